This design comes from an exercise in tuning for small area, a short achievable clock period and few clock cycles on the open sky130 flow, not from production work.
RTL that was checked went through simulation tests only; none was proved equivalent to the original.
Runs are listed by start time; runs that overlapped did not see each other's results, and the first one shown may already differ from the original design.
Not every run is shown, and edits may drop behaviour that the tests do not exercise.
Function not checked in runs 2 and 3: the RTL went through the layout flow alone.
Power and IR drop assume default switching activity.

## run.sh

```bash
#!/bin/bash
# synth_recipe.tcl (not shown) runs the flow's synth.tcl, then flattens the netlist and writes it again
# the make line also repeats each setting of config.mk as NAME=value (left out here)
make -C /OpenROAD-flow-scripts/flow DESIGN_CONFIG=/design/flow/config.mk WORK_HOME=/design/flow/orfs CLKGATE_MAP_FILE= SYNTH_SCRIPT=/design/flow/synth_recipe.tcl finish
```

## config.mk

```make
export PLATFORM = sky130hd
export DESIGN_NAME = asim_core
export DESIGN_NICKNAME = asim_core
export VERILOG_FILES = /design/flow/design.v
export SDC_FILE = /design/flow/constraint.sdc
export NUM_CORES = 4
export LEC_CHECK = 0
export CAP_MARGIN = 20
export CORE_MARGIN = 2
export CORE_UTILIZATION = 40
export SLEW_MARGIN = 20
```

## design.v

```verilog
module asim_core (
    input  wire        clk,
    input  wire        rst,           
    output wire        imem_req,
    output wire [31:0] imem_addr,
    input  wire [31:0] imem_rdata,
    input  wire        imem_fault,
    output wire        dmem_req,
    output wire        dmem_we,
    output wire [31:0] dmem_addr,
    output wire [31:0] dmem_wdata,
    input  wire [31:0] dmem_rdata,
    input  wire        dmem_fault,
    output wire        halted,
    output wire        faulted,
    output wire [1:0]  fault_code,
    output wire [31:0] pc_out,
    input  wire [4:0]  dbg_addr,
    output wire [31:0] dbg_rdata
);
    localparam [31:0] RST_WORD     = 32'h0000007B;
    localparam [31:0] HALT_WORD    = 32'h0000007F;
    localparam [31:0] VHALT_WORD   = 32'h00000063;
    localparam [31:0] RVRS_MASK    = 32'hFFF0707F;
    localparam [31:0] RVRS_MATCH   = 32'h0000000B;
    localparam [6:0] OP_REG    = 7'b0110011;
    localparam [6:0] OP_IMM    = 7'b0010011;
    localparam [6:0] OP_LOAD   = 7'b0000011;
    localparam [6:0] OP_STORE  = 7'b0100011;
    localparam [6:0] OP_BRANCH = 7'b1100011;
    localparam [6:0] OP_JALR   = 7'b1100111;
    localparam [6:0] OP_JAL    = 7'b1101111;
    localparam [6:0] OP_LUI    = 7'b0110111;
    localparam [6:0] OP_AUIPC  = 7'b0010111;
    localparam [1:0] X_NONE = 2'd0;
    localparam [1:0] X_HALT = 2'd3;
    reg [31:0] rf [1:31];
    reg [31:1] rv;                
    reg        done;              
    reg        st_fault;
    reg [1:0]  fcode;
    reg [31:0] d_pc;              
    reg        d_valid;
    reg        e_valid;
    reg [31:0] e_pc;
    reg [31:0] e_a, e_b;
    reg        e_fa, e_fb;        
    reg        e_lu;              
    reg        e_mph;             
    reg [11:0] e_imm;             
    reg [31:0] e_pcimm;           
    reg [4:0]  e_rd;
    reg        e_we, e_load, e_store, e_br, e_jal, e_jalr, e_rsti;
    reg        e_useimm, e_inv;
    reg        e_rsum, e_rslt, e_rsltu, e_rlog, e_rsh, e_rmul, e_rpci, e_rlink;
    reg        e_shl, e_rev;
    reg [2:0]  e_f3;
    reg [1:0]  e_exc;
    reg        w_valid;
    reg [31:0] w_pc;
    reg [31:0] w_res;
    reg [4:0]  w_rd;
    reg        w_we, w_load, w_mem, w_rsti;
    reg [1:0]  w_exc;
    function [31:0] rstval;
        input [4:0] r;
        rstval = (r == 5'd2) ? 32'd256 : 32'd0;
    endfunction
    wire [4:0]  d_rs1 = imem_rdata[19:15];
    wire [4:0]  d_rs2 = imem_rdata[24:20];
    wire [4:0]  p1a   = done ? dbg_addr : d_rs1;
    wire [31:0] p1v = (p1a != 5'd0 && rv[p1a])   ? rf[p1a]   : rstval(p1a);
    wire [31:0] p2v = (d_rs2 != 5'd0 && rv[d_rs2]) ? rf[d_rs2] : rstval(d_rs2);
    assign dbg_rdata = p1v;
    wire [31:0] ir = imem_rdata;
    wire [6:0]  op = ir[6:0];
    wire [2:0]  f3 = ir[14:12];
    wire [6:0]  f7 = ir[31:25];
    wire [4:0]  d_rd = ir[11:7];
    wire is_reg   = (op == OP_REG);
    wire is_imm   = (op == OP_IMM);
    wire is_load  = (op == OP_LOAD);
    wire is_store = (op == OP_STORE);
    wire is_br    = (op == OP_BRANCH);
    wire is_jalr  = (op == OP_JALR);
    wire is_jal   = (op == OP_JAL);
    wire is_lui   = (op == OP_LUI);
    wire is_auipc = (op == OP_AUIPC);
    wire is_rsti  = (ir == RST_WORD);
    wire is_rvrs  = ((ir & RVRS_MASK) == RVRS_MATCH);
    reg legal;
    always @(*) begin
        case (op)
            OP_REG:    legal = (f7 == 7'b0000000) ||
                               (f7 == 7'b0100000 && (f3 == 3'b000 || f3 == 3'b111));
            OP_IMM:    legal = (f3 == 3'b000) || (f3 == 3'b011);
            OP_LOAD:   legal = (f3 == 3'b010);
            OP_STORE:  legal = (f3 == 3'b010);
            OP_JALR:   legal = (f3 == 3'b000);
            OP_BRANCH: legal = (f3 != 3'b010) && (f3 != 3'b011);
            OP_LUI, OP_AUIPC, OP_JAL: legal = 1'b1;
            default:   legal = is_rsti || is_rvrs;
        endcase
    end
    wire d_halt = (ir == HALT_WORD) || (ir == VHALT_WORD);
    wire [1:0] d_exc = imem_fault ? 2'd1 : d_halt ? X_HALT : !legal ? 2'd2 : X_NONE;
    wire d_ok = (d_exc == X_NONE);
    wire r_mul = is_reg && f7[5] && (f3 == 3'b111);
    wire r_sub = is_reg && f7[5] && (f3 == 3'b000);
    wire d_we    = d_ok && (d_rd != 5'd0) &&
                   (is_reg || is_imm || is_load || is_lui || is_auipc || is_jal || is_jalr || is_rvrs);
    wire d_use1  = is_reg || is_imm || is_load || is_store || is_br || is_jalr || is_rvrs;
    wire d_use2  = is_reg || is_store || is_br;
    wire [31:0] imm_b = {{19{ir[31]}}, ir[31], ir[7], ir[30:25], ir[11:8], 1'b0};
    wire [31:0] imm_u = {ir[31:12], 12'b0};
    wire [31:0] imm_j = {{11{ir[31]}}, ir[31], ir[19:12], ir[20], ir[30:21], 1'b0};
    wire [31:0] d_pcimm = (is_lui ? 32'd0 : d_pc) +
                          ((is_lui || is_auipc) ? imm_u : is_jal ? imm_j : imm_b);
    wire e_wr1 = e_valid && e_we && (e_rd == d_rs1);
    wire e_wr2 = e_valid && e_we && (e_rd == d_rs2);
    wire e_rs  = e_valid && e_rsti;
    wire w_wr1 = w_valid && w_we && (w_rd == d_rs1);
    wire w_wr2 = w_valid && w_we && (w_rd == d_rs2);
    wire w_rs  = w_valid && w_rsti;
    wire [31:0] w_val = w_load ? dmem_rdata : w_res;
    wire [31:0] d_a = e_rs ? rstval(d_rs1) : w_wr1 ? w_val : w_rs ? rstval(d_rs1) : p1v;
    wire [31:0] d_b = e_rs ? rstval(d_rs2) : w_wr2 ? w_val : w_rs ? rstval(d_rs2) : p2v;
    wire d_fa = e_wr1 && !e_rs;
    wire d_fb = e_wr2 && !e_rs;
    wire d_lu = e_valid && e_load && ((d_use1 && e_wr1) || (d_use2 && e_wr2));
    wire [31:0] a = e_fa ? w_res : e_a;
    wire [31:0] b = e_fb ? w_res : e_b;
    wire        estall = e_valid && (e_lu || (e_rmul && !e_mph));
    wire [31:0] immx = {{20{e_imm[11]}}, e_imm};
    wire [31:0] op2  = e_useimm ? immx : b;
    wire [32:0] sum33 = {1'b0, a} + {1'b0, op2 ^ {32{e_inv}}} + {32'd0, e_inv};
    wire [31:0] sum  = sum33[31:0];
    wire        ltu  = ~sum33[32];
    wire        lt   = (a[31] ^ op2[31]) ? a[31] : sum[31];
    wire        eq   = (a == b);
    wire        cond  = e_f3[2] ? (e_f3[1] ? ltu : lt) : eq;
    wire        taken = e_jal || e_jalr || (e_br && (cond ^ e_f3[0]));
    wire        redirect = e_valid && !estall && taken && !done;
    wire [31:0] target = e_jalr ? sum : e_pcimm;
    function [31:0] rev32;
        input [31:0] x;
        integer k;
        for (k = 0; k < 32; k = k + 1) rev32[k] = x[31 - k];
    endfunction
    wire [31:0] shin  = (e_shl || e_rev) ? rev32(a) : a;
    wire [4:0]  shamt = e_rev ? 5'd0 : b[4:0];
    wire [31:0] shout = shin >> shamt;
    wire [31:0] shres = e_shl ? rev32(shout) : shout;
    reg [31:0] logres;
    always @(*) begin
        case (e_f3[1:0])
            2'b00:   logres = a ^ b;
            2'b10:   logres = a | b;
            default: logres = a & b;
        endcase
    end
    wire [15:0] mb    = e_mph ? b[31:16] : b[15:0];
    wire [31:0] mprod = a * {16'd0, mb};
    wire [31:0] mulres = e_mph ? {w_res[31:16] + mprod[15:0], w_res[15:0]} : mprod;
    wire [31:0] link = e_pc + 32'd4;
    wire [31:0] result =
        ({32{e_rsum}}  & sum) |
        ({32{e_rslt}}  & {31'd0, e_rsltu ? ltu : lt}) |
        ({32{e_rlog}}  & logres) |
        ({32{e_rsh}}   & shres) |
        ({32{e_rmul}}  & mulres) |
        ({32{e_rpci}}  & e_pcimm) |
        ({32{e_rlink}} & link);
    wire w_dfault = w_mem && dmem_fault;
    wire w_term   = w_valid && ((w_exc != X_NONE) || w_dfault);
    wire w_wen    = w_valid && w_we && !(w_load && dmem_fault) && !done;
    wire [31:0] fetch_seq = d_pc + 32'd4;
    wire [31:0] fetch_addr = redirect ? target : (estall ? d_pc : fetch_seq);
    assign imem_req   = 1'b1;
    assign imem_addr  = fetch_addr;
    assign dmem_req   = e_valid && (e_load || e_store) && !estall && !done && !w_term;
    assign dmem_we    = e_store;
    assign dmem_addr  = sum;
    assign dmem_wdata = b;
    assign halted     = done && !st_fault;
    assign faulted    = done && st_fault;
    assign fault_code = fcode;
    assign pc_out     = w_pc;
    always @(posedge clk) begin
        if (w_wen)
            rf[w_rd] <= w_val;
    end
    always @(posedge clk) begin
        if (rst) begin
            rv <= 31'd0;
        end else if (!done) begin
            if (w_valid && w_rsti)
                rv <= 31'd0;
            else if (w_wen)
                rv[w_rd] <= 1'b1;
        end
    end
    always @(posedge clk) begin
        if (rst) begin
            done     <= 1'b0;
            st_fault <= 1'b0;
            fcode    <= 2'd0;
            d_pc     <= 32'hFFFFFFFC;
            d_valid  <= 1'b0;
            e_valid  <= 1'b0;
            w_valid  <= 1'b0;
        end else if (!done) begin
            if (w_term) begin
                done     <= 1'b1;
                st_fault <= (w_exc != X_HALT);
                fcode    <= (w_exc == X_NONE) ? 2'd3 : w_exc;
            end else begin
            d_pc    <= fetch_addr;
            d_valid <= 1'b1;
            if (!estall) begin
                e_valid  <= d_valid && !redirect;
                e_pc     <= d_pc;
                e_a      <= d_a;
                e_b      <= d_b;
                e_fa     <= d_fa;
                e_fb     <= d_fb;
                e_lu     <= d_lu;
                e_mph    <= 1'b0;
                e_imm    <= is_store ? {ir[31:25], ir[11:7]} : ir[31:20];
                e_pcimm  <= d_pcimm;
                e_rd     <= d_rd;
                e_we     <= d_we;
                e_load   <= d_ok && is_load;
                e_store  <= d_ok && is_store;
                e_br     <= d_ok && is_br;
                e_jal    <= d_ok && is_jal;
                e_jalr   <= d_ok && is_jalr;
                e_rsti   <= d_ok && is_rsti;
                e_useimm <= is_imm || is_load || is_store || is_jalr;
                e_inv    <= r_sub || (is_reg && (f3 == 3'b010 || f3 == 3'b011)) ||
                            (is_imm && f3 == 3'b011) || is_br;
                e_rsum   <= (is_reg && f3 == 3'b000) || (is_imm && f3 == 3'b000);
                e_rslt   <= (is_reg && (f3 == 3'b010 || f3 == 3'b011)) || (is_imm && f3 == 3'b011);
                e_rsltu  <= f3[0];
                e_rlog   <= is_reg && (f3 == 3'b100 || f3 == 3'b110 || (f3 == 3'b111 && !f7[5]));
                e_rsh    <= (is_reg && (f3 == 3'b001 || f3 == 3'b101)) || is_rvrs;
                e_shl    <= is_reg && f3 == 3'b001;
                e_rev    <= is_rvrs;
                e_rmul   <= d_ok && r_mul;
                e_rpci   <= is_lui || is_auipc;
                e_rlink  <= is_jal || is_jalr;
                e_f3     <= f3;
                e_exc    <= d_exc;
            end else begin
                e_a   <= e_fa ? w_val : e_a;
                e_b   <= e_fb ? w_val : e_b;
                e_fa  <= 1'b0;
                e_fb  <= 1'b0;
                e_lu  <= 1'b0;
                e_mph <= !e_lu;
            end
            w_valid <= e_valid && !estall;
            w_pc    <= e_pc;
            w_res   <= result;
            w_rd    <= e_rd;
            w_we    <= e_we;
            w_load  <= e_load;
            w_mem   <= e_load || e_store;
            w_rsti  <= e_rsti;
            w_exc   <= e_exc;
            end
        end
    end
endmodule
```

## constraint.sdc

```tcl
create_clock -name core_clock -period 12.0 [get_ports {clk}]
set_input_delay 2.4000 -clock core_clock [delete_from_list [all_inputs] [get_ports {clk}]]
set_output_delay 2.4000 -clock core_clock [all_outputs]
set_load 0.01 [all_outputs]
```

==> results.cfg, run 1 <==
[layout]
layout_commonest_cell = nand2_1
seqCellArea_um2 = 38600
layout.cells.non_filler = 10900
final_nets = 8539
post-route-util_pct = 45.3
drive_gt1_share_pct = 10.6
syn_to_final_growth_pct = 12.5
num-fill-cells = 19200
multi_input_area_um2 = 42400
final_cell_mix = nand2_1 (1,566), edfxtp_1 (1,239), inv_1 (449), nor2_1 (447), a21oi_1 (346)

[routing]
top_layer_used = met5
avgRoutedWirePerCell_um = 30.5
drt-met1-wl_um = 124000
avgViaCountPerCell = 6.27
vias = 68100
drc = 0
wl_met3_um = 34600
wl_um = 331000
met2_length_um = 147000
dr.pass1.iters = 9
first_iter_violations = 9761
drtAntennaViolNets = 0

[clock_network]
insertion_delay_ps = 820
cts_buffers = 141
cts_hold_buf = 0
clkTransAtPathRegs_ps = 60
clock-sinks = 1309
cts_max_path_buffers = 3
cts_tree = built
cts_root_buffer = clkbuf_16
htree_levels = 4
cts_post_setup_buffers_inserted = 0
cts-resized-gates = 0

[synthesis]
syn_nets = 8503
synth_simple_gate_area_share_pct = 14.4
synth_warnings = 1
syn-instance-count = 7899
ys_ff_latch = 1309
synth.top_cell.area_share_pct = 44.1
yosysSeqAreaShare_pct = 45.7
synth.avg_cell_area_um2 = 10.7
synth-xor-area-share_pct = 2.44
yosys-top-cells-area = edfxtp_1 (44%), fa_1 (7.3%), mux4_2 (7.1%), nand2_1 (7.0%), mux2i_1 (3.4%)
synth-main-ff-cell = edfxtp_1
synthMuxAreaShare_pct = 11.4
synthAdderAreaFrac_pct = 10.6
synth-edff-count = 1239
synth_comb_area_leader = simple AND/OR/NAND/NOR gates
syn-cell-area_um2 = 84400
synth_compound_area_share_pct = 10.8
yosys.area.top_type = edfxtp_1
async_flop_share_pct = 0
ys_types = 83

[timing]
setup_viol = 0
max_freq_ghz = 0.0935
hold_viol = 0
fin_crit_sh_pct = 89.2
finClkSkew_ps = 47.9
timing.hold.ws_ps = 421
slew_violations = 0
tns_ps = 0
tightestPinTransition_ps = 1280
relSlewSlack_pct = 14.0
rsz0062_at_grt = no
post-route-min-period_ps = 10700

[global_routing]
grt_pass1_wl_um = 471000
grt_use_total_pct = 30.0
grt_pass1_vias = 65300
grt_overflow = 0
antenna_found_initial = 6
grt_max_degree = 188

[worst_setup_path]
critPathSlowestCell = xnor2_1
required_ps = 9600
crit_type = primary input to output port
start_kind = primary input
cp-end-kind = output port
cp_max_fo = 101
cpMostUsedCell = clkdlybuf4s50_1
reg2reg_depth = 29
critPathMaxStageDelay_ps = 850
worstPathArrival_ps = 8300
cp_cell_sequence = clkdlybuf4s50_1 -> mux2_8 -> inv_8 -> ha_1 -> xnor2_1 -> mux4_2 -> nor2_1 -> a2111oi_0 -> a21oi_4 -> nor3_1 -> a41oi_1 -> o22ai_1 -> clkdlybuf4s50_1

[run]
drv_cap = 0

[floorplan]
die_w_um = 463
num_io_pins = 240
rows = 168
die_h_um = 463
start_util_pct = 40.3
dieArea_um2 = 215000
core_um2 = 210000

[placement]
numPlacedInstances = 10600
port_buffers = 238
place_congestion = 1.02
dp_hpwl_um = 217000

[hold_path]
whs_path_depth = 0
hold_class = flop to flop

[status]
status = finished clean
cell type report:
type / instances / area share, %
clock inverter: 85 / 0.868
antenna: 7 / 0.0184
sequential: 1309 / 40.7
inverter: 460 / 1.84
timing repair buffer: 458 / 4.39
multi-input combinational: 5565 / 44.6
clock buffer: 173 / 3.91
tap: 2805 / 3.70
synthesized netlist by cell type (8+ instances only):
library cell / count
a22oi_1: 14
fa_1: 307
nor2_1: 485
ha_1: 224
o2111ai_1: 11
a211oi_1: 59
o21ai_0: 253
xor2_1: 74
a221oi_1: 21
o31a_1: 9
inv_1: 451
o22ai_1: 43
edfxtp_1: 1239
a221o_1: 12
or2_2: 19
nor4_1: 27
a222oi_1: 29
clkbuf_1: 462
a21oi_1: 358
dfxtp_1: 70
nor3_1: 137
and2_1: 60
a21boi_0: 12
and3_1: 226
a21o_1: 65
o21bai_1: 8
mux2_2: 69
o221ai_1: 9
buf_1: 77
buf_2: 20
nand2b_1: 32
o211ai_1: 28
o32ai_1: 37
nand3_1: 161
o21a_1: 24
xnor2_1: 161
nor2b_1: 24
a31oi_1: 80
mux4_2: 265
nand2_1: 1567
a311oi_1: 221
mux2i_1: 283
nand4_1: 34
or3_1: 27
layer usage:
metal  global-route usage, %  vias to the layer above
met2                    46.0                     4495
met1                    38.6                    34000
li1                        -                    28700
met5                       0                        -
met3                    6.15                      943
met4                    19.8                        4
metrics by stage:
stage,area (µm²),worst slack [ps]
finish,95000,1300
CTS,94900,1490
global route,95000,1060
global placement,90400,1580
detailed placement,90400,1580
floorplan,84400,3160
flip-flops by register name (all words and copies together), names as in the netlist, 2 cells and up:
signal,cells
rf,992
e_pcimm,32
e_rd,5
w_exc,2
e_exc,2
d_pc,32
e_b,32
w_rd,5
rv,31
e_imm,12
w_res,32
e_pc,32
fcode,2
e_f3,3
w_pc,32
e_a,32
path summary, 6_finish.rpt:
path                 startpoint             endpoint  slack, ps
max              imem_rdata[15]         dbg_rdata[8]       1300
min          e_exc[1]$_DFFE_PP_   w_exc[1]$_DFFE_PP_        420
max reg2reg  e_fb$_SDFFCE_PP0P_  w_res[31]$_DFFE_PP_       2700
min reg2reg  e_exc[1]$_DFFE_PP_   w_exc[1]$_DFFE_PP_        420
worst max-delay path, delay by kind of cell:
family | cells | cell delay (ps)
AND/OR/NAND/NOR | 2 | 300
adder cells (fa/ha/maj) | 1 | 440
multiplexers | 2 | 1050
XOR/XNOR | 1 | 850
buffers and inverters | 3 | 1660
AO/OA/AOI/OAI | 4 | 1400
logic make-up after synthesis:
| kind of cell | count (synthesis) |
|---|---|
| compound gates | 1357 |
| xor+xnor | 235 |
| fa+ha+maj | 532 |
| buf+inv | 1025 |
| flops | 1309 |
| mux | 618 |
| other cells | 1 |
| simple gates | 2822 |
Testbench counts, summed over its fixed seeds: cycles 48,739.
Power of run 1 is left out: the tool's default activity adds up to more than one toggle a clock period on the data nets, which glitch-free logic cannot reach.
==> run 2: changes to the inputs <==
--- a/design.v
+++ b/design.v
@@ -48,5 +48,4 @@
     reg        e_lu;              
     reg        e_mph;             
-    reg [11:0] e_imm;             
     reg [31:0] e_pcimm;           
     reg [4:0]  e_rd;
@@ -115,6 +114,9 @@
     wire [31:0] imm_u = {ir[31:12], 12'b0};
     wire [31:0] imm_j = {{11{ir[31]}}, ir[31], ir[19:12], ir[20], ir[30:21], 1'b0};
-    wire [31:0] d_pcimm = (is_lui ? 32'd0 : d_pc) +
-                          ((is_lui || is_auipc) ? imm_u : is_jal ? imm_j : imm_b);
+    wire [31:0] imm_i = {{20{ir[31]}}, ir[31:20]};
+    wire [31:0] imm_s = {{20{ir[31]}}, ir[31:25], ir[11:7]};
+    wire [31:0] d_pcimm = ((is_auipc || is_jal || is_br) ? d_pc : 32'd0) +
+                          ((is_lui || is_auipc) ? imm_u : is_jal ? imm_j : is_br ? imm_b :
+                           is_store ? imm_s : imm_i);
     wire e_wr1 = e_valid && e_we && (e_rd == d_rs1);
     wire e_wr2 = e_valid && e_we && (e_rd == d_rs2);
@@ -126,12 +128,14 @@
     wire [31:0] d_a = e_rs ? rstval(d_rs1) : w_wr1 ? w_val : w_rs ? rstval(d_rs1) : p1v;
     wire [31:0] d_b = e_rs ? rstval(d_rs2) : w_wr2 ? w_val : w_rs ? rstval(d_rs2) : p2v;
-    wire d_fa = e_wr1 && !e_rs;
-    wire d_fb = e_wr2 && !e_rs;
-    wire d_lu = e_valid && e_load && ((d_use1 && e_wr1) || (d_use2 && e_wr2));
-    wire [31:0] a = e_fa ? w_res : e_a;
-    wire [31:0] b = e_fb ? w_res : e_b;
+    wire e_late = e_load || e_rmul;
+    wire d_fa = e_wr1 && e_late;
+    wire d_fb = e_wr2 && e_late;
+    wire d_ea = e_wr1 && !e_late;
+    wire d_eb = e_wr2 && !e_late;
+    wire d_lu = (d_use1 && d_fa) || (d_use2 && d_fb);
+    wire [31:0] a = e_a;
+    wire [31:0] b = e_b;
     wire        estall = e_valid && (e_lu || (e_rmul && !e_mph));
-    wire [31:0] immx = {{20{e_imm[11]}}, e_imm};
-    wire [31:0] op2  = e_useimm ? immx : b;
+    wire [31:0] op2  = e_useimm ? e_pcimm : b;
     wire [32:0] sum33 = {1'b0, a} + {1'b0, op2 ^ {32{e_inv}}} + {32'd0, e_inv};
     wire [31:0] sum  = sum33[31:0];
@@ -141,5 +145,5 @@
     wire        cond  = e_f3[2] ? (e_f3[1] ? ltu : lt) : eq;
     wire        taken = e_jal || e_jalr || (e_br && (cond ^ e_f3[0]));
-    wire        redirect = e_valid && !estall && taken && !done;
+    wire        redirect = e_valid && !estall && taken;
     wire [31:0] target = e_jalr ? sum : e_pcimm;
     function [31:0] rev32;
@@ -160,16 +164,15 @@
         endcase
     end
-    wire [15:0] mb    = e_mph ? b[31:16] : b[15:0];
-    wire [31:0] mprod = a * {16'd0, mb};
-    wire [31:0] mulres = e_mph ? {w_res[31:16] + mprod[15:0], w_res[15:0]} : mprod;
+    wire [31:0] msum   = a * b[15:0] + {16'd0, w_res[31:16] & {16{e_mph}}};
+    wire [31:0] mulres = e_mph ? {msum[15:0], w_res[15:0]} : msum;
     wire [31:0] link = e_pc + 32'd4;
-    wire [31:0] result =
+    wire [31:0] fresult =
         ({32{e_rsum}}  & sum) |
         ({32{e_rslt}}  & {31'd0, e_rsltu ? ltu : lt}) |
         ({32{e_rlog}}  & logres) |
         ({32{e_rsh}}   & shres) |
-        ({32{e_rmul}}  & mulres) |
         ({32{e_rpci}}  & e_pcimm) |
         ({32{e_rlink}} & link);
+    wire [31:0] result = e_rmul ? mulres : fresult;
     wire w_dfault = w_mem && dmem_fault;
     wire w_term   = w_valid && ((w_exc != X_NONE) || w_dfault);
@@ -206,69 +209,76 @@
             st_fault <= 1'b0;
             fcode    <= 2'd0;
-            d_pc     <= 32'hFFFFFFFC;
-            d_valid  <= 1'b0;
-            e_valid  <= 1'b0;
-            w_valid  <= 1'b0;
-        end else if (!done) begin
-            if (w_term) begin
-                done     <= 1'b1;
-                st_fault <= (w_exc != X_HALT);
-                fcode    <= (w_exc == X_NONE) ? 2'd3 : w_exc;
-            end else begin
+        end else if (!done && w_term) begin
+            done     <= 1'b1;
+            st_fault <= (w_exc != X_HALT);
+            fcode    <= (w_exc == X_NONE) ? 2'd3 : w_exc;
+        end
+    end
+    always @(posedge clk) begin
+        if (!done && !w_term)
+            w_pc <= e_pc;
+    end
+    always @(posedge clk) begin
+        if (rst) begin
+            d_pc    <= 32'hFFFFFFFC;
+            d_valid <= 1'b0;
+            e_valid <= 1'b0;
+            w_valid <= 1'b0;
+        end else begin
             d_pc    <= fetch_addr;
             d_valid <= 1'b1;
-            if (!estall) begin
-                e_valid  <= d_valid && !redirect;
-                e_pc     <= d_pc;
-                e_a      <= d_a;
-                e_b      <= d_b;
-                e_fa     <= d_fa;
-                e_fb     <= d_fb;
-                e_lu     <= d_lu;
-                e_mph    <= 1'b0;
-                e_imm    <= is_store ? {ir[31:25], ir[11:7]} : ir[31:20];
-                e_pcimm  <= d_pcimm;
-                e_rd     <= d_rd;
-                e_we     <= d_we;
-                e_load   <= d_ok && is_load;
-                e_store  <= d_ok && is_store;
-                e_br     <= d_ok && is_br;
-                e_jal    <= d_ok && is_jal;
-                e_jalr   <= d_ok && is_jalr;
-                e_rsti   <= d_ok && is_rsti;
-                e_useimm <= is_imm || is_load || is_store || is_jalr;
-                e_inv    <= r_sub || (is_reg && (f3 == 3'b010 || f3 == 3'b011)) ||
-                            (is_imm && f3 == 3'b011) || is_br;
-                e_rsum   <= (is_reg && f3 == 3'b000) || (is_imm && f3 == 3'b000);
-                e_rslt   <= (is_reg && (f3 == 3'b010 || f3 == 3'b011)) || (is_imm && f3 == 3'b011);
-                e_rsltu  <= f3[0];
-                e_rlog   <= is_reg && (f3 == 3'b100 || f3 == 3'b110 || (f3 == 3'b111 && !f7[5]));
-                e_rsh    <= (is_reg && (f3 == 3'b001 || f3 == 3'b101)) || is_rvrs;
-                e_shl    <= is_reg && f3 == 3'b001;
-                e_rev    <= is_rvrs;
-                e_rmul   <= d_ok && r_mul;
-                e_rpci   <= is_lui || is_auipc;
-                e_rlink  <= is_jal || is_jalr;
-                e_f3     <= f3;
-                e_exc    <= d_exc;
-            end else begin
-                e_a   <= e_fa ? w_val : e_a;
-                e_b   <= e_fb ? w_val : e_b;
-                e_fa  <= 1'b0;
-                e_fb  <= 1'b0;
-                e_lu  <= 1'b0;
-                e_mph <= !e_lu;
-            end
+            if (!estall)
+                e_valid <= d_valid && !redirect;
             w_valid <= e_valid && !estall;
-            w_pc    <= e_pc;
-            w_res   <= result;
-            w_rd    <= e_rd;
-            w_we    <= e_we;
-            w_load  <= e_load;
-            w_mem   <= e_load || e_store;
-            w_rsti  <= e_rsti;
-            w_exc   <= e_exc;
-            end
-        end
+        end
+    end
+    always @(posedge clk) begin
+        if (!estall) begin
+            e_pc     <= d_pc;
+            e_a      <= d_ea ? fresult : d_a;
+            e_b      <= d_eb ? fresult : d_b;
+            e_fa     <= d_fa;
+            e_fb     <= d_fb;
+            e_lu     <= d_lu;
+            e_mph    <= 1'b0;
+            e_pcimm  <= d_pcimm;
+            e_rd     <= d_rd;
+            e_we     <= d_we;
+            e_load   <= d_ok && is_load;
+            e_store  <= d_ok && is_store;
+            e_br     <= d_ok && is_br;
+            e_jal    <= d_ok && is_jal;
+            e_jalr   <= d_ok && is_jalr;
+            e_rsti   <= d_ok && is_rsti;
+            e_useimm <= is_imm || is_load || is_store || is_jalr;
+            e_inv    <= r_sub || (is_reg && (f3 == 3'b010 || f3 == 3'b011)) ||
+                        (is_imm && f3 == 3'b011) || is_br;
+            e_rsum   <= (is_reg && f3 == 3'b000) || (is_imm && f3 == 3'b000);
+            e_rslt   <= (is_reg && (f3 == 3'b010 || f3 == 3'b011)) || (is_imm && f3 == 3'b011);
+            e_rsltu  <= f3[0];
+            e_rlog   <= is_reg && (f3 == 3'b100 || f3 == 3'b110 || (f3 == 3'b111 && !f7[5]));
+            e_rsh    <= (is_reg && (f3 == 3'b001 || f3 == 3'b101)) || is_rvrs;
+            e_shl    <= is_reg && f3 == 3'b001;
+            e_rev    <= is_rvrs;
+            e_rmul   <= d_ok && r_mul;
+            e_rpci   <= is_lui || is_auipc;
+            e_rlink  <= is_jal || is_jalr;
+            e_f3     <= f3;
+            e_exc    <= d_exc;
+        end else begin
+            e_a   <= e_fa ? w_val : e_a;
+            e_b   <= e_lu ? (e_fb ? w_val : e_b) : {16'd0, e_b[31:16]};
+            e_fa  <= 1'b0;
+            e_fb  <= 1'b0;
+            e_lu  <= 1'b0;
+            e_mph <= !e_lu;
+        end
+        w_res   <= result;
+        w_rd    <= e_rd;
+        w_we    <= e_we;
+        w_load  <= e_load;
+        w_mem   <= e_load || e_store;
+        w_rsti  <= e_rsti;
+        w_exc   <= e_exc;
     end
 endmodule
--- a/config.mk
+++ b/config.mk
@@ -9,3 +9,4 @@
 export CORE_MARGIN = 2
 export CORE_UTILIZATION = 40
+export SETUP_SLACK_MARGIN = 5
 export SLEW_MARGIN = 20
==> results.cfg, run 2 <==
[clock_network]
htree_levels = 4
clock-sinks = 1297
cts_tree = built
insertion_delay_ps = 850
cts_buffers = 142
cts_max_path_buffers = 3
cts_root_buffer = clkbuf_16
cts_hold_buf = 0
clkTransAtPathRegs_ps = 60

[timing]
max_freq_ghz = 0.131
fin_crit_sh_pct = 63.8
timing.hold.ws_ps = 342
finClkSkew_ps = 50.1
hold_viol = 0
tightestPinTransition_ps = 1200
slew_violations = 0
post-route-min-period_ps = 7660
setup_viol = 0
relSlewSlack_pct = 19.9
rsz0062_at_grt = yes
tns_ps = 0

[power_and_ir_drop]
ir_worst_vdd_v = 0.000114
power.switching_mw = 4.35
seqPwrFrac_pct = 39.9
swShare_pct = 32.8
combPwrFrac_pct = 26.5
total_power_mw = 13.3
power.leakage_nw = 36.7
clkPwrFrac_pct = 33.6
powerDensity_nw_per_um2 = 133
p_int_mw = 8.91

[layout]
final_nets = 8612
syn_to_final_growth_pct = 17.7
top_register = rf
layout_commonest_cell = nand2_1
largest_reg_flops = 992
post-route-util_pct = 47.4
layout.cells.non_filler = 10900
drive_gt1_share_pct = 17.4
final_cell_mix = nand2_1 (1,509), edfxtp_1 (1,196), inv_1 (524), nor2_1 (373)

[synthesis]
synth-main-ff-cell = edfxtp_1
synthTopCellsByCount = nand2_1 (1,512), edfxtp_1 (1,196), inv_1 (533), nor2_1 (440), clkbuf_1 (377)
ys_ff_latch = 1297
async_flop_share_pct = 0
syn-cell-area_um2 = 84500
synth.avg_cell_area_um2 = 10.9
yosys-top-cells-area = edfxtp_1 (42%), mux4_2 (9.5%), fa_1 (7.6%), nand2_1 (6.7%), ha_1 (3.4%)
synth_warnings = 1
synth.top_cell.area_share_pct = 42.5
syn_nets = 8353
syn-instance-count = 7731
synth-edff-count = 1196
yosys.area.top_type = edfxtp_1
yosysSeqAreaShare_pct = 44.9
ys_types = 95
yosysMostFrequentCell = nand2_1

[routing]
drtAntennaViolNets = 0
avgRoutedWirePerCell_um = 32.0
top_layer_used = met5
first_iter_violations = 10000
avgViaCountPerCell = 6.32
dr.pass1.iters = 8
vias = 69000
wl_um = 349000
met2_length_um = 159000
wl_met3_um = 37500
drc = 0
drt-met1-wl_um = 124000

[global_routing]
grt_max_degree = 107
grt_use_total_pct = 31.7
grt_pass1_wl_um = 493000
grt_pass1_vias = 67100
grt_overflow = 0
antenna_found_initial = 20

[worst_setup_path]
critPathSlowestCell = edfxtp_1
cpMostUsedCell = buf_12
crit_family = compound AO/OA/AOI/OAI gates
crit_cells = 20
cp_max_fo = 8
required_ps = 9600
path_buf_inv = 7
start_kind = flop
critPathMaxStageDelay_ps = 410
worstPathArrival_ps = 5260
reg2reg_depth = 21
crit_type = flop to output port
cp_cell_sequence = buf_12 -> buf_12 -> buf_12 -> mux2i_2 -> xnor2_1 -> ha_1 -> buf_4 -> a21o_1 -> a31o_4 -> a32oi_4 -> and3b_2 -> a21oi_4 -> o31a_1 -> a31o_4 -> a21o_4 -> nand3_4 -> buf_12 -> buf_8 -> mux2i_4 -> buf_2
cp-end-kind = output port

[floorplan]
dieArea_um2 = 215000
core_um2 = 210000
num_io_pins = 240
die_w_um = 464
die_h_um = 464
rows = 168
start_util_pct = 40.3

[run]
drv_cap = 0

[placement]
numPlacedInstances = 10400
port_buffers = 238
place_congestion = 1.01
dp_hpwl_um = 218000

[hold_path]
whs_path_depth = 0
hold_class = flop to flop

[status]
status = finished clean
[run 2: cell types whose count changed in the layout (fill, tap and decap cells not counted), sizes merged, moves of 62 or more]
cell / before / now
and3: 226 / 133
buf: 224 / 469
nor3: 137 / 75
inv: 460 / 535
nand3: 161 / 360
clkdlybuf4s50: 233 / 148
a21oi: 359 / 258
o21ai: 258 / 166
mux4: 265 / 356
[run 2: worst paths after layout]
| kind | endpoint | slack [ps] | from |
|---|---|---|---|
| hold reg to reg | w_exc[0]$_DFF_P_ | 340 | e_exc[0]$_DFFE_PN_ |
| hold / removal | w_exc[0]$_DFF_P_ | 340 | e_exc[0]$_DFFE_PN_ |
| setup / recovery | imem_addr[29] | 4340 | e_useimm$_DFFE_PN_ |
| setup reg to reg | w_res[29]$_DFF_P_ | 5110 | e_b[6]$_DFFE_PP_ |
[run 2: final cells by class]
| class | count | area, µm² |
|---|---|---|
| inverter | 544 | 2120 |
| fill | 18800 | 110000 |
| clock buffer | 174 | 3770 |
| clock inverter | 82 | 970 |
| timing repair inverter | 6 | 97.6 |
| timing repair buffer | 651 | 6700 |
| sequential | 1297 | 37900 |
| antenna | 9 | 22.5 |
| tap | 2805 | 3510 |
| multi-input combinational | 5348 | 44400 |
[run 2: layer usage]
layer	global-route usage (%)	up-vias
met5	0	-
met4	22.2	14
met3	6.61	1115
met2	49.7	4767
met1	39.2	34500
li1	-	28500
[run 2: cells by family (layout without fill, tap and decap cells)]
logic type	Yosys count	after routing	share of synthesized area (%)
and+or+nand+nor	2788	2789	14.3
DFF	1297	1297	44.9
AOI/OAI and AO/OA	1122	1123	9.29
buffers and inverters	1096	1457	5.11
muxes	657	665	13.1
adders and majority gates	549	549	11.0
xor gates and xnor gates	221	221	2.29
other	1	10	0.00444
[run 2: power by group through the flow]
stage	logic [mW]	registers (mW)	clock network, mW
after floorplan	1.75	5.29	0
after global placement	3.05	5.37	0
after detailed placement	3.07	5.38	0
after CTS	3.33	5.28	4.51
after global routing	3.68	5.29	4.69
final	3.52	5.29	4.46
[run 2: timing repair]
action,in CTS,in global routing
setup buffers,125,64
gates resized for setup,577,195
cloned,29,4
endpoints found under the setup margin,121,102
endpoints found under the hold margin,0,0
pin swaps,73,56
[run 2: stage by stage]
stage	area [µm²]	setup slack, ps
detailed placement	90400	2110
global placement	90400	2110
CTS	98200	4400
finish	99500	4340
global route	99500	4210
floorplan	84700	4250
==> run 3: changes to the inputs <==
--- a/design.v
+++ b/design.v
@@ -37,4 +37,6 @@
     reg [31:0] rf [1:31];
     reg [31:1] rv;                
+    wire [1023:0] rfv;            
+    wire [31:0]   rvv = {rv, 1'b0};
     reg        done;              
     reg        st_fault;
@@ -45,6 +47,5 @@
     reg [31:0] e_pc;
     reg [31:0] e_a, e_b;
-    reg        e_fa, e_fb;        
-    reg        e_lu;              
+    reg        d_mph;             
     reg        e_mph;             
     reg [31:0] e_pcimm;           
@@ -69,6 +70,6 @@
     wire [4:0]  d_rs2 = imem_rdata[24:20];
     wire [4:0]  p1a   = done ? dbg_addr : d_rs1;
-    wire [31:0] p1v = (p1a != 5'd0 && rv[p1a])   ? rf[p1a]   : rstval(p1a);
-    wire [31:0] p2v = (d_rs2 != 5'd0 && rv[d_rs2]) ? rf[d_rs2] : rstval(d_rs2);
+    wire [31:0] p1v = rvv[p1a]   ? rfv[32*p1a +: 32]   : rstval(p1a);
+    wire [31:0] p2v = rvv[d_rs2] ? rfv[32*d_rs2 +: 32] : rstval(d_rs2);
     assign dbg_rdata = p1v;
     wire [31:0] ir = imem_rdata;
@@ -105,5 +106,4 @@
     wire [1:0] d_exc = imem_fault ? 2'd1 : d_halt ? X_HALT : !legal ? 2'd2 : X_NONE;
     wire d_ok = (d_exc == X_NONE);
-    wire r_mul = is_reg && f7[5] && (f3 == 3'b111);
     wire r_sub = is_reg && f7[5] && (f3 == 3'b000);
     wire d_we    = d_ok && (d_rd != 5'd0) &&
@@ -129,12 +129,13 @@
     wire [31:0] d_b = e_rs ? rstval(d_rs2) : w_wr2 ? w_val : w_rs ? rstval(d_rs2) : p2v;
     wire e_late = e_load || e_rmul;
-    wire d_fa = e_wr1 && e_late;
-    wire d_fb = e_wr2 && e_late;
     wire d_ea = e_wr1 && !e_late;
     wire d_eb = e_wr2 && !e_late;
-    wire d_lu = (d_use1 && d_fa) || (d_use2 && d_fb);
+    wire d_lu = e_late && ((d_use1 && e_wr1) || (d_use2 && e_wr2));
+    wire d_mul   = is_reg && f7[5] && (f3 == 3'b111);
+    wire d_stall = d_valid && (d_lu || (d_mul && !d_mph));    
+    wire d_issue = d_valid && !redirect && !d_lu;             
+    wire [31:0] d_bf = d_eb ? fresult : d_b;
     wire [31:0] a = e_a;
     wire [31:0] b = e_b;
-    wire        estall = e_valid && (e_lu || (e_rmul && !e_mph));
     wire [31:0] op2  = e_useimm ? e_pcimm : b;
     wire [32:0] sum33 = {1'b0, a} + {1'b0, op2 ^ {32{e_inv}}} + {32'd0, e_inv};
@@ -145,5 +146,5 @@
     wire        cond  = e_f3[2] ? (e_f3[1] ? ltu : lt) : eq;
     wire        taken = e_jal || e_jalr || (e_br && (cond ^ e_f3[0]));
-    wire        redirect = e_valid && !estall && taken;
+    wire        redirect = e_valid && taken;
     wire [31:0] target = e_jalr ? sum : e_pcimm;
     function [31:0] rev32;
@@ -179,8 +180,8 @@
     wire w_wen    = w_valid && w_we && !(w_load && dmem_fault) && !done;
     wire [31:0] fetch_seq = d_pc + 32'd4;
-    wire [31:0] fetch_addr = redirect ? target : (estall ? d_pc : fetch_seq);
+    wire [31:0] fetch_addr = redirect ? target : (d_stall ? d_pc : fetch_seq);
     assign imem_req   = 1'b1;
     assign imem_addr  = fetch_addr;
-    assign dmem_req   = e_valid && (e_load || e_store) && !estall && !done && !w_term;
+    assign dmem_req   = e_valid && (e_load || e_store) && !done && !w_term;
     assign dmem_we    = e_store;
     assign dmem_addr  = sum;
@@ -190,8 +191,15 @@
     assign fault_code = fcode;
     assign pc_out     = w_pc;
-    always @(posedge clk) begin
-        if (w_wen)
-            rf[w_rd] <= w_val;
-    end
+    assign rfv[31:0] = 32'd0;
+    genvar g;
+    generate
+        for (g = 1; g < 32; g = g + 1) begin : regs
+            always @(posedge clk) begin
+                if (w_wen && w_rd == g)
+                    rf[g] <= w_val;
+            end
+            assign rfv[32*g +: 32] = rf[g];
+        end
+    endgenerate
     always @(posedge clk) begin
         if (rst) begin
@@ -223,4 +231,5 @@
             d_pc    <= 32'hFFFFFFFC;
             d_valid <= 1'b0;
+            d_mph   <= 1'b0;
             e_valid <= 1'b0;
             w_valid <= 1'b0;
@@ -228,50 +237,38 @@
             d_pc    <= fetch_addr;
             d_valid <= 1'b1;
-            if (!estall)
-                e_valid <= d_valid && !redirect;
-            w_valid <= e_valid && !estall;
-        end
-    end
-    always @(posedge clk) begin
-        if (!estall) begin
-            e_pc     <= d_pc;
-            e_a      <= d_ea ? fresult : d_a;
-            e_b      <= d_eb ? fresult : d_b;
-            e_fa     <= d_fa;
-            e_fb     <= d_fb;
-            e_lu     <= d_lu;
-            e_mph    <= 1'b0;
-            e_pcimm  <= d_pcimm;
-            e_rd     <= d_rd;
-            e_we     <= d_we;
-            e_load   <= d_ok && is_load;
-            e_store  <= d_ok && is_store;
-            e_br     <= d_ok && is_br;
-            e_jal    <= d_ok && is_jal;
-            e_jalr   <= d_ok && is_jalr;
-            e_rsti   <= d_ok && is_rsti;
-            e_useimm <= is_imm || is_load || is_store || is_jalr;
-            e_inv    <= r_sub || (is_reg && (f3 == 3'b010 || f3 == 3'b011)) ||
-                        (is_imm && f3 == 3'b011) || is_br;
-            e_rsum   <= (is_reg && f3 == 3'b000) || (is_imm && f3 == 3'b000);
-            e_rslt   <= (is_reg && (f3 == 3'b010 || f3 == 3'b011)) || (is_imm && f3 == 3'b011);
-            e_rsltu  <= f3[0];
-            e_rlog   <= is_reg && (f3 == 3'b100 || f3 == 3'b110 || (f3 == 3'b111 && !f7[5]));
-            e_rsh    <= (is_reg && (f3 == 3'b001 || f3 == 3'b101)) || is_rvrs;
-            e_shl    <= is_reg && f3 == 3'b001;
-            e_rev    <= is_rvrs;
-            e_rmul   <= d_ok && r_mul;
-            e_rpci   <= is_lui || is_auipc;
-            e_rlink  <= is_jal || is_jalr;
-            e_f3     <= f3;
-            e_exc    <= d_exc;
-        end else begin
-            e_a   <= e_fa ? w_val : e_a;
-            e_b   <= e_lu ? (e_fb ? w_val : e_b) : {16'd0, e_b[31:16]};
-            e_fa  <= 1'b0;
-            e_fb  <= 1'b0;
-            e_lu  <= 1'b0;
-            e_mph <= !e_lu;
-        end
+            d_mph   <= d_issue && d_mul && !d_mph;
+            e_valid <= d_issue;
+            w_valid <= e_valid;
+        end
+    end
+    always @(posedge clk) begin
+        e_pc     <= d_pc;
+        e_a      <= d_ea ? fresult : d_a;
+        e_b      <= d_mph ? {16'd0, d_bf[31:16]} : d_bf;
+        e_mph    <= d_mph;
+        e_pcimm  <= d_pcimm;
+        e_rd     <= d_rd;
+        e_we     <= d_we && !(d_mul && !d_mph);
+        e_load   <= d_ok && is_load;
+        e_store  <= d_ok && is_store;
+        e_br     <= d_ok && is_br;
+        e_jal    <= d_ok && is_jal;
+        e_jalr   <= d_ok && is_jalr;
+        e_rsti   <= d_ok && is_rsti;
+        e_useimm <= is_imm || is_load || is_store || is_jalr;
+        e_inv    <= r_sub || (is_reg && (f3 == 3'b010 || f3 == 3'b011)) ||
+                    (is_imm && f3 == 3'b011) || is_br;
+        e_rsum   <= (is_reg && f3 == 3'b000) || (is_imm && f3 == 3'b000);
+        e_rslt   <= (is_reg && (f3 == 3'b010 || f3 == 3'b011)) || (is_imm && f3 == 3'b011);
+        e_rsltu  <= f3[0];
+        e_rlog   <= is_reg && (f3 == 3'b100 || f3 == 3'b110 || (f3 == 3'b111 && !f7[5]));
+        e_rsh    <= (is_reg && (f3 == 3'b001 || f3 == 3'b101)) || is_rvrs;
+        e_shl    <= is_reg && f3 == 3'b001;
+        e_rev    <= is_rvrs;
+        e_rmul   <= d_ok && d_mul;
+        e_rpci   <= is_lui || is_auipc;
+        e_rlink  <= is_jal || is_jalr;
+        e_f3     <= f3;
+        e_exc    <= d_exc;
         w_res   <= result;
         w_rd    <= e_rd;
==> results.cfg, run 3 <==
[routing]
dr.pass1.iters = 10
drc = 0
drtAntennaViolNets = 0
avgViaCountPerCell = 6.43
first_iter_violations = 10400
vias = 69100
avgRoutedWirePerCell_um = 33.4
wl_um = 359000

[layout]
drive_gt1_share_pct = 20.1
final_nets = 8576
layout_commonest_cell = nand2_1
post-route-util_pct = 49.1
multi_input_area_um2 = 44100
largest_reg_flops = 992
final_cell_mix = nand2_1 (1,435), edfxtp_1 (1,040), inv_1 (507), nand3_1 (445), mux4_2 (327)
seqCellArea_um2 = 36400
num-fill-cells = 17900
layout.cells.non_filler = 10800
syn_to_final_growth_pct = 21.8
top_register = rf

[global_routing]
grt_use_total_pct = 33.5
grt_max_degree = 93
grt_pass1_wl_um = 502000
grt_overflow = 0
antenna_found_initial = 11
grt_pass1_vias = 67200

[clock_network]
clock-sinks = 1295
cts_root_buffer = clkbuf_16
cts_tree = built
insertion_delay_ps = 820
clkTransAtPathRegs_ps = 60
cts_buffers = 140
cts_max_path_buffers = 3
htree_levels = 4

[worst_setup_path]
start_kind = flop
cp-end-kind = output port
cp_max_fo = 6
crit_type = flop to output port
required_ps = 9600
worstPathArrival_ps = 5200

[timing]
hold_viol = 0
rsz0062_at_grt = yes
finalWorstSetupSlack_ps = 4400
slew_violations = 0
relSlewSlack_pct = 12.3
setup_viol = 0
max_freq_ghz = 0.132
tightestPinTransition_ps = 1320
post-route-min-period_ps = 7600
tns_ps = 0
fin_crit_sh_pct = 63.3
finClkSkew_ps = 38.5

[power_and_ir_drop]
power.leakage_nw = 37.2
powerDensity_nw_per_um2 = 132
total_power_mw = 13.1
ir_worst_vdd_v = 0.000161

[synthesis]
ys_types = 90
yosys-top-cells-area = edfxtp_1 (38%), mux4_2 (9.0%), fa_1 (7.9%), nand2_1 (6.7%), dfxtp_1 (6.2%)
yosys.area.top_type = edfxtp_1
yosysSeqAreaShare_pct = 44.5
synth_warnings = 2
synthTopCellsByCount = nand2_1 (1,460), edfxtp_1 (1,040), inv_1 (511), nand3_1 (466), clkbuf_1 (400)
ys_ff_latch = 1295
async_flop_share_pct = 0
yosysMostFrequentCell = nand2_1
syn_nets = 8222
synth-main-ff-cell = edfxtp_1
synth-edff-count = 1040
synth.top_cell.area_share_pct = 38.2
syn-instance-count = 7605
synth.avg_cell_area_um2 = 10.7
syn-cell-area_um2 = 81700

[placement]
port_buffers = 238
place_congestion = 1.01
numPlacedInstances = 10100
dp_hpwl_um = 209000
dp_slack_ps = 2340

[floorplan]
start_util_pct = 40.3
rows = 165
dieArea_um2 = 208000
die_w_um = 456
num_io_pins = 240
core_um2 = 203000
die_h_um = 456

[status]
status = finished clean

[hold_path]
hold_class = flop to flop

[run]
drv_cap = 0
## run 3: critical path, stage by stage, from the launching register on
cell      delay (ps)
dfxtp_4          410
buf_12           160
mux2i_4          250
xnor2_2          130
inv_1             80
fa_2             400
nand2b_4         170
a21oi_4          160
o21ai_2          110
a21oi_2          200
a21o_1           210
a31oi_4          140
o31a_1           330
a31o_4           300
buf_6            140
o21ai_4          210
buf_6            160
nand3_4          110
buf_12           180
buf_16           130
mux2i_4          180
buf_6            150
## run 3: cell families (layout without fill, tap and decap cells)
logic type	after synthesis	after routing	synth area share (%)
xor gates and xnor gates	227	227	2.43
AOI/OAI and AO/OA	1125	1127	9.33
other	1	7	0.00459
DFF	1295	1295	44.5
and+or+nand+nor	2708	2709	14.5
buffers and inverters	1067	1528	5.04
adders and majority gates	544	544	11.3
muxes	638	646	12.9
## run 3: repair_timing
| action | 4_1_cts | 5_1_grt |
|---|---|---|
| endpoints found under the setup margin | 109 | 101 |
| cloned | 73 | 10 |
| hold buffers | 0 | 0 |
| pin swaps | 180 | 101 |
| gates resized for setup | 877 | 206 |
| setup buffers | 202 | 59 |
## run 3: report_power, final
group / internal, mW / switching [mW] / leakage, nW / total [mW]
clock: 2.49 / 1.96 / 2.27 / 4.45
sequential: 4.96 / 0.181 / 11.7 / 5.14
combinational: 1.40 / 2.10 / 23.3 / 3.50
## run 3: stage by stage
stage | instance area, µm² | hold WS [ps]
5_1_grt | 99500 | 344
4_1_cts | 97900 | 340
3_5_place_dp | 87300 | 323
6_report | 99500 | 340
2_1_floorplan | 81800 | 310
3_3_place_gp | 87200 | 320
## run 3: area by class of cell
cell class	instances	area share (%)
repair inverters	1	0.00754
inverters	520	1.99
repair buffers	747	9.08
clock inverters	78	0.814
diodes	6	0.0151
well taps	2672	3.36
flip-flops and latches	1295	36.5
clock buffers	182	3.87
multi-input cells	5254	44.3
## run 3: worst paths after layout
check | from | endpoint | slack [ps] | cells after the start
setup reg to reg | e_a[14]$_DFF_P_ | w_res[30]$_DFF_P_ | 5150 | 22
hold reg to reg | e_exc[1]$_DFF_P_ | w_exc[1]$_DFF_P_ | 340 | 0
setup / recovery | e_useimm$_DFF_P_ | imem_addr[31] | 4400 | 21
hold / removal | e_exc[1]$_DFF_P_ | w_exc[1]$_DFF_P_ | 340 | 0
## run 3: metal layers
layer / part of all wire [%] / vias to the layer above / global-route usage, %
met4: 9.5 / 14 / 27.2
met5: 0.026 / - / 0
met2: 45 / 5172 / 51.8
li1: - / 28200 / -
met1: 35 / 34300 / 40.2
met3: 11 / 1454 / 7.60
==> run 4: changes to the inputs <==
--- a/design.v
+++ b/design.v
@@ -53,4 +53,5 @@
     reg        e_we, e_load, e_store, e_br, e_jal, e_jalr, e_rsti;
     reg        e_useimm, e_inv;
+    reg        e_pred, e_predok;  
     reg        e_rsum, e_rslt, e_rsltu, e_rlog, e_rsh, e_rmul, e_rpci, e_rlink;
     reg        e_shl, e_rev;
@@ -136,4 +137,10 @@
     wire d_issue = d_valid && !redirect && !d_lu;             
     wire [31:0] d_bf = d_eb ? fresult : d_b;
+    wire [13:0] pb = {1'b0, d_pc[12:0]} + {1'b0, imm_b[12:0]};
+    wire [13:0] pj = {1'b0, d_pc[12:0]} + {1'b0, imm_j[12:0]};
+    wire d_pbr  = is_br && ir[31];
+    wire d_pred = d_valid && !d_lu && (d_pbr || is_jal);
+    wire [31:0] ptarget = {d_pc[31:13], is_jal ? pj[12:0] : pb[12:0]};
+    wire d_predok = is_jal ? (!pj[13] && imm_j[31:13] == 19'd0) : pb[13];
     wire [31:0] a = e_a;
     wire [31:0] b = e_b;
@@ -144,8 +151,9 @@
     wire        lt   = (a[31] ^ op2[31]) ? a[31] : sum[31];
     wire        eq   = (a == b);
+    wire [31:0] link = e_pc + 32'd4;
     wire        cond  = e_f3[2] ? (e_f3[1] ? ltu : lt) : eq;
     wire        taken = e_jal || e_jalr || (e_br && (cond ^ e_f3[0]));
-    wire        redirect = e_valid && taken;
-    wire [31:0] target = e_jalr ? sum : e_pcimm;
+    wire        redirect = e_valid && (e_pred ? !(taken && e_predok) : taken);
+    wire [31:0] target = (e_pred && !taken) ? link : e_jalr ? sum : e_pcimm;
     function [31:0] rev32;
         input [31:0] x;
@@ -167,5 +175,4 @@
     wire [31:0] msum   = a * b[15:0] + {16'd0, w_res[31:16] & {16{e_mph}}};
     wire [31:0] mulres = e_mph ? {msum[15:0], w_res[15:0]} : msum;
-    wire [31:0] link = e_pc + 32'd4;
     wire [31:0] fresult =
         ({32{e_rsum}}  & sum) |
@@ -180,5 +187,5 @@
     wire w_wen    = w_valid && w_we && !(w_load && dmem_fault) && !done;
     wire [31:0] fetch_seq = d_pc + 32'd4;
-    wire [31:0] fetch_addr = redirect ? target : (d_stall ? d_pc : fetch_seq);
+    wire [31:0] fetch_addr = redirect ? target : d_stall ? d_pc : d_pred ? ptarget : fetch_seq;
     assign imem_req   = 1'b1;
     assign imem_addr  = fetch_addr;
@@ -269,4 +276,6 @@
         e_rpci   <= is_lui || is_auipc;
         e_rlink  <= is_jal || is_jalr;
+        e_pred   <= d_pred;
+        e_predok <= d_predok;
         e_f3     <= f3;
         e_exc    <= d_exc;
==> results.cfg, run 4 <==
[clock_network]
cts_root_buffer = clkbuf_16
clkTransAtPathRegs_ps = 60
cts_buffers = 141
htree_levels = 4
clock-sinks = 1297
cts_max_path_buffers = 3
insertion_delay_ps = 820
cts_tree = built

[worst_setup_path]
startpoint = e_useimm$_DFF_P_
crit_type = flop to output port
cp_max_fo = 7
required_ps = 9600
cp-end-kind = output port
r2r_end = w_res[29]$_DFF_P_
r2r_slack_ps = 5130
worstSetupEndpoint = imem_addr[18]
r2r-start = e_b[6]$_DFF_P_
reg2reg_depth = 23
start_kind = flop
worstPathArrival_ps = 5350

[routing]
drc = 0
drtAntennaViolNets = 0
avgRoutedWirePerCell_um = 32.1
dr.pass1.iters = 9
avgViaCountPerCell = 6.36
vias = 71700
first_iter_violations = 9605
wl_um = 362000

[floorplan]
dieArea_um2 = 214000
die_w_um = 462
num_io_pins = 240
rows = 168
start_util_pct = 40.2
core_um2 = 209000
die_h_um = 462

[power_and_ir_drop]
clkPwrFrac_pct = 34.7
seqPwrFrac_pct = 39.2
swShare_pct = 32.0
p_int_mw = 8.79
ir_worst_vdd_v = 0.000168
power.switching_mw = 4.13
powerDensity_nw_per_um2 = 127
power.leakage_nw = 38.4
combPwrFrac_pct = 26.1

[synthesis]
ys_ff_latch = 1297
syn-instance-count = 7987
ys_types = 95
yosys.area.top_type = edfxtp_1
yosysSeqAreaShare_pct = 43.3
synth.avg_cell_area_um2 = 10.5
synth.top_cell.area_share_pct = 37.2
syn_nets = 8624
synth-edff-count = 1040
yosysMostFrequentCell = nand2_1
synth-main-ff-cell = edfxtp_1
synthTopCellsByCount = nand2_1 (1,465), edfxtp_1 (1,040), inv_1 (547), nand3_1 (490), nor2_1 (463)
async_flop_share_pct = 0
synth_warnings = 2
yosys-top-cells-area = edfxtp_1 (37%), mux4_2 (8.8%), fa_1 (7.7%), nand2_1 (6.5%), dfxtp_1 (6.1%)
syn-cell-area_um2 = 84000

[timing]
hold_viol = 0
setup_viol = 0
relSlewSlack_pct = 14.5
max_freq_ghz = 0.129
slew_violations = 0
fin_crit_sh_pct = 64.5
tightestPinTransition_ps = 1250
post-route-min-period_ps = 7750
tns_ps = 0
finClkSkew_ps = 39.8
rsz0062_at_grt = yes

[global_routing]
grt_pass1_vias = 69100
grt_pass1_wl_um = 502000
antenna_found_initial = 10
grt_use_total_pct = 32.8
grt_max_degree = 81
grt_overflow = 0

[layout]
top_register = rf
seqCellArea_um2 = 36400
layout_commonest_cell = nand2_1
post-route-util_pct = 48.8
num-fill-cells = 18500
multi_input_area_um2 = 46200
drive_gt1_share_pct = 19.5
final_cell_mix = nand2_1 (1,454), edfxtp_1 (1,040), inv_1 (540), nand3_1 (476), nor2_1 (423)
final_nets = 8990
syn_to_final_growth_pct = 21.6
largest_reg_flops = 992

[status]
status = finished clean

[placement]
dp_hpwl_um = 217000
port_buffers = 238
place_congestion = 0.982

[hold_path]
hold_class = flop to flop
whs_path_depth = 0

[run]
drv_cap = 0
==> run 4: worst min-delay path by stage <==
| stage | slack, ps | from | end |
|---|---|---|---|
| 5_1_grt | 330 | e_exc[0]$_DFF_P_ | w_exc[0]$_DFF_P_ |
| 4_1_cts | 330 | e_exc[0]$_DFF_P_ | w_exc[0]$_DFF_P_ |
| 3_3_place_gp | 320 | e_exc[1]$_DFF_P_ | w_exc[1]$_DFF_P_ |
| 6_report | 330 | e_exc[1]$_DFF_P_ | w_exc[1]$_DFF_P_ |
| 2_1_floorplan | 310 | e_exc[0]$_DFF_P_ | w_exc[0]$_DFF_P_ |
| 3_5_place_dp | 320 | e_exc[1]$_DFF_P_ | w_exc[1]$_DFF_P_ |
==> run 4: metal layers <==
layer | vias to the layer above | track usage (%) | wire, µm
li1 | 29500 | - | -
met1 | 35600 | 39.6 | 126000
met2 | 5254 | 51.5 | 164000
met3 | 1404 | 7.33 | 39200
met4 | 8 | 24.1 | 33000
met5 | - | 0 | 129
==> run 4: area by class of cell <==
cell class / instances / share of cell area [%]
Multi-Input combinational cell: 5578 / 45.2
Clock buffer: 176 / 3.77
Tap cell: 2805 / 3.44
Clock inverter: 78 / 0.817
Inverter: 558 / 2.11
Timing Repair inverter: 2 / 0.0208
Antenna cell: 6 / 0.0147
Sequential cell: 1297 / 35.7
Timing Repair Buffer: 775 / 8.93
==> run 4: cell families (layout without fill, tap and decap cells) <==
kind of cell	after synthesis	count (layout)	synth area share (%)
other	1	7	0.00446
AO/OA/AOI/OAI	1275	1277	10.3
AND/OR/NAND/NOR	2860	2862	14.9
multiplexers	647	653	12.7
buffers and inverters	1122	1589	5.18
flip-flops	1297	1297	43.3
adder cells (fa/ha/maj)	564	564	11.3
XOR/XNOR	221	221	2.30
==> run 4: stage by stage <==
step | setup slack, ps | hold slack, ps | instances | power, mW | area, µm²
final | 4250 | 328 | 11300 | 12.9 | 102000
after global routing | 4160 | 334 | 11300 | 13.3 | 102000
after CTS | 4300 | 329 | 11200 | 12.7 | 99700
after detailed placement | 2220 | 316 | 10600 | 7.89 | 89600
after global placement | 2290 | 317 | 10600 | 7.88 | 89600
after floorplan | 4920 | 310 | 7987 | 6.71 | 84200
==> run 4: power groups by stage <==
stage	clock, mW	combinational [mW]	sequential, mW
2_1_floorplan	0	1.60	5.12
3_3_place_gp	0	2.73	5.15
3_5_place_dp	0	2.74	5.15
4_1_cts	4.49	3.12	5.05
5_1_grt	4.68	3.51	5.07
6_report	4.48	3.38	5.06
==> run 4: repair_timing <==
action / in CTS / in global routing
pin swaps: 149 / 125
gates cloned: 50 / 17
setup endpoints to repair: 112 / 96
resized for setup: 900 / 283
hold buffers: 0 / 0
setup buffers: 213 / 93
==> run 4: worst max-delay path, cell delays in order (launching register included) <==
cell and delay, ps:
dfxtp_4 430, buf_12 170, mux2i_4 260, xnor2_2 150, inv_2 60, fa_2 430
nor2b_4 130, o31a_1 250, o41ai_4 130, o21ai_2 240, a31oi_4 130, o31a_1 270
buf_6 140, a41o_4 320, o21a_4 270, o21ai_4 200, buf_8 150, buf_8 130
mux2i_4 290, a21o_1 230, buf_6 130
Testbench counts for the RTL of run 4, summed over its fixed seeds: cycles 45,960.
==> run 5: changes to the inputs <==
--- a/design.v
+++ b/design.v
@@ -35,8 +35,6 @@
     localparam [1:0] X_NONE = 2'd0;
     localparam [1:0] X_HALT = 2'd3;
-    reg [31:0] rf [1:31];
+    reg [1023:32] rf;             
     reg [31:1] rv;                
-    wire [1023:0] rfv;            
-    wire [31:0]   rvv = {rv, 1'b0};
     reg        done;              
     reg        st_fault;
@@ -46,5 +44,6 @@
     reg        e_valid;
     reg [31:0] e_pc;
-    reg [31:0] e_a, e_b;
+    reg [31:0] e_a;
+    reg [31:0] e_b;               
     reg        d_mph;             
     reg        e_mph;             
@@ -52,6 +51,7 @@
     reg [4:0]  e_rd;
     reg        e_we, e_load, e_store, e_br, e_jal, e_jalr, e_rsti;
-    reg        e_useimm, e_inv;
+    reg        e_inv;
     reg        e_pred, e_predok;  
+    reg        e_rep;             
     reg        e_rsum, e_rslt, e_rsltu, e_rlog, e_rsh, e_rmul, e_rpci, e_rlink;
     reg        e_shl, e_rev;
@@ -71,4 +71,6 @@
     wire [4:0]  d_rs2 = imem_rdata[24:20];
     wire [4:0]  p1a   = done ? dbg_addr : d_rs1;
+    wire [1023:0] rfv = {rf, 32'd0};    
+    wire [31:0]   rvv = {rv, 1'b0};
     wire [31:0] p1v = rvv[p1a]   ? rfv[32*p1a +: 32]   : rstval(p1a);
     wire [31:0] p2v = rvv[d_rs2] ? rfv[32*d_rs2 +: 32] : rstval(d_rs2);
@@ -117,7 +119,6 @@
     wire [31:0] imm_i = {{20{ir[31]}}, ir[31:20]};
     wire [31:0] imm_s = {{20{ir[31]}}, ir[31:25], ir[11:7]};
-    wire [31:0] d_pcimm = ((is_auipc || is_jal || is_br) ? d_pc : 32'd0) +
-                          ((is_lui || is_auipc) ? imm_u : is_jal ? imm_j : is_br ? imm_b :
-                           is_store ? imm_s : imm_i);
+    wire [31:0] d_pcimm = (is_lui ? 32'd0 : d_pc) +
+                          ((is_lui || is_auipc) ? imm_u : is_jal ? imm_j : imm_b);
     wire e_wr1 = e_valid && e_we && (e_rd == d_rs1);
     wire e_wr2 = e_valid && e_we && (e_rd == d_rs2);
@@ -134,26 +135,30 @@
     wire d_lu = e_late && ((d_use1 && e_wr1) || (d_use2 && e_wr2));
     wire d_mul   = is_reg && f7[5] && (f3 == 3'b111);
-    wire d_stall = d_valid && (d_lu || (d_mul && !d_mph));    
-    wire d_issue = d_valid && !redirect && !d_lu;             
+    wire d_stall = d_valid && d_mul && !d_mph;                
+    wire d_issue = d_valid && !redirect;                      
     wire [31:0] d_bf = d_eb ? fresult : d_b;
-    wire [13:0] pb = {1'b0, d_pc[12:0]} + {1'b0, imm_b[12:0]};
-    wire [13:0] pj = {1'b0, d_pc[12:0]} + {1'b0, imm_j[12:0]};
+    wire d_useimm = is_imm || is_load || is_store || is_jalr;
+    wire d_inv    = r_sub || (is_reg && (f3 == 3'b010 || f3 == 3'b011)) ||
+                    (is_imm && f3 == 3'b011) || is_br;
+    wire [31:0] d_op2 = d_useimm ? (is_store ? imm_s : imm_i) :
+                        d_mph ? {16'd0, d_bf[31:16]} : d_bf;
+    wire [13:1] pb = {1'b0, d_pc[12:1]} + {1'b0, imm_b[12:1]};
+    wire [13:1] pj = {1'b0, d_pc[12:1]} + {1'b0, imm_j[12:1]};
     wire d_pbr  = is_br && ir[31];
-    wire d_pred = d_valid && !d_lu && (d_pbr || is_jal);
-    wire [31:0] ptarget = {d_pc[31:13], is_jal ? pj[12:0] : pb[12:0]};
+    wire d_pred = d_valid && (d_pbr || is_jal);
+    wire [31:0] ptarget = {d_pc[31:13], is_jal ? pj[12:1] : pb[12:1], d_pc[0]};
     wire d_predok = is_jal ? (!pj[13] && imm_j[31:13] == 19'd0) : pb[13];
     wire [31:0] a = e_a;
-    wire [31:0] b = e_b;
-    wire [31:0] op2  = e_useimm ? e_pcimm : b;
-    wire [32:0] sum33 = {1'b0, a} + {1'b0, op2 ^ {32{e_inv}}} + {32'd0, e_inv};
+    wire [31:0] b = e_b;          
+    wire [32:0] sum33 = {1'b0, a} + {1'b0, e_b} + {32'd0, e_inv};
     wire [31:0] sum  = sum33[31:0];
     wire        ltu  = ~sum33[32];
-    wire        lt   = (a[31] ^ op2[31]) ? a[31] : sum[31];
-    wire        eq   = (a == b);
+    wire        lt   = (a[31] ^ e_b[31] ^ e_inv) ? a[31] : sum[31];
+    wire        eq   = &(a ^ e_b);     
     wire [31:0] link = e_pc + 32'd4;
     wire        cond  = e_f3[2] ? (e_f3[1] ? ltu : lt) : eq;
     wire        taken = e_jal || e_jalr || (e_br && (cond ^ e_f3[0]));
-    wire        redirect = e_valid && (e_pred ? !(taken && e_predok) : taken);
-    wire [31:0] target = (e_pred && !taken) ? link : e_jalr ? sum : e_pcimm;
+    wire        redirect = e_valid && (e_rep || (e_pred ? !(taken && e_predok) : taken));
+    wire [31:0] target = e_rep ? e_pc : (e_pred && !taken) ? link : e_jalr ? sum : e_pcimm;
     function [31:0] rev32;
         input [31:0] x;
@@ -173,5 +178,23 @@
         endcase
     end
-    wire [31:0] msum   = a * b[15:0] + {16'd0, w_res[31:16] & {16{e_mph}}};
+    wire [18:0] bx = {2'b00, b[15:0], 1'b0};
+    reg  [287:0] brow;            
+    reg  [31:0] bcorr, bm;
+    reg         bone, btwo, bneg;
+    integer     bi;
+    always @(*) begin
+        bcorr = 32'd0;
+        for (bi = 0; bi < 9; bi = bi + 1) begin
+            bone = bx[2*bi+1] ^ bx[2*bi];
+            btwo = (bx[2*bi+2] & ~bx[2*bi+1] & ~bx[2*bi]) | (~bx[2*bi+2] & bx[2*bi+1] & bx[2*bi]);
+            bneg = bx[2*bi+2] & ~(bx[2*bi+1] & bx[2*bi]);
+            bm   = ({32{bone}} & a) | ({32{btwo}} & {a[30:0], 1'b0});
+            brow[32*bi +: 32] = (bm ^ {32{bneg}}) << (2*bi);
+            bcorr = bcorr | ({31'd0, bneg} << (2*bi));
+        end
+    end
+    wire [31:0] msum = brow[31:0] + brow[63:32] + brow[95:64] + brow[127:96] + brow[159:128] +
+                       brow[191:160] + brow[223:192] + brow[255:224] + brow[287:256] + bcorr +
+                       {16'd0, w_res[31:16] & {16{e_mph}}};
     wire [31:0] mulres = e_mph ? {msum[15:0], w_res[15:0]} : msum;
     wire [31:0] fresult =
@@ -187,26 +210,22 @@
     wire w_wen    = w_valid && w_we && !(w_load && dmem_fault) && !done;
     wire [31:0] fetch_seq = d_pc + 32'd4;
-    wire [31:0] fetch_addr = redirect ? target : d_stall ? d_pc : d_pred ? ptarget : fetch_seq;
+    wire [31:0] fetch_np   = redirect ? target : d_stall ? d_pc : fetch_seq;
+    wire [31:0] fetch_addr = (d_pred && !redirect) ? ptarget : fetch_np;
     assign imem_req   = 1'b1;
     assign imem_addr  = fetch_addr;
-    assign dmem_req   = e_valid && (e_load || e_store) && !done && !w_term;
+    assign dmem_req   = e_valid && !e_rep && (e_load || e_store) && !done && !w_term;
     assign dmem_we    = e_store;
     assign dmem_addr  = sum;
-    assign dmem_wdata = b;
+    assign dmem_wdata = e_pcimm;
     assign halted     = done && !st_fault;
     assign faulted    = done && st_fault;
     assign fault_code = fcode;
     assign pc_out     = w_pc;
-    assign rfv[31:0] = 32'd0;
-    genvar g;
-    generate
-        for (g = 1; g < 32; g = g + 1) begin : regs
-            always @(posedge clk) begin
-                if (w_wen && w_rd == g)
-                    rf[g] <= w_val;
-            end
-            assign rfv[32*g +: 32] = rf[g];
-        end
-    endgenerate
+    integer m;
+    always @(posedge clk) begin
+        for (m = 1; m < 32; m = m + 1)
+            if (w_wen && w_rd == m)
+                rf[32*m +: 32] <= w_val;
+    end
     always @(posedge clk) begin
         if (rst) begin
@@ -244,7 +263,7 @@
             d_pc    <= fetch_addr;
             d_valid <= 1'b1;
-            d_mph   <= d_issue && d_mul && !d_mph;
+            d_mph   <= d_issue && d_mul && !d_mph && !d_lu;
             e_valid <= d_issue;
-            w_valid <= e_valid;
+            w_valid <= e_valid && !e_rep;
         end
     end
@@ -252,7 +271,7 @@
         e_pc     <= d_pc;
         e_a      <= d_ea ? fresult : d_a;
-        e_b      <= d_mph ? {16'd0, d_bf[31:16]} : d_bf;
+        e_b      <= d_op2 ^ {32{d_inv}};
         e_mph    <= d_mph;
-        e_pcimm  <= d_pcimm;
+        e_pcimm  <= is_store ? d_bf : d_pcimm;
         e_rd     <= d_rd;
         e_we     <= d_we && !(d_mul && !d_mph);
@@ -263,7 +282,5 @@
         e_jalr   <= d_ok && is_jalr;
         e_rsti   <= d_ok && is_rsti;
-        e_useimm <= is_imm || is_load || is_store || is_jalr;
-        e_inv    <= r_sub || (is_reg && (f3 == 3'b010 || f3 == 3'b011)) ||
-                    (is_imm && f3 == 3'b011) || is_br;
+        e_inv    <= d_inv;
         e_rsum   <= (is_reg && f3 == 3'b000) || (is_imm && f3 == 3'b000);
         e_rslt   <= (is_reg && (f3 == 3'b010 || f3 == 3'b011)) || (is_imm && f3 == 3'b011);
@@ -277,4 +294,5 @@
         e_rlink  <= is_jal || is_jalr;
         e_pred   <= d_pred;
+        e_rep    <= d_lu;
         e_predok <= d_predok;
         e_f3     <= f3;
--- a/config.mk
+++ b/config.mk
@@ -8,5 +8,9 @@
 export CAP_MARGIN = 20
 export CORE_MARGIN = 2
-export CORE_UTILIZATION = 40
+export CORE_UTILIZATION = 45
+export CTS_CLUSTER_DIAMETER = 80
+export CTS_CLUSTER_SIZE = 25
+export PLACE_DENSITY = 0.5
 export SETUP_SLACK_MARGIN = 5
 export SLEW_MARGIN = 20
+export TNS_END_PERCENT = 10
==> results.cfg, run 5 <==
[synthesis]
syn-instance-count = 7694
synth-main-ff-cell = edfxtp_1
synthTopCellsByCount = nand2_1 (1,313), edfxtp_1 (1,040), nand3_1 (500), clkbuf_1 (428), nor2_1 (343)
syn-cell-area_um2 = 81500
synth_warnings = 1
synth.top_cell.area_share_pct = 38.3
yosys-top-cells-area = edfxtp_1 (38%), mux4_2 (9.3%), dfxtp_1 (6.3%), nand2_1 (6.0%), fa_1 (4.1%)
yosysSeqAreaShare_pct = 44.6
synth-edff-count = 1040
yosysMostFrequentCell = nand2_1
syn_nets = 8139
yosys.area.top_type = edfxtp_1
synth.avg_cell_area_um2 = 10.6
ys_ff_latch = 1297
ys_types = 104
async_flop_share_pct = 0

[timing]
setup_viol = 0
hold_viol = 0
tightestPinTransition_ps = 1300
timing.hold.ws_ps = 339
max_freq_ghz = 0.131
post-route-min-period_ps = 7630
rsz0062_at_grt = yes
fin_crit_sh_pct = 63.6
tns_ps = 0
finClkSkew_ps = 65.2
relSlewSlack_pct = 13.5
finalWorstSetupSlack_ps = 4370
slew_violations = 0

[global_routing]
grt_pass1_vias = 65800
grt_pass1_wl_um = 510000
grt_max_degree = 93
grt_use_total_pct = 38.7
grt_overflow = 0
antenna_found_initial = 21

[worst_setup_path]
critPathMaxStageDelay_ps = 490
cp_cell_sequence = buf_12 -> clkinvlp_4 -> ha_4 -> a211oi_4 -> o21a_4 -> nor3_4 -> o2111ai_4 -> a2111oi_4 -> buf_4 -> o211ai_1 -> buf_4 -> buf_6 -> nand4_1 -> buf_6 -> buf_6 -> buf_4 -> nor2_4 -> buf_4 -> buf_4 -> a21oi_1 -> o221ai_4 -> mux2i_4 -> clkdlybuf4s15_2
r2r_slack_ps = 4500
cp_max_fo = 4
r2r_end = d_pc[18]$_SDFF_PP1_
cpMostUsedCell = buf_4
crit_type = flop to output port
start_kind = flop
startpoint = e_a[1]$_DFF_P_
worstPathArrival_ps = 5230
crit_family = buffers and inverters
cp-end-kind = output port
required_ps = 9600
path_buf_inv = 11
crit_cells = 23
reg2reg_depth = 47
worstSetupEndpoint = imem_addr[29]
r2r-start = e_a[0]$_DFF_P_
critPathSlowestCell = a2111oi_4

[layout]
final_nets = 8431
num-fill-cells = 15900
syn_to_final_growth_pct = 19.2
multi_input_area_um2 = 44100
top_register = rf
seqCellArea_um2 = 36400
layout_commonest_cell = nand2_1
drive_gt1_share_pct = 19.6
final_cell_mix = nand2_1 (1,301), edfxtp_1 (1,040), nand3_1 (490), buf_4 (358), mux4_2 (338)
largest_reg_flops = 992

[run]
drv_cap = 0

[floorplan]
die_h_um = 430
num_io_pins = 240
die_w_um = 430
start_util_pct = 45.2
rows = 156
core_um2 = 180000
dieArea_um2 = 185000

[routing]
vias = 69400
dr.pass1.iters = 8
wl_um = 369000
avgViaCountPerCell = 6.65
avgRoutedWirePerCell_um = 35.4
drc = 0
first_iter_violations = 9381
drtAntennaViolNets = 0

[clock_network]
cts_root_buffer = clkbuf_16
cts_buffers = 90
cts_max_path_buffers = 3
clkTransAtPathRegs_ps = 100
htree_levels = 3
cts_hold_buf = 0
cts_tree = built
clock-sinks = 1297
insertion_delay_ps = 800

[placement]
port_buffers = 238
place_congestion = 0.966
dp_hpwl_um = 226000
dp_slack_ps = 2340

[power_and_ir_drop]
total_power_mw = 13.2
powerDensity_nw_per_um2 = 136
ir_worst_vdd_v = 0.000121
power.leakage_nw = 35.0

[hold_path]
hold_class = flop to flop

[status]
status = finished clean
-- run 5: how the worst min path moves through the flow --
stage | cells past startpoint | to | slack, ps | start
global route | 0 | w_exc[0]$_DFF_P_ | 350 | e_exc[0]$_DFF_P_
floorplan | 0 | w_exc[0]$_DFF_P_ | 310 | e_exc[0]$_DFF_P_
global placement | 0 | w_exc[1]$_DFF_P_ | 320 | e_exc[1]$_DFF_P_
CTS | 0 | w_exc[0]$_DFF_P_ | 340 | e_exc[0]$_DFF_P_
finish | 0 | w_exc[0]$_DFF_P_ | 340 | e_exc[0]$_DFF_P_
detailed placement | 0 | w_exc[0]$_DFF_P_ | 320 | e_exc[0]$_DFF_P_
-- run 5: final cells by class --
| type | count | area share (%) |
|---|---|---|
| multi-input cells | 5512 | 45.4 |
| flip-flops and latches | 1297 | 37.5 |
| repair buffers | 797 | 9.39 |
| well taps | 2370 | 3.05 |
| clock buffers | 96 | 2.43 |
| inverters | 287 | 1.18 |
| clock inverters | 68 | 0.974 |
| diodes | 11 | 0.0283 |
| repair inverters | 1 | 0.00901 |
-- run 5: metal layers --
metal	vias up	track usage (%)	wire (µm)
met3	961	7.17	33900
met5	-	0	110
li1	29100	-	-
met2	4215	60.9	170000
met1	35100	49.4	138000
met4	18	24.2	26900
-- run 5: per-stage QoR --
stage                     util [%]  cells  instance area, µm²
after floorplan                  -   7694               81600
after global placement        48.1   9914               86800
after detailed placement      48.1   9916               86800
after CTS                     53.1  10400               95800
after global routing          53.9  10400               97100
final                         53.9  10400               97200
-- run 5: cell families after synthesis --
logic type,share of synthesized area [%]
muxes,12.1
AOI/OAI and AO/OA,12.9
adders and majority gates,7.24
DFF,44.6
xor gates and xnor gates,4.33
and+or+nand+nor,14.5
buffers and inverters,4.30
other,0.00460
-- run 5: worst reg2reg max path: cells and delay by family, from the launching register on --
kind	cells	cell delay, ps
AOI/OAI and AO/OA	5	1100
adders and majority gates	2	600
muxes	1	110
and+or+nand+nor	5	1140
buffers and inverters	34	4140
DFF	1	360
-- run 5: timing repair --
action,4_1_cts,5_1_grt
setup buffers,219,55
pin swaps,108,48
cloned,55,13
endpoints found under the setup margin,90,97
gates resized for setup,758,124
-- run 5: where the power goes --
part	switching, mW	total (mW)	leakage, nW	internal [mW]
combinational	2.53	4.33	22.2	1.80
clock	1.91	3.57	1.60	1.66
sequential	0.313	5.33	11.2	5.02
Testbench counts for the RTL of run 5, summed over its fixed seeds: cycles 46,161.
==> run 6: changes to the inputs <==
--- a/design.v
+++ b/design.v
@@ -53,5 +53,4 @@
     reg        e_inv;
     reg        e_pred, e_predok;  
-    reg        e_rep;             
     reg        e_rsum, e_rslt, e_rsltu, e_rlog, e_rsh, e_rmul, e_rpci, e_rlink;
     reg        e_shl, e_rev;
@@ -135,6 +134,6 @@
     wire d_lu = e_late && ((d_use1 && e_wr1) || (d_use2 && e_wr2));
     wire d_mul   = is_reg && f7[5] && (f3 == 3'b111);
-    wire d_stall = d_valid && d_mul && !d_mph;                
-    wire d_issue = d_valid && !redirect;                      
+    wire d_stall = d_valid && (d_lu || (d_mul && !d_mph));    
+    wire d_issue = d_valid && !redirect && !d_lu;             
     wire [31:0] d_bf = d_eb ? fresult : d_b;
     wire d_useimm = is_imm || is_load || is_store || is_jalr;
@@ -146,5 +145,5 @@
     wire [13:1] pj = {1'b0, d_pc[12:1]} + {1'b0, imm_j[12:1]};
     wire d_pbr  = is_br && ir[31];
-    wire d_pred = d_valid && (d_pbr || is_jal);
+    wire d_pred = d_valid && !d_lu && (d_pbr || is_jal);
     wire [31:0] ptarget = {d_pc[31:13], is_jal ? pj[12:1] : pb[12:1], d_pc[0]};
     wire d_predok = is_jal ? (!pj[13] && imm_j[31:13] == 19'd0) : pb[13];
@@ -159,6 +158,6 @@
     wire        cond  = e_f3[2] ? (e_f3[1] ? ltu : lt) : eq;
     wire        taken = e_jal || e_jalr || (e_br && (cond ^ e_f3[0]));
-    wire        redirect = e_valid && (e_rep || (e_pred ? !(taken && e_predok) : taken));
-    wire [31:0] target = e_rep ? e_pc : (e_pred && !taken) ? link : e_jalr ? sum : e_pcimm;
+    wire        redirect = e_valid && (e_pred ? !(taken && e_predok) : taken);
+    wire [31:0] target = (e_pred && !taken) ? link : e_jalr ? sum : e_pcimm;
     function [31:0] rev32;
         input [31:0] x;
@@ -214,5 +213,5 @@
     assign imem_req   = 1'b1;
     assign imem_addr  = fetch_addr;
-    assign dmem_req   = e_valid && !e_rep && (e_load || e_store) && !done && !w_term;
+    assign dmem_req   = e_valid && (e_load || e_store) && !done && !w_term;
     assign dmem_we    = e_store;
     assign dmem_addr  = sum;
@@ -263,7 +262,7 @@
             d_pc    <= fetch_addr;
             d_valid <= 1'b1;
-            d_mph   <= d_issue && d_mul && !d_mph && !d_lu;
+            d_mph   <= d_issue && d_mul && !d_mph;
             e_valid <= d_issue;
-            w_valid <= e_valid && !e_rep;
+            w_valid <= e_valid;
         end
     end
@@ -294,5 +293,4 @@
         e_rlink  <= is_jal || is_jalr;
         e_pred   <= d_pred;
-        e_rep    <= d_lu;
         e_predok <= d_predok;
         e_f3     <= f3;
--- a/config.mk
+++ b/config.mk
@@ -8,8 +8,5 @@
 export CAP_MARGIN = 20
 export CORE_MARGIN = 2
-export CORE_UTILIZATION = 45
-export CTS_CLUSTER_DIAMETER = 80
-export CTS_CLUSTER_SIZE = 25
-export PLACE_DENSITY = 0.5
+export CORE_UTILIZATION = 40
 export SETUP_SLACK_MARGIN = 5
 export SLEW_MARGIN = 20
==> results.cfg, run 6 <==
[routing]
avgViaCountPerCell = 6.57
drt-met1-wl_um = 116000
avgRoutedWirePerCell_um = 35.2
wl_um = 333000
top_layer_used = met5
dr.pass1.iters = 9
drc = 0
wl_met3_um = 38700
vias = 62300
met2_length_um = 151000
first_iter_violations = 8767
drtAntennaViolNets = 0

[timing]
hold_viol = 0
post-route-min-period_ps = 7580
finClkSkew_ps = 27.3
tightestPinTransition_ps = 1280
max_freq_ghz = 0.132
rsz0062_at_grt = yes
fin_crit_sh_pct = 63.1
tns_ps = 0
setup_viol = 0
slew_violations = 0
relSlewSlack_pct = 13.6

[synthesis]
synth-main-ff-cell = edfxtp_1
yosysMostFrequentCell = edfxtp_1
syn-instance-count = 6434
yosys.area.top_type = edfxtp_1
syn_nets = 6879
synthTopCellsByCount = edfxtp_1 (1,040), mux4_2 (568), nand2_1 (560), clkbuf_1 (346), nor2_1 (320)
yosysSeqAreaShare_pct = 45.6
async_flop_share_pct = 0
ys_ff_latch = 1296
ys_types = 90
yosys-top-cells-area = edfxtp_1 (39%), mux4_2 (16%), dfxtp_1 (6.4%), fa_1 (4.2%), ha_1 (3.2%)
synth.avg_cell_area_um2 = 12.4
synth.top_cell.area_share_pct = 39.2
synth-edff-count = 1040
synth_warnings = 1
syn-cell-area_um2 = 79600

[layout]
top_register = rf
final_nets = 7155
fin_area_um2 = 94300
syn_to_final_growth_pct = 18.4
largest_reg_flops = 992
layout_commonest_cell = edfxtp_1
final_cell_mix = edfxtp_1 (1,040), mux4_2 (568), nand2_1 (554), nor2_1 (276), buf_4 (273)
num-fill-cells = 17300
layout.cells.non_filler = 9471
post-route-util_pct = 47.7
drive_gt1_share_pct = 23.7

[power_and_ir_drop]
powerDensity_nw_per_um2 = 129
power.leakage_nw = 32.9
seqPwrFrac_pct = 42.2
combPwrFrac_pct = 20.8
power.switching_mw = 3.63
clkPwrFrac_pct = 37.0
p_int_mw = 8.49
ir_worst_vdd_v = 0.000135
total_power_mw = 12.1
swShare_pct = 29.9

[worst_setup_path]
cp_cell_sequence = buf_6 -> and3b_1 -> o21ai_2 -> o41ai_2 -> a22o_2 -> a211oi_4 -> o211ai_1 -> buf_4 -> or3_4 -> nor3_4 -> xnor2_1 -> a211oi_2 -> buf_2
cp_max_fo = 14
critPathSlowestCell = or3_4
required_ps = 9600
reg2reg_depth = 23
cp-end-kind = output port
start_kind = primary input
crit_type = primary input to output port
worstPathArrival_ps = 5180
critPathMaxStageDelay_ps = 400

[placement]
place_congestion = 1.01
port_buffers = 238
dp_hpwl_um = 210000
numPlacedInstances = 9007
place_area_um2 = 85400

[clock_network]
cts_tree = built
cts_max_path_buffers = 3
cts_buffers = 141
htree_levels = 4
insertion_delay_ps = 810
cts_hold_buf = 0
clock-sinks = 1296
clkTransAtPathRegs_ps = 60
cts_root_buffer = clkbuf_16

[floorplan]
rows = 163
die_h_um = 450
dieArea_um2 = 203000
die_w_um = 450
start_util_pct = 40.3
core_um2 = 198000
num_io_pins = 240

[global_routing]
grt_pass1_vias = 60400
grt_max_degree = 87
grt_overflow = 0
grt_use_total_pct = 32.1
antenna_found_initial = 23
grt_pass1_wl_um = 463000

[hold_path]
whs_path_depth = 0
hold_class = flop to flop

[run]
drv_cap = 0

[status]
status = finished clean
==> run 6: changes by cell type after synthesis, sizes merged, moves of 35 or more <==
cell	delta
a311oi	-114
mux4	+231
nand2	-753
clkbuf	-83
mux2i	+35
nand3	-290
and3	-65
a21oi	-52
==> run 6: area by class of cell <==
cell class	instances	area, µm²	area share, %
Timing Repair Buffer	615	6680	7.08
Sequential cell	1296	36400	38.6
Inverter	269	1070	1.13
Clock buffer	174	3790	4.02
Multi-Input combinational cell	4385	42200	44.7
Timing Repair inverter	2	12.5	0.0133
Antenna cell	4	10.0	0.0106
Clock inverter	86	908	0.963
Tap cell	2640	3300	3.50
==> run 6: path summary, 6_finish.rpt <==
| check | from | to | slack [ps] |
|---|---|---|---|
| hold reg to reg | e_exc[0]$_DFF_P_ | w_exc[0]$_DFF_P_ | 330 |
| hold / removal | e_exc[0]$_DFF_P_ | w_exc[0]$_DFF_P_ | 330 |
| setup reg to reg | e_b[1]$_DFF_P_ | w_res[30]$_DFF_P_ | 4830 |
| setup / recovery | imem_rdata[5] | imem_addr[29] | 4420 |
==> run 6: timing repair <==
action | 4_1_cts | 5_1_grt
setup buffers | 135 | 25
setup endpoints to repair | 109 | 98
cloned | 35 | 3
pin swaps | 63 | 52
resized for setup | 677 | 87
==> run 6: power by group through the flow <==
stage               combinational (mW)  sequential, mW  clock (mW)
floorplan                         1.28            5.11           0
global placement                  2.21            5.19           0
detailed placement                2.22            5.19           0
CTS                               2.43            5.10        4.51
global route                      2.63            5.11        4.70
finish                            2.52            5.11        4.49
==> run 6: cell families (layout without fill, tap and decap cells) <==
logic type,count (synthesis),after routing,share of synthesized area [%]
buf+inv,761,1146,3.78
xor+xnor,414,414,4.55
mux,819,826,19.3
fa+ha+maj,372,372,7.41
simple gates,1499,1499,8.67
flops,1296,1296,45.6
other cells,1,5,0.00471
compound gates,1272,1273,10.6
==> run 6: metrics by stage <==
step	hold WS, ps	setup WS, ps
after detailed placement	319	2100
after global routing	340	4350
after floorplan	310	4770
final	333	4420
after CTS	337	4510
after global placement	319	2150
==> run 6: worst max-delay path: cells and delay by family <==
kind                   cells  cell delay, ps
AND/OR/NAND/NOR            3             810
AO/OA/AOI/OAI              6            1330
XOR/XNOR                   1             110
buffers and inverters      3             520
==> run 6: layer usage <==
metal / vias up / global-route usage, %
li1: 25200 / -
met4: 30 / 21.7
met1: 31500 / 39.4
met2: 4427 / 49.5
met3: 1086 / 8.51
met5: - / 0
Testbench counts for the RTL of run 6, summed over its fixed seeds: cycles 45,960.
==> run 7: changes to the inputs <==
--- a/config.mk
+++ b/config.mk
@@ -9,4 +9,6 @@
 export CORE_MARGIN = 2
 export CORE_UTILIZATION = 40
+export CTS_CLUSTER_DIAMETER = 80
+export CTS_CLUSTER_SIZE = 25
 export SETUP_SLACK_MARGIN = 5
 export SLEW_MARGIN = 20
==> results.cfg, run 7 <==
[layout]
multi_input_area_um2 = 42300
largest_reg_flops = 992
final_cell_mix = edfxtp_1 (1,040), mux4_2 (568), nand2_1 (555), nor2_1 (276), buf_4 (269)
final_nets = 7116
top_register = rf
seqCellArea_um2 = 36400
post-route-util_pct = 46.9
layout_commonest_cell = edfxtp_1
num-fill-cells = 17400
syn_to_final_growth_pct = 16.4
drive_gt1_share_pct = 23.2

[routing]
avgRoutedWirePerCell_um = 35.4
drtAntennaViolNets = 0
vias = 61900
first_iter_violations = 8691
wl_um = 332000
dr.pass1.iters = 8
avgViaCountPerCell = 6.60
drc = 0

[timing]
relSlewSlack_pct = 8.40
post-route-min-period_ps = 7560
slew_violations = 0
tns_ps = 0
hold_viol = 0
rsz0062_at_grt = yes
tightestPinTransition_ps = 1360
finClkSkew_ps = 54.3
setup_viol = 0
max_freq_ghz = 0.132
fin_crit_sh_pct = 63.0

[placement]
dp_hpwl_um = 210000
place_congestion = 1.01
port_buffers = 238

[status]
status = finished clean

[floorplan]
core_um2 = 198000
rows = 163
num_io_pins = 240
start_util_pct = 40.3
dieArea_um2 = 203000
die_w_um = 450
die_h_um = 450

[clock_network]
clock-sinks = 1296
insertion_delay_ps = 780
htree_levels = 3
cts_max_path_buffers = 3
cts_root_buffer = clkbuf_16
cts_buffers = 79
clkTransAtPathRegs_ps = 90
cts_hold_buf = 0
cts_tree = built

[global_routing]
grt_overflow = 0
grt_pass1_wl_um = 460000
grt_pass1_vias = 59800
grt_max_degree = 87
grt_use_total_pct = 31.8
antenna_found_initial = 24

[worst_setup_path]
r2r_slack_ps = 4890
r2r_end = w_res[30]$_DFF_P_
required_ps = 9600
r2r-start = e_b[1]$_DFF_P_
cp_max_fo = 10
start_kind = flop
worstPathArrival_ps = 5160
cp-end-kind = output port
reg2reg_depth = 25
crit_type = flop to output port

[synthesis]
synthTopCellsByCount = edfxtp_1 (1,040), mux4_2 (568), nand2_1 (560), clkbuf_1 (346), nor2_1 (320)
yosys-top-cells-area = edfxtp_1 (39%), mux4_2 (16%), dfxtp_1 (6.4%), fa_1 (4.2%), ha_1 (3.2%)
synth-main-ff-cell = edfxtp_1
async_flop_share_pct = 0
synth-edff-count = 1040
synth_warnings = 1
syn-cell-area_um2 = 79600
synth.avg_cell_area_um2 = 12.4
yosysSeqAreaShare_pct = 45.6
ys_types = 90
syn_nets = 6879
synth.top_cell.area_share_pct = 39.2
yosys.area.top_type = edfxtp_1
yosysMostFrequentCell = edfxtp_1
syn-instance-count = 6434
ys_ff_latch = 1296

[power_and_ir_drop]
seqPwrFrac_pct = 47.7
ir_worst_vdd_v = 0.000109
combPwrFrac_pct = 23.5
swShare_pct = 32.3
p_int_mw = 7.25
powerDensity_nw_per_um2 = 116
power.switching_mw = 3.46
power.leakage_nw = 32.0
clkPwrFrac_pct = 28.8

[hold_path]
whs_path_depth = 0
hold_class = flop to flop
hold_end = w_exc[0]$_DFF_P_
hold_path.startpoint = e_exc[0]$_DFF_P_

[run]
drv_cap = 0
## run 7: cell count changes in the layout (fill, tap and decap cells not counted), moves of 13 or more
cell / before / now
clkbuf_16: 146 / 85
clkinv_2: 33 / 2
clkbuf_1: 20 / 1
buf_6: 33 / 51
clkinv_1: 22 / 5
bufinv_16: 14 / 1
## run 7: how the worst max path moves through the flow
stage	start	endpoint	slack [ps]	cells after the start
global route	e_a[1]$_DFF_P_	imem_addr[0]	4340	16
CTS	imem_rdata[2]	imem_addr[22]	4510	17
global placement	imem_rdata[15]	dbg_rdata[23]	2150	10
detailed placement	imem_rdata[15]	dbg_rdata[23]	2100	10
finish	e_a[22]$_DFF_P_	imem_addr[0]	4440	15
floorplan	imem_rdata[22]	imem_addr[9]	4770	17
## run 7: metal layers
| metal | GRT usage (%) | share of wire [%] |
|---|---|---|
| met1 | 39.1 | 35 |
| met2 | 49.7 | 46 |
| met5 | 0 | 0.043 |
| met4 | 21.3 | 8.1 |
| met3 | 7.67 | 11 |
## run 7: power groups by stage
stage	combinational (mW)	sequential [mW]	clock, mW
after floorplan	1.28	5.11	0
after global placement	2.21	5.19	0
after detailed placement	2.22	5.19	0
after CTS	2.43	5.09	3.11
after global routing	2.63	5.10	3.26
final	2.52	5.11	3.09
## run 7: logic make-up (layout without fill, tap and decap cells)
logic type / after synthesis / in the layout / share of synthesized area [%]
other cells: 1 / 14 / 0.00471
flops: 1296 / 1296 / 45.6
compound gates: 1272 / 1273 / 10.6
mux: 819 / 826 / 19.3
xor+xnor: 414 / 414 / 4.55
simple gates: 1499 / 1499 / 8.67
fa+ha+maj: 372 / 372 / 7.41
buf+inv: 761 / 1042 / 3.78
## run 7: layout make-up
cell class / count / share of cell area [%]
Clock buffer: 81 / 2.16
Antenna cell: 13 / 0.0351
Tap cell: 2640 / 3.56
Sequential cell: 1296 / 39.2
Multi-Input combinational cell: 4385 / 45.6
Timing Repair Buffer: 638 / 7.55
Inverter: 269 / 1.16
Clock inverter: 52 / 0.683
Timing Repair inverter: 2 / 0.0135
## run 7: critical path, cell delays in order, from the launching register on
cell             delay, ps
dfxtp_2                440
inv_1                  130
ha_1                   440
a21oi_4                240
o21ai_2                130
a221o_1                350
a31oi_2                230
nand3_2                230
mux2_4                 400
o21a_1                 230
a221o_2                440
a21oi_4                250
buf_12                 180
nand2_1                 70
nand2_1                100
clkdlybuf4s50_1        550
## run 7: what timing repair did
item,in CTS,in global routing
resized for setup,658,138
gates cloned,35,5
pin swaps,71,59
setup buffers,131,49
setup endpoints to repair,112,96
## run 7: metrics by stage
stage | cell area [µm²] | hold slack (ps) | worst slack, ps | total power [mW] | cells
after floorplan | 79800 | 310 | 4770 | 6.40 | 6434
after global placement | 85400 | 319 | 2150 | 7.40 | 9007
after detailed placement | 85400 | 319 | 2100 | 7.41 | 9007
after CTS | 91500 | 347 | 4510 | 10.6 | 9306
after global routing | 92700 | 351 | 4340 | 11.0 | 9363
final | 92700 | 347 | 4440 | 10.7 | 9376

==> re-timing with driven ports <==
Ports are ideal in the flow. The routed layouts listed here were re-timed in OpenROAD. Step 1, drivers: a clkbuf_16 drives clk and a buf_2 each remaining input, both assumed. Step 2 times the ports against the registers' clock, not the clock port: input delays grow and output delays shrink by t, the midpoint of the rising clock arrivals with the driver on. Three values: no drivers, after step 1, after step 2; two values: the first two.
run | shift t [ns] | slack for setup (ns) | hold WS [ns]
run 1 | 0.884 | 1.302 / 1.222 / 1.222 | 0.421 / 0.421 / 0.421
run 2 | 0.902 | 4.339 / 4.255 / 4.284 | 0.342 / 0.342 / 0.342
run 3 | 0.899 | 4.399 / 4.294 / 4.065 | 0.340 / 0.340 / 0.340
run 4 | 0.883 | 4.255 / 4.170 / 4.208 | 0.328 / 0.328 / 0.328
run 5 | 0.850 | 4.373 / 4.288 / 3.631 | 0.339 / 0.339 / 0.339
run 6 | 0.898 | 4.423 / 4.167 / 3.642 | 0.333 / 0.333 / 0.333
run 7 | 0.847 | 4.437 / 4.255 / 3.589 | 0.347 / 0.347 / 0.347
After both steps setup and hold are still met in every run listed. For run 7, which loses most, drivers alone change the setup slack by -0.182 ns; drivers and shift together by -0.848 ns.
